Source: an optimization exercise on an open RTL-to-GDS flow (aim: a short achievable clock period and few clock cycles per item). Production flows keep margins and buffers that such runs may drop. Function was checked by simulation only, so behaviour that the tests miss may differ from the original. Runs are listed by start time; runs that overlapped did not see each other's results, and the first one shown may already differ from the original design. The series may have gaps, and a smaller design here may also do less where the tests do not look. Power and IR drop assume default switching activity.

## config.mk

```make
export PLATFORM = sky130hd
export DESIGN_NAME = fps_top
export DESIGN_NICKNAME = fps_top
export VERILOG_FILES = /design/flow/design.v
export SDC_FILE = /design/flow/constraint.sdc
export NUM_CORES = 4
export LEC_CHECK = 0
export CAP_MARGIN = 20
export CORE_MARGIN = 2
export CORE_UTILIZATION = 40
export PLACE_DENSITY = 0.6
export SLEW_MARGIN = 20
```

## constraint.sdc

```tcl
create_clock -name core_clock -period 8.0 [get_ports {clk}]
set_input_delay 1.6000 -clock core_clock [delete_from_list [all_inputs] [get_ports {clk}]]
set_output_delay 1.6000 -clock core_clock [all_outputs]
set_load 0.01 [all_outputs]
```

## design.v

```verilog
module fps_top (
    input             clk,
    input             rst,           
    input             reg_we,
    input      [4:0]  reg_addr,
    input      [31:0] reg_wdata,
    output reg [31:0] reg_rdata,
    output     [8:0]  ibuf_addr,
    input      [7:0]  ibuf_rdata,
    output reg        obuf_we,
    output reg [8:0]  obuf_addr,
    output reg [7:0]  obuf_wdata,
    output reg        fdesc_we,
    output reg [7:0]  fdesc_addr,
    output reg [31:0] fdesc_wdata,
    output            irq
);
    localparam [16:0] IBUF_BYTES = 17'd512;
    localparam [3:0] OP_CHECKSUM = 4'd0, OP_ENCODE = 4'd1, OP_DECODE_RSP = 4'd2,
                     OP_EXTRACT  = 4'd3, OP_DECODE_FRAME = 4'd4;
    localparam [3:0] R_OK = 4'd1, R_NOT_FOUND = 4'd2, R_INCOMPLETE = 4'd3,
                     R_ENC_ERR = 4'd4, R_MALFORMED = 4'd5, R_BAD_OP = 4'd6,
                     R_BAD_RANGE = 4'd7;
    localparam [2:0] S_IDLE = 3'd0, S_CHECK = 3'd1, S_HDR = 3'd2, S_FETCH = 3'd3,
                     S_USE = 3'd4, S_TAIL = 3'd5;
    reg        irq_en;
    reg [3:0]  op;
    reg [15:0] in_off, in_len;
    reg [7:0]  arg;
    reg        busy, done, chk_ok;
    reg [3:0]  result;
    reg [15:0] out_len;
    reg [7:0]  chk_result;
    reg [23:0] rsp_hdr;
    reg [15:0] rsp_chk, rsp_offset, frame_count, ext_cursor;
    reg [7:0]  telem;
    reg [15:0] an [0:7];
    reg [3:0]  op_l;
    reg [15:0] off_l, len_l;
    reg [7:0]  arg_l;
    reg [2:0]  state;
    reg [15:0] idx;        
    reg [7:0]  acc;        
    reg [2:0]  phase;      
    reg        prev;       
    reg [15:0] mark;       
    reg [1:0]  hcnt;       
    reg [7:0]  h_status, h_cmd, h_len;
    wire [7:0]  b    = ibuf_rdata;
    wire        last = (idx == len_l - 16'd1);
    wire [15:0] an_pos = idx - 16'd3;    
    wire [2:0]  an_sel = an_pos[3:1];
    wire        start_wr = reg_we && reg_addr == 5'd0 && reg_wdata[0];
    assign ibuf_addr = off_l[8:0] + idx[8:0];
    assign irq = done & irq_en;
    always @(*) begin
        case (reg_addr)
            5'd0:  reg_rdata = {24'd0, op, 2'b00, irq_en, 1'b0};
            5'd1:  reg_rdata = {23'd0, chk_ok, result, 2'b00, done, busy};
            5'd2:  reg_rdata = {16'd0, in_off};
            5'd3:  reg_rdata = {16'd0, in_len};
            5'd4:  reg_rdata = {24'd0, arg};
            5'd5:  reg_rdata = {16'd0, out_len};
            5'd6:  reg_rdata = {24'd0, chk_result};
            5'd7:  reg_rdata = {8'd0, rsp_hdr};
            5'd8:  reg_rdata = {16'd0, rsp_chk};
            5'd9:  reg_rdata = {16'd0, rsp_offset};
            5'd10: reg_rdata = {16'd0, frame_count};
            5'd11: reg_rdata = {16'd0, ext_cursor};
            5'd12: reg_rdata = {24'd0, telem};
            5'd16: reg_rdata = {16'd0, an[0]};
            5'd17: reg_rdata = {16'd0, an[1]};
            5'd18: reg_rdata = {16'd0, an[2]};
            5'd19: reg_rdata = {16'd0, an[3]};
            5'd20: reg_rdata = {16'd0, an[4]};
            5'd21: reg_rdata = {16'd0, an[5]};
            5'd22: reg_rdata = {16'd0, an[6]};
            5'd23: reg_rdata = {16'd0, an[7]};
            default: reg_rdata = 32'd0;
        endcase
    end
    always @(*) begin
        obuf_we     = 1'b0;
        obuf_addr   = 9'd0;
        obuf_wdata  = 8'd0;
        fdesc_we    = 1'b0;
        fdesc_addr  = frame_count[7:0];
        fdesc_wdata = {idx, mark};
        if (state == S_HDR) begin
            obuf_we   = 1'b1;
            obuf_addr = {7'd0, hcnt};
            case (hcnt)
                2'd0: obuf_wdata = 8'h55;
                2'd1: obuf_wdata = 8'hAA;
                2'd2: obuf_wdata = arg_l;
                default: obuf_wdata = len_l[7:0];
            endcase
        end else if (state == S_TAIL) begin
            obuf_we    = 1'b1;
            obuf_addr  = len_l[8:0] + 9'd4;
            obuf_wdata = acc;
        end else if (state == S_USE) begin
            if (op_l == OP_ENCODE) begin
                obuf_we    = 1'b1;
                obuf_addr  = idx[8:0] + 9'd4;
                obuf_wdata = b;
            end else if (op_l == OP_DECODE_RSP && phase == 3'd4) begin
                obuf_we    = 1'b1;
                obuf_addr  = idx[8:0] - mark[8:0] - 9'd5;
                obuf_wdata = b;
            end else if (op_l == OP_EXTRACT && phase == 3'd1 && b == 8'h7C) begin
                fdesc_we   = 1'b1;
            end
        end
    end
    task finish(input [3:0] code);
        begin
            busy   <= 1'b0;
            done   <= 1'b1;
            result <= code;
            state  <= S_IDLE;
        end
    endtask
    integer i;
    always @(posedge clk) begin
        if (rst) begin
            irq_en <= 1'b0; op <= 4'd0; in_off <= 16'd0; in_len <= 16'd0; arg <= 8'd0;
            busy <= 1'b0; done <= 1'b0; chk_ok <= 1'b0; result <= 4'd0;
            out_len <= 16'd0; chk_result <= 8'd0; rsp_hdr <= 24'd0; rsp_chk <= 16'd0;
            rsp_offset <= 16'd0; frame_count <= 16'd0; ext_cursor <= 16'd0; telem <= 8'd0;
            for (i = 0; i < 8; i = i + 1) an[i] <= 16'd0;
            off_l <= 16'd0; idx <= 16'd0;    
            state <= S_IDLE;
        end else begin
            if (reg_we) begin
                case (reg_addr)
                    5'd0: begin irq_en <= reg_wdata[1]; op <= reg_wdata[7:4]; end
                    5'd1: if (reg_wdata[1]) done <= 1'b0;
                    5'd2: in_off <= reg_wdata[15:0];
                    5'd3: in_len <= reg_wdata[15:0];
                    5'd4: arg <= reg_wdata[7:0];
                    default: ;
                endcase
            end
            case (state)
                S_IDLE: if (start_wr) begin
                    op_l  <= reg_wdata[7:4];
                    off_l <= in_off;
                    len_l <= in_len;
                    arg_l <= arg;
                    busy  <= 1'b1;
                    done  <= 1'b0;
                    chk_ok <= 1'b0; out_len <= 16'd0; chk_result <= 8'd0; rsp_hdr <= 24'd0;
                    rsp_chk <= 16'd0; rsp_offset <= 16'd0; frame_count <= 16'd0;
                    ext_cursor <= 16'd0; telem <= 8'd0;
                    for (i = 0; i < 8; i = i + 1) an[i] <= 16'd0;
                    state <= S_CHECK;
                end
                S_CHECK: begin
                    idx   <= 16'd0;
                    acc   <= 8'd0;
                    phase <= 3'd0;
                    prev  <= 1'b0;
                    hcnt  <= 2'd0;
                    if (op_l > OP_DECODE_FRAME)
                        finish(R_BAD_OP);
                    else if ({1'b0, off_l} + {1'b0, len_l} > IBUF_BYTES)
                        finish(R_BAD_RANGE);
                    else case (op_l)
                        OP_CHECKSUM:
                            if (len_l == 16'd0) finish(R_OK);
                            else state <= S_FETCH;
                        OP_ENCODE:
                            if (len_l > 16'd255) finish(R_ENC_ERR);
                            else begin
                                acc   <= arg_l ^ len_l[7:0];
                                state <= S_HDR;
                            end
                        OP_DECODE_RSP:
                            if (len_l == 16'd0) finish(R_NOT_FOUND);
                            else state <= S_FETCH;
                        OP_EXTRACT:
                            if (len_l == 16'd0) finish(R_OK);
                            else state <= S_FETCH;
                        default:  
                            if (len_l != 16'd20) finish(R_MALFORMED);
                            else state <= S_FETCH;
                    endcase
                end
                S_HDR: begin
                    hcnt <= hcnt + 2'd1;
                    if (hcnt == 2'd3)
                        state <= (len_l == 16'd0) ? S_TAIL : S_FETCH;
                end
                S_TAIL: begin
                    out_len    <= len_l + 16'd5;
                    chk_result <= acc;
                    finish(R_OK);
                end
                S_FETCH: state <= S_USE;
                S_USE: begin
                    state <= S_FETCH;
                    idx   <= idx + 16'd1;
                    case (op_l)
                        OP_CHECKSUM: begin
                            acc <= acc ^ b;
                            if (last) begin
                                chk_result <= acc ^ b;
                                finish(R_OK);
                            end
                        end
                        OP_ENCODE: begin
                            acc <= acc ^ b;
                            if (last) state <= S_TAIL;
                        end
                        OP_DECODE_RSP: case (phase)
                            3'd0: begin  
                                if (prev && b == 8'hAB) begin
                                    mark       <= idx - 16'd1;
                                    rsp_offset <= idx - 16'd1;
                                    if ({1'b0, idx} + 17'd4 > {1'b0, len_l})
                                        finish(R_INCOMPLETE);
                                    else
                                        phase <= 3'd1;
                                end else begin
                                    prev <= (b == 8'h55);
                                    if (last) finish(R_NOT_FOUND);
                                end
                            end
                            3'd1: begin h_status <= b; phase <= 3'd2; end
                            3'd2: begin h_cmd <= b; phase <= 3'd3; end
                            3'd3: begin
                                h_len <= b;
                                acc   <= h_status ^ h_cmd ^ b;
                                if ({1'b0, mark} + 17'd6 + {9'd0, b} > {1'b0, len_l})
                                    finish(R_INCOMPLETE);
                                else
                                    phase <= (b == 8'd0) ? 3'd5 : 3'd4;
                            end
                            3'd4: begin  
                                acc <= acc ^ b;
                                if (idx == mark + 16'd4 + {8'd0, h_len}) phase <= 3'd5;
                            end
                            default: begin  
                                rsp_hdr <= {h_len, h_cmd, h_status};
                                rsp_chk <= {acc, b};
                                out_len <= {8'd0, h_len};
                                chk_ok  <= (acc == b);
                                finish(R_OK);
                            end
                        endcase
                        OP_EXTRACT: begin
                            if (phase == 3'd0) begin  
                                if (prev && b == 8'h7B) begin
                                    mark  <= idx - 16'd1;
                                    phase <= 3'd1;
                                    prev  <= 1'b0;
                                end else
                                    prev <= (b == 8'h7A);
                            end else if (b == 8'h7C) begin  
                                frame_count <= frame_count + 16'd1;
                                ext_cursor  <= idx + 16'd1;
                                phase       <= 3'd0;
                            end
                            if (last) finish(R_OK);
                        end
                        default: begin  
                            if ((idx == 16'd0 && b != 8'h7A) || (idx == 16'd1 && b != 8'h7B))
                                finish(R_MALFORMED);
                            else if (idx == 16'd2)
                                telem <= b;
                            else if (idx == 16'd19) begin
                                if (b == 8'h7C)
                                    finish(R_OK);
                                else begin
                                    telem <= 8'd0;
                                    for (i = 0; i < 8; i = i + 1) an[i] <= 16'd0;
                                    finish(R_MALFORMED);
                                end
                            end else if (idx >= 16'd3) begin
                                if (idx[0])
                                    an[an_sel][7:0] <= b;
                                else
                                    an[an_sel][15:8] <= b;
                            end
                        end
                    endcase
                end
                default: state <= S_IDLE;
            endcase
        end
    end
endmodule
```

## run.sh

```bash
#!/bin/bash
# synth_recipe.tcl (not shown) runs the flow's synth.tcl, then flattens the netlist and writes it again
# the make line also repeats each setting of config.mk as NAME=value (left out here)
make -C /OpenROAD-flow-scripts/flow DESIGN_CONFIG=/design/flow/config.mk WORK_HOME=/design/flow/orfs CLKGATE_MAP_FILE= SYNTH_SCRIPT=/design/flow/synth_recipe.tcl finish
```

==> impl_results.md, run 1 <==
- Critical path type: in -> reg
- Congestion Overflow GR: 0
- Final core utilization: 46.5%
- Pre-antenna DRT Iters: 6
- Largest net degree at the start of global routing: 87
- Final period util: 86.1%
- Fin nets: 2946
- Type of origin of the critical path: input port
- Drt total wl: 99.2 mm
- Fraction of layout cells with a size suffix above 1: 8.01%
- Largest family of logic cells by synthesized area: simple AND/OR/NAND/NOR gates
- Comb pwr share: 4.3%
- H-tree depth: 2
- Antenna violations before repair: 1
- Final Slew Violations: 0
- Post-synthesis compound-gate area fraction: 17.4%
- Worst slack, placed: 0.735 ns
- Drt drc: 0
- Leak: 10.1 nW
- Hold slack: 0.452 ns
- Sink Count: 416
- Slew headroom: 21.9%
- Unrepaired setup endpoints after global routing: false
- Sequential share of the synthesized area: 42.8%
- Main synth FF type: edfxtp_1
- Worst Skew: 0.0419 ns
- Clk latency of the worst-skew pair: 0.62 ns
- Die H: 251 µm
- Worst slew pin tran: 1.17 ns
- Top-area cell type share of the netlist area: 25.9%
- Dpl cells: 3506
- Post-Layout Cell Count: 3594
- WL/cell: 27.6 µm
- Worst EP arrival: 7.17 ns
- Min-delay worst type: reg -> reg
- Total track usage: 31.0%
- ANT nets after route: 0
- Post-synth top area cell: edfxtp_1
- First-pass GRT wire length: 144 mm
- Worst path bufs/invs: 4
- Max-cap viol count: 0
- Gate Count Post-Synth: 2704
- Number of global-route vias before repair: 20986
- Final Hold Fails: 0
- Setup TNS: 0 ns
- Int Pwr: 3.61 mW
- Status: no timing/DRC/antenna violations
- Psw: 1.09 mW
- Top post-synthesis cells by area: edfxtp_1 26%, dfxtp_1 17%, ha_1 6.2%
- Port Buf Inserts: 124
- CTS Buffer Depth: 3
- Clk pwr share: 47.4%
- Adder-Cell Fraction of Synth Area: 6.62%
- Simple-Gate Fraction of Synth Area: 20.7%
- Seq cells post-synth: 416
- FFs w/ async S/R, synth: 0%
- Post-DP HPWL: 74.0 mm
- DRT iter0 DRCs: 2803
- CTS buffer count: 46
- VDD IR max: 0.171 mV
- Achievable frequency: 145 MHz
- Final worst path period need: 6.89 ns
- Crit path max fanout: 3
- Req. time, crit path: 8.28 ns
- Most used cell, CP: o21ai_0
- Seq pwr share: 48.2%
- CP top delay family: compound AO/OA/AOI/OAI gates
- Via count: 22209
- Area grow syn2layout: 14.8%
- CP max-delay cell: o311ai_0
- Cell area after synthesis: 24400 µm²
- Setup crit end kind: register
- Vias per inst: 6.18
- Root Driver: clkbuf_16
- Die extent in x: 251 µm
- Slowest stage delay, CP: 0.78 ns
- Mux cell area share after synthesis: 0.657%
- YS warnings: 1
- Post-CTS setup buffer count: 0
- Setup violators final: 0
- Switching Share: 23.2%
- Die area: 62900 µm²
- CTS Hold Bufs: 0
- Core ar.: 60200 µm²
- Initial Util: 40.5%
- Post-synth EDFFs: 210
- Placer Congestion: 1.02
- Power per cell area: 168 nW/µm²
- CTS tree: done
- # rows: 90
- # resized after CTS: 0
- Top-count cell post-synth: nand2_1
- Post-synthesis xor/xnor area fraction: 6.61%
- Fin worst setup slack: 1.11 ns
- Io pins: 149
- Syn_area_per_cell: 9.01 µm²
- Synth cell count leaders: 267 x nand2_1, 264 x nor2_1, 240 x a21oi_1
- Clk slew on worst S/H paths: 0.06 ns
- Post-synthesis cell type count: 97
-- layout make-up --
type                       count  area, µm²
clock inverter                25        298
tap                          782        978
inverter                      81        304
sequential                   416      10400
clock buffer                  61       1270
antenna                        2       5.00
fill                        5663      32300
timing repair buffer         216       1930
multi-input combinational   2011      12800
-- worst paths after layout --
kind                  from     endpoint  slack, ns  cells after the start
max          ibuf_rdata[1]     phase[1]       1.11                     26
min            rsp_hdr[23]  rsp_hdr[23]       0.45                      2
max reg2reg        mark[1]     phase[1]       2.12                     25
min reg2reg    rsp_hdr[23]  rsp_hdr[23]       0.45                      2
-- flip-flops by register name (all words and copies together), names as in the netlist, 4 cells and up --
name / cells
acc: 8
an: 128
arg: 8
arg_l: 8
chk_result: 8
ext_cursor: 16
frame_count: 16
h_cmd: 8
h_len: 8
h_status: 8
idx: 16
in_len: 16
in_off: 16
len_l: 16
mark: 16
off_l: 16
op: 4
op_l: 4
out_len: 16
rsp_chk: 16
rsp_hdr: 24
rsp_offset: 16
telem: 8
-- cell usage in the layout (no fill, tap or decap), drive strengths merged, types with 18 or more instances in the layout --
master / count
clkbuf: 61
xor2: 62
a221oi: 47
clkdlybuf4s50: 123
a21o: 19
and3: 26
inv: 83
or3: 20
clkinv: 18
nand4: 40
a21oi: 241
and2: 102
a22o: 43
edfxtp: 210
xnor2: 122
o21ai: 72
o22ai: 21
a22oi: 80
nand3: 127
nor4: 20
nor2: 264
buf: 93
nand2: 267
dfxtp: 206
nor3: 103
ha: 121
-- logic make-up (layout without fill, tap and decap cells) --
family,Yosys count,after routing
other cells,1,10
buf+inv,284,383
flops,416,416
simple gates,1042,1042
compound gates,635,635
xor+xnor,184,184
mux,16,16
fa+ha+maj,126,126
-- per-layer routing --
layer  GRT usage, %  vias to the layer above  wire [µm]
met3           5.23                      257       9510
met4           16.5                        2       5860
met1           40.7                    10775      39700
met5              0                        -         16
met2           49.0                     1279      44100
li1               -                     9896          -
-- power by group through the flow --
stage	registers, mW	clock network (mW)	logic [mW]
6_report	2.27	2.23	0.204
3_3_place_gp	2.31	0	0.197
2_1_floorplan	2.31	0	0.106
3_5_place_dp	2.31	0	0.200
5_1_grt	2.27	2.33	0.218
4_1_cts	2.27	2.25	0.201
-- metrics by stage --
stage               cell area (µm²)  total power [mW]
floorplan                     24400              2.41
global placement              26400              2.51
detailed placement            26400              2.51
CTS                           28000              4.72
global route                  28000              4.82
finish                        28000              4.70
-- worst reg2reg max path: cells and delay by family, from the launching register on --
kind / cells / cell delay (ns)
buffers and inverters: 3 / 0.27
xor gates and xnor gates: 1 / 0.18
DFF: 1 / 0.48
and+or+nand+nor: 7 / 1.16
AOI/OAI and AO/OA: 10 / 2.40
adders and majority gates: 4 / 1.06
Testbench counts, summed over its fixed seeds: cycles 60,806, ops 423.
==> run 2, diff against run 1 <==
==> design.v (replaced) <==
module fps_top (
    input             clk,
    input             rst,           
    input             reg_we,
    input      [4:0]  reg_addr,
    input      [31:0] reg_wdata,
    output reg [31:0] reg_rdata,
    output     [8:0]  ibuf_addr,
    input      [7:0]  ibuf_rdata,
    output            obuf_we,
    output     [8:0]  obuf_addr,
    output     [7:0]  obuf_wdata,
    output            fdesc_we,
    output     [7:0]  fdesc_addr,
    output     [31:0] fdesc_wdata,
    output            irq
);
    localparam [3:0] R_OK = 4'd1, R_NOT_FOUND = 4'd2, R_INCOMPLETE = 4'd3,
                     R_ENC_ERR = 4'd4, R_MALFORMED = 4'd5, R_BAD_OP = 4'd6,
                     R_BAD_RANGE = 4'd7;
    reg        irq_en;
    reg [3:0]  op;
    reg [15:0] in_off, in_len;
    reg [7:0]  arg;
    reg        busy, done, chk_ok;
    reg [3:0]  result;
    reg [8:0]  out_len;        
    reg [7:0]  chk_result;
    reg [23:0] rsp_hdr;
    reg [15:0] rsp_chk;
    reg [8:0]  rsp_offset;     
    reg [7:0]  frame_count;    
    reg [9:0]  ext_cursor;     
    reg [7:0]  telem;
    reg [15:0] an [0:7];
    reg        first;          
    reg        early;          
    reg [3:0]  early_code;
    reg        m_chk, m_enc, m_rsp, m_ext, m_df;    
    reg [8:0]  ra;             
    reg [9:0]  pidx;           
    reg [9:0]  cand;           
    reg [9:0]  rem;            
    reg [7:0]  acc;            
    reg [7:0]  arg_l, len8;
    reg [8:0]  len4;           
    reg        epay, ehdr;
    reg [2:0]  hcnt;
    reg        rs, rh1, rh2, rh3, rpay, rchk;
    reg        prev;           
    reg [7:0]  h_status, h_cmd, h_len, pc;
    reg [9:0]  thr;           
    reg        thr_neg;
    reg        eph;            
    reg [9:0]  mark;
    reg        dbad;
    reg [8:0]  oaddr;
    wire [7:0] b    = ibuf_rdata;
    wire       last = (rem == 10'd1);
    wire       start_wr = reg_we && reg_addr == 5'd0 && reg_wdata[0] && !busy;
    wire [15:0] in_off_next = (reg_we && reg_addr == 5'd2) ? reg_wdata[15:0] : in_off;
    assign ibuf_addr = ra;
    assign irq = done & irq_en;
    always @(*) begin
        case (reg_addr)
            5'd0:  reg_rdata = {24'd0, op, 2'b00, irq_en, 1'b0};
            5'd1:  reg_rdata = {23'd0, chk_ok, result, 2'b00, done, busy};
            5'd2:  reg_rdata = {16'd0, in_off};
            5'd3:  reg_rdata = {16'd0, in_len};
            5'd4:  reg_rdata = {24'd0, arg};
            5'd5:  reg_rdata = {23'd0, out_len};
            5'd6:  reg_rdata = {24'd0, chk_result};
            5'd7:  reg_rdata = {8'd0, rsp_hdr};
            5'd8:  reg_rdata = {16'd0, rsp_chk};
            5'd9:  reg_rdata = {23'd0, rsp_offset};
            5'd10: reg_rdata = {24'd0, frame_count};
            5'd11: reg_rdata = {22'd0, ext_cursor};
            5'd12: reg_rdata = {24'd0, telem};
            5'd16: reg_rdata = {16'd0, an[0]};
            5'd17: reg_rdata = {16'd0, an[1]};
            5'd18: reg_rdata = {16'd0, an[2]};
            5'd19: reg_rdata = {16'd0, an[3]};
            5'd20: reg_rdata = {16'd0, an[4]};
            5'd21: reg_rdata = {16'd0, an[5]};
            5'd22: reg_rdata = {16'd0, an[6]};
            5'd23: reg_rdata = {16'd0, an[7]};
            default: reg_rdata = 32'd0;
        endcase
    end
    reg [7:0] hdr_byte;
    always @(*) begin
        case (hcnt)
            3'd0:    hdr_byte = 8'h55;
            3'd1:    hdr_byte = 8'hAA;
            3'd2:    hdr_byte = arg_l;
            3'd3:    hdr_byte = len8;
            default: hdr_byte = acc;
        endcase
    end
    assign obuf_we     = epay | ehdr | rpay;
    assign obuf_addr   = oaddr;
    assign obuf_wdata  = ehdr ? hdr_byte : b;
    assign fdesc_we    = m_ext & eph & (b == 8'h7C);
    assign fdesc_addr  = frame_count;
    assign fdesc_wdata = {6'd0, pidx, 6'd0, mark};
    wire [3:0]  wop = reg_wdata[7:4];
    wire [16:0] endp = {1'b0, in_off} + {1'b0, in_len};
    wire        bad_range = endp > 17'd512;
    wire        len_zero = in_len == 16'd0;
    reg  [3:0]  code0;
    always @(*) begin
        if (wop > 4'd4)                          code0 = R_BAD_OP;
        else if (bad_range)                      code0 = R_BAD_RANGE;
        else if (wop == 4'd0 && len_zero)        code0 = R_OK;
        else if (wop == 4'd1 && in_len > 16'd255) code0 = R_ENC_ERR;
        else if (wop == 4'd2 && len_zero)        code0 = R_NOT_FOUND;
        else if (wop == 4'd3 && len_zero)        code0 = R_OK;
        else if (wop == 4'd4 && in_len != 16'd20) code0 = R_MALFORMED;
        else                                     code0 = 4'd0;
    end
    wire go = (code0 == 4'd0);
    task finish(input [3:0] code);
        begin
            busy   <= 1'b0;
            done   <= 1'b1;
            result <= code;
            m_chk <= 1'b0; m_enc <= 1'b0; m_rsp <= 1'b0; m_ext <= 1'b0; m_df <= 1'b0;
            epay <= 1'b0; ehdr <= 1'b0;
            rs <= 1'b0; rh1 <= 1'b0; rh2 <= 1'b0; rh3 <= 1'b0; rpay <= 1'b0; rchk <= 1'b0;
            ra <= in_off_next[8:0];
        end
    endtask
    integer i;
    always @(posedge clk) begin
        if (rst) begin
            irq_en <= 1'b0; op <= 4'd0; in_off <= 16'd0; in_len <= 16'd0; arg <= 8'd0;
            busy <= 1'b0; done <= 1'b0; chk_ok <= 1'b0; result <= 4'd0;
            out_len <= 9'd0; chk_result <= 8'd0; rsp_hdr <= 24'd0; rsp_chk <= 16'd0;
            rsp_offset <= 9'd0; frame_count <= 8'd0; ext_cursor <= 10'd0; telem <= 8'd0;
            for (i = 0; i < 8; i = i + 1) an[i] <= 16'd0;
            first <= 1'b0; early <= 1'b0;
            m_chk <= 1'b0; m_enc <= 1'b0; m_rsp <= 1'b0; m_ext <= 1'b0; m_df <= 1'b0;
            epay <= 1'b0; ehdr <= 1'b0;
            rs <= 1'b0; rh1 <= 1'b0; rh2 <= 1'b0; rh3 <= 1'b0; rpay <= 1'b0; rchk <= 1'b0;
            ra <= 9'd0;
        end else begin
            if (reg_we) begin
                case (reg_addr)
                    5'd0: begin irq_en <= reg_wdata[1]; op <= reg_wdata[7:4]; end
                    5'd1: if (reg_wdata[1]) done <= 1'b0;
                    5'd2: in_off <= reg_wdata[15:0];
                    5'd3: in_len <= reg_wdata[15:0];
                    5'd4: arg <= reg_wdata[7:0];
                    default: ;
                endcase
            end
            first <= 1'b0;
            cand  <= pidx;
            if (!busy) begin
                ra <= in_off_next[8:0];
                if (start_wr) begin
                    busy  <= 1'b1;
                    done  <= 1'b0;
                    first <= 1'b1;
                    early <= !go;
                    early_code <= code0;
                    m_chk <= go && wop == 4'd0;
                    m_enc <= go && wop == 4'd1;
                    m_rsp <= go && wop == 4'd2;
                    m_ext <= go && wop == 4'd3;
                    m_df  <= go && wop == 4'd4;
                    epay  <= go && wop == 4'd1 && !len_zero;
                    ehdr  <= go && wop == 4'd1 && len_zero;
                    rs    <= go && wop == 4'd2;
                    oaddr <= (wop == 4'd1 && !len_zero) ? 9'd4 : 9'd0;
                    hcnt  <= 3'd0;
                    ra    <= in_off[8:0] + 9'd1;
                    pidx  <= 10'd0;
                    rem   <= in_len[9:0];
                    acc   <= (wop == 4'd1) ? (arg ^ in_len[7:0]) : 8'd0;
                    arg_l <= arg;
                    len8  <= in_len[7:0];
                    len4  <= in_len[8:0] + 9'd4;
                    prev  <= 1'b0;
                    eph   <= 1'b0;
                    dbad  <= 1'b0;
                end
            end else begin
                ra   <= ra + 9'd1;
                pidx <= pidx + 10'd1;
                rem  <= rem - 10'd1;
                if (first) begin
                    chk_ok <= 1'b0; out_len <= 9'd0; chk_result <= 8'd0; rsp_hdr <= 24'd0;
                    rsp_chk <= 16'd0; rsp_offset <= 9'd0; frame_count <= 8'd0;
                    ext_cursor <= 10'd0; telem <= 8'd0;
                    for (i = 0; i < 8; i = i + 1) an[i] <= 16'd0;
                end
                if (early)
                    finish(early_code);
                if (m_chk) begin
                    acc <= acc ^ b;
                    if (last) begin
                        chk_result <= acc ^ b;
                        finish(R_OK);
                    end
                end
                if (epay) begin
                    acc   <= acc ^ b;
                    oaddr <= oaddr + 9'd1;
                    if (last) begin
                        epay  <= 1'b0;
                        ehdr  <= 1'b1;
                        oaddr <= 9'd0;
                    end
                end
                if (ehdr) begin
                    hcnt  <= hcnt + 3'd1;
                    oaddr <= (hcnt == 3'd3) ? len4 : oaddr + 9'd1;
                    if (hcnt == 3'd4) begin
                        out_len    <= len4 + 9'd1;
                        chk_result <= acc;
                        finish(R_OK);
                    end
                end
                if (rs) begin
                    prev <= (b == 8'h55);
                    if (prev && b == 8'hAB) begin
                        rsp_offset <= cand[8:0];
                        if (rem < 10'd4)
                            finish(R_INCOMPLETE);
                        else begin
                            rs  <= 1'b0;
                            rh1 <= 1'b1;
                        end
                    end else if (last)
                        finish(R_NOT_FOUND);
                end
                if (rh1) begin
                    h_status <= b;
                    rh1 <= 1'b0; rh2 <= 1'b1;
                end
                if (rh2) begin
                    h_cmd <= b;
                    thr     <= rem - 10'd3;
                    thr_neg <= rem < 10'd3;
                    rh2 <= 1'b0; rh3 <= 1'b1;
                end
                if (rh3) begin
                    h_len <= b;
                    pc    <= b;
                    acc   <= h_status ^ h_cmd ^ b;
                    oaddr <= 9'd0;
                    rh3   <= 1'b0;
                    if (thr_neg || {2'b00, b} > thr)
                        finish(R_INCOMPLETE);
                    else if (b == 8'd0)
                        rchk <= 1'b1;
                    else
                        rpay <= 1'b1;
                end
                if (rpay) begin
                    acc   <= acc ^ b;
                    oaddr <= oaddr + 9'd1;
                    pc    <= pc - 8'd1;
                    if (pc == 8'd1) begin
                        rpay <= 1'b0;
                        rchk <= 1'b1;
                    end
                end
                if (rchk) begin
                    rsp_hdr <= {h_len, h_cmd, h_status};
                    rsp_chk <= {acc, b};
                    out_len <= {1'b0, h_len};
                    chk_ok  <= (acc == b);
                    finish(R_OK);
                end
                if (m_ext) begin
                    if (!eph) begin
                        if (prev && b == 8'h7B) begin
                            mark <= cand;
                            eph  <= 1'b1;
                            prev <= 1'b0;
                        end else
                            prev <= (b == 8'h7A);
                    end else if (b == 8'h7C) begin
                        frame_count <= frame_count + 8'd1;
                        ext_cursor  <= pidx + 10'd1;
                        eph         <= 1'b0;
                    end
                    if (last) finish(R_OK);
                end
                if (m_df) begin
                    if (dbad) begin
                        telem <= 8'd0;
                        for (i = 0; i < 8; i = i + 1) an[i] <= 16'd0;
                        finish(R_MALFORMED);
                    end else if ((pidx == 10'd0 && b != 8'h7A) || (pidx == 10'd1 && b != 8'h7B))
                        finish(R_MALFORMED);
                    else if (pidx == 10'd19) begin
                        if (b == 8'h7C) finish(R_OK);
                        else dbad <= 1'b1;
                    end else if (pidx >= 10'd2) begin
                        telem <= an[0][7:0];
                        for (i = 0; i < 8; i = i + 1) begin
                            an[i][7:0]  <= an[i][15:8];
                            an[i][15:8] <= (i == 7) ? b : an[i + 1][7:0];
                        end
                    end
                end
            end
        end
    end
endmodule
==> impl_results.md, run 2 <==
- Setup crit end kind: output pin
- Worst Skew: 0.0325 ns
- Congestion Overflow GR: 0
- WL/cell: 23.6 µm
- Worst EP arrival: 5.22 ns
- Main synth FF type: dfxtp_1
- Top-count cell post-synth: nand2_1
- Die area: 59800 µm²
- Commonest non-fill, non-tap cell in the layout: nand2_1
- Antenna violations before repair: 2
- Seq cells post-synth: 426
- Most frequent cells in the layout: 528 x nand2_1, 363 x a21oi_1, 295 x o21ai_0
- Gate Count Post-Synth: 2889
- Post-synth EDFFs: 132
- CP max-delay cell: clkdlybuf4s50_1
- Post-synthesis compound-gate area fraction: 25.6%
- Clk pwr share: 49.1%
- # resized after CTS: 0
- DRT iter0 DRCs: 3010
- Slowest stage delay, CP: 0.96 ns
- Comb pwr share: 3.4%
- Final core utilization: 45.9%
- Fin nets: 2972
- Die extent in x: 245 µm
- Setup violators final: 0
- Largest regs: an: 128 flops, rsp_hdr: 24 flops
- VDD IR max: 0.148 mV
- Core ar.: 57500 µm²
- Overall power: 4.70 mW
- Int Pwr: 3.60 mW
- Synth cell count leaders: 528 x nand2_1, 363 x a21oi_1, 295 x o21ai_0
- Io pins: 149
- Largest net degree at the start of global routing: 93
- Simple-Gate Fraction of Synth Area: 19.2%
- Design area: 26400 µm²
- Total track usage: 28.1%
- Power per cell area: 178 nW/µm²
- Initial Util: 40.3%
- Final Hold Fails: 0
- Fin worst setup slack: 1.18 ns
- Status: no timing/DRC/antenna violations
- Cell area after synthesis: 23200 µm²
- Post-synthesis xor/xnor area fraction: 3.70%
- First-pass GRT wire length: 130 mm
- Seq pwr share: 47.5%
- Drt total wl: 86.8 mm
- Top post-synthesis cells by area: dfxtp_1 25%, edfxtp_1 17%, nand2_1 8.6%
- Post-synth top area cell: dfxtp_1
- Die H: 245 µm
- Top-area cell type share of the netlist area: 25.4%
- Setup TNS: 0 ns
- Via count: 22569
- Psw: 1.10 mW
- Placer Congestion: 0.979
- Unrepaired setup endpoints after global routing: false
- CTS Hold Bufs: 0
- Port Buf Inserts: 112
- Vias per inst: 6.13
- Mux cell area share after synthesis: 1.28%
- Type of origin of the critical path: input port
- Post-DP HPWL: 59.4 mm
- Switching Share: 23.4%
- Largest family of logic cells by synthesized area: compound AO/OA/AOI/OAI gates
- Slew headroom: 25.2%
- ANT nets after route: 0
- Drt drc: 0
- Syn_area_per_cell: 8.01 µm²
- CTS Buffer Depth: 3
- Max reg flops: 128
- Pre-antenna DRT Iters: 8
- Root Driver: clkbuf_16
- Hold slack: 0.424 ns
- Req. time, crit path: 6.40 ns
- Area after DPL: 24700 µm²
- Achievable frequency: 147 MHz
- CTS buffer count: 48
- CTS tree: done
- Sequential share of the synthesized area: 42.5%
- Fraction of layout cells with a size suffix above 1: 5.87%
- Final period util: 85.3%
- CP cell instances: clkdlybuf4s50_1 > inv_1 > or3_1 > nor2_1 > a22oi_1 > nand4_1 > nor2_1 > nand4_1 > clkdlybuf4s50_1
- Crit path max fanout: 14
- Dpl cells: 3590
- Post-synthesis cell type count: 87
- Worst slack, placed: 1.35 ns
- Min-delay worst type: reg -> reg
- Post-Layout Cell Count: 3679
- Final worst path period need: 6.82 ns
- Critical path type: in -> out
- Final Slew Violations: 0
- H-tree depth: 2
- # rows: 88
- Largest Register: an
- Post-CTS setup buffer count: 0
- Sink Count: 426
- Area grow syn2layout: 13.9%
- Clk latency of the worst-skew pair: 0.62 ns
- Leak: 9.70 nW
- Max-cap viol count: 0
- Clk slew on worst S/H paths: 0.06 ns
- YS warnings: 2
- Worst slew pin tran: 1.12 ns
- FFs w/ async S/R, synth: 0%
- Adder-Cell Fraction of Synth Area: 2.57%
- Number of global-route vias before repair: 21043
## run 2: layout make-up
type | instances | area (µm²)
Sequential cell | 426 | 9850
Timing Repair Buffer | 157 | 1510
Clock inverter | 22 | 234
Tap cell | 765 | 957
Antenna cell | 1 | 2.50
Multi-Input combinational cell | 2199 | 12300
Inverter | 45 | 171
Clock buffer | 64 | 1390
Fill cell | 5556 | 31100
## run 2: worst paths after layout
kind	start	to	slack, ns	cells after the start
hold reg to reg	cand[9]	mark[9]	0.42	0
hold / removal	cand[9]	mark[9]	0.42	0
setup reg to reg	in_len[7]	early_code[2]	4.13	9
setup / recovery	reg_addr[0]	reg_rdata[7]	1.18	9
## run 2: power by group through the flow
| stage | registers [mW] | clock network [mW] | logic, mW |
|---|---|---|---|
| 2_1_floorplan | 2.27 | 0 | 0.0970 |
| 3_3_place_gp | 2.28 | 0 | 0.154 |
| 3_5_place_dp | 2.28 | 0 | 0.156 |
| 4_1_cts | 2.23 | 2.33 | 0.157 |
| 5_1_grt | 2.23 | 2.41 | 0.171 |
| 6_report | 2.23 | 2.31 | 0.161 |
## run 2: worst max-delay path: cells and delay by family
kind | cells | cell delay [ns]
buf+inv | 3 | 1.74
simple gates | 5 | 1.65
compound gates | 1 | 0.23
## run 2: cells by family (layout without fill, tap and decap cells)
group / count (synthesis) / in the layout
AO/OA/AOI/OAI: 982 / 982
XOR/XNOR: 97 / 97
adder cells (fa/ha/maj): 47 / 47
buffers and inverters: 283 / 288
flip-flops: 426 / 426
multiplexers: 28 / 28
other: 1 / 21
AND/OR/NAND/NOR: 1025 / 1025
## run 2: routing by layer
metal	global-route usage [%]	up-vias	share of wire, %
met5	0	-	0
met4	13.6	0	5.3
met3	6.12	247	9.7
met2	42.9	1146	44
met1	37.8	10858	41
li1	-	10318	-
Testbench counts for the RTL of run 2, summed over its fixed seeds: cycles 34,775, ops 423.
==> run 3, diff against run 2 <==
--- a/config.mk
+++ b/config.mk
@@ -5,8 +5,11 @@
 export SDC_FILE = /design/flow/constraint.sdc
 export NUM_CORES = 4
 export LEC_CHECK = 0
+export ABC_CLOCK_PERIOD_IN_PS = 4000
 export CAP_MARGIN = 20
 export CORE_MARGIN = 2
 export CORE_UTILIZATION = 40
 export PLACE_DENSITY = 0.6
+export SETUP_SLACK_MARGIN = 4.0
 export SLEW_MARGIN = 20
+export TNS_END_PERCENT = 100
==> impl_results.md, run 3 <==
- ANT nets after route: 0
- CP max-delay cell: nor3_4
- Post-DP HPWL: 58.9 mm
- Leak: 10.9 nW
- Slew headroom: 26.1%
- Design area: 28800 µm²
- Multi-input logic area: 13100 µm²
- CTS tree: done
- Req. time, crit path: 6.40 ns
- First-pass GRT wire length: 137 mm
- Worst path bufs/invs: 4
- Max reg flops: 128
- Final core utilization: 50.1%
- Type of origin of the critical path: input port
- FFs w/ async S/R, synth: 0%
- Achievable frequency: 203 MHz
- Worst EP arrival: 3.33 ns
- # fillers: 5347
- Vias per inst: 6.16
- Most frequent cells in the layout: 519 x nand2_1, 361 x a21oi_1, 292 x o21ai_0
- H-tree depth: 2
- Power per cell area: 169 nW/µm²
- Commonest non-fill, non-tap cell in the layout: nand2_1
- Congestion Overflow GR: 0
- Critical path launch point: reg_addr[2]
- Worst slew pin tran: 1.11 ns
- Synth cell count leaders: 528 x nand2_1, 363 x a21oi_1, 295 x o21ai_0
- Setup crit end kind: output pin
- Syn_area_per_cell: 8.01 µm²
- Gate Count Post-Synth: 2889
- CTS Buffer Depth: 3
- Hold slack: 0.423 ns
- Critical path type: in -> out
- WL/cell: 24.1 µm
- Die H: 245 µm
- Top-count cell post-synth: nand2_1
- VDD IR max: 0.145 mV
- Met1 Track Usage GR: 39.4%
- Largest regs: an: 128 flops, rsp_hdr: 24 flops
- Post-synth EDFFs: 132
- GRT met3 Usage: 7.02%
- R2R Path Start: in_len[2]
- Final period util: 61.6%
- R2r endpoint: early_code[2]
- Post-synth top area cell: dfxtp_1
- Placer Congestion: 0.964
- M2 GR Usage: 45.5%
- Largest net degree at the start of global routing: 120
- Drt drc: 0
- Cell area after synthesis: 23200 µm²
- CTS buffer count: 49
- Top post-synthesis cells by area: dfxtp_1 25%, edfxtp_1 17%, nand2_1 8.6%
- FF+latch area: 9860 µm²
- Area after DPL: 24800 µm²
- Crit path to: reg_rdata[7]
- Fraction of layout cells with a size suffix above 1: 15.7%
- Top-area cell type share of the netlist area: 25.4%
- CP cell instances: buf_12 > or2_4 > buf_6 > nor3_4 > buf_6 > a22oi_2 > nand4_1 > nor2_1 > nand4_1 > buf_2
- FF-to-FF setup slack: 4.03 ns
- Clk slew on worst S/H paths: 0.06 ns
- Die area: 59800 µm²
- Pre-antenna DRT Iters: 10
- Post-synthesis cell type count: 87
- Area grow syn2layout: 24.3%
- Final worst path period need: 4.93 ns
- Antenna violations before repair: 3
- DRT iter0 DRCs: 2984
- Sequential share of the synthesized area: 42.5%
- Worst Reg-to-Reg Cells: 9
- Via count: 23689
- Setup violators final: 0
- Sink Count: 426
- # rows: 88
- Number of global-route vias before repair: 22020
- Core ar.: 57500 µm²
- Initial Util: 40.3%
- Unrepaired setup endpoints after global routing: true
- Final Slew Violations: 0
- Die extent in x: 245 µm
- Setup TNS: 0 ns
- YS warnings: 2
- Max-cap viol count: 0
- Drt total wl: 92.8 mm
- Slowest stage delay, CP: 0.32 ns
- Largest Register: an
- CP top delay family: simple AND/OR/NAND/NOR gates
- Root Driver: clkbuf_16
- Fin nets: 3131
- Port Buf Inserts: 112
- Final Hold Fails: 0
- Status: no timing/DRC/antenna violations
- Total track usage: 29.9%
- Seq cells post-synth: 426
- Min-delay worst type: reg -> reg
- Clk latency of the worst-skew pair: 0.61 ns
- Main synth FF type: dfxtp_1
- GRT Max-Usage Layer: met2
- Worst Skew: 0.0294 ns
- Io pins: 149
- Number of stages on the worst setup path: 10
- Crit path max fanout: 6
==> run 3: cell counts after synthesis <==
No cell type changed its count.
==> run 3: logic make-up (layout without fill, tap and decap cells) <==
group | Yosys count | after routing | share of synthesized area (%)
AOI/OAI and AO/OA | 982 | 982 | 25.6
xor gates and xnor gates | 97 | 97 | 3.70
adders and majority gates | 47 | 47 | 2.57
buffers and inverters | 283 | 446 | 5.10
DFF | 426 | 426 | 42.5
muxes | 28 | 28 | 1.28
other | 1 | 25 | 0.0162
and+or+nand+nor | 1025 | 1030 | 19.2
==> run 3: timing repair <==
item | 4_1_cts | 5_1_grt
setup endpoints to repair | 267 | 230
cloned | 5 | 3
hold buffers | 0 | 0
setup buffers | 130 | 25
resized for setup | 386 | 57
pin swaps | 77 | 37
==> run 3: worst min-delay path by stage <==
stage	from	endpoint	slack [ns]	cells after the start
2_1_floorplan	cand[9]	mark[9]	0.40	0
3_3_place_gp	cand[9]	mark[9]	0.40	0
3_5_place_dp	cand[9]	mark[9]	0.41	0
4_1_cts	cand[9]	mark[9]	0.42	0
5_1_grt	cand[9]	mark[9]	0.44	0
6_report	cand[9]	mark[9]	0.42	0
==> run 3: final cells by class <==
type,count,area share [%]
diodes,5,0.0435
flip-flops and latches,426,34.2
repair buffers,309,10.5
multi-input cells,2204,45.4
well taps,765,3.33
repair inverters,1,0.0174
inverters,45,0.617
clock inverters,21,0.913
clock buffers,70,4.92
==> run 3: per-layer routing <==
metal	up-vias	wire (µm)
li1	10640	-
met3	295	9840
met1	11331	37300
met2	1421	40500
met5	-	9
met4	2	5080
==> run 3: metrics by stage <==
stage          std cells  power (mW)  setup WS [ns]
6_report            3846        4.86           3.07
5_1_grt             3841        4.96           3.06
4_1_cts             3813        4.85           3.20
3_5_place_dp        3587        2.44           1.47
3_3_place_gp        3586        2.44           1.54
2_1_floorplan       2908        2.38           3.62
==> run 3: power breakdown <==
| group | switching, mW | total [mW] | internal, mW |
|---|---|---|---|
| sequential | 0.00922 | 2.23 | 2.22 |
| combinational | 0.140 | 0.225 | 0.0851 |
| clock | 0.976 | 2.40 | 1.42 |
==> run 4, diff against run 3 <==
--- a/design.v
+++ b/design.v
@@ -4,15 +4,15 @@
     input             reg_we,
     input      [4:0]  reg_addr,
     input      [31:0] reg_wdata,
-    output reg [31:0] reg_rdata,
+    output     [31:0] reg_rdata,
     output     [8:0]  ibuf_addr,
     input      [7:0]  ibuf_rdata,
-    output            obuf_we,
-    output     [8:0]  obuf_addr,
-    output     [7:0]  obuf_wdata,
-    output            fdesc_we,
-    output     [7:0]  fdesc_addr,
-    output     [31:0] fdesc_wdata,
+    output reg        obuf_we,
+    output reg [8:0]  obuf_addr,
+    output reg [7:0]  obuf_wdata,
+    output reg        fdesc_we,
+    output reg [7:0]  fdesc_addr,
+    output reg [31:0] fdesc_wdata,
     output            irq
 );
     localparam [3:0] R_OK = 4'd1, R_NOT_FOUND = 4'd2, R_INCOMPLETE = 4'd3,
@@ -45,64 +45,65 @@
     reg [7:0]  arg_l, len8;
     reg [8:0]  len4;           
     reg        epay, ehdr;
-    reg [2:0]  hcnt;
+    reg [1:0]  hcnt;
     reg        rs, rh1, rh2, rh3, rpay, rchk;
     reg        prev;           
     reg [7:0]  h_status, h_cmd, h_len, pc;
-    reg [9:0]  thr;           
+    reg [9:0]  thr;            
     reg        thr_neg;
+    reg [8:0]  oidx;           
     reg        eph;            
+    reg        etail;          
     reg [9:0]  mark;
     reg        dbad;
-    reg [8:0]  oaddr;
     wire [7:0] b    = ibuf_rdata;
     wire       last = (rem == 10'd1);
     wire       start_wr = reg_we && reg_addr == 5'd0 && reg_wdata[0] && !busy;
-    wire [15:0] in_off_next = (reg_we && reg_addr == 5'd2) ? reg_wdata[15:0] : in_off;
-    assign ibuf_addr = ra;
+    assign ibuf_addr = busy ? ra : in_off[8:0];    
     assign irq = done & irq_en;
-    always @(*) begin
-        case (reg_addr)
-            5'd0:  reg_rdata = {24'd0, op, 2'b00, irq_en, 1'b0};
-            5'd1:  reg_rdata = {23'd0, chk_ok, result, 2'b00, done, busy};
-            5'd2:  reg_rdata = {16'd0, in_off};
-            5'd3:  reg_rdata = {16'd0, in_len};
-            5'd4:  reg_rdata = {24'd0, arg};
-            5'd5:  reg_rdata = {23'd0, out_len};
-            5'd6:  reg_rdata = {24'd0, chk_result};
-            5'd7:  reg_rdata = {8'd0, rsp_hdr};
-            5'd8:  reg_rdata = {16'd0, rsp_chk};
-            5'd9:  reg_rdata = {23'd0, rsp_offset};
-            5'd10: reg_rdata = {24'd0, frame_count};
-            5'd11: reg_rdata = {22'd0, ext_cursor};
-            5'd12: reg_rdata = {24'd0, telem};
-            5'd16: reg_rdata = {16'd0, an[0]};
-            5'd17: reg_rdata = {16'd0, an[1]};
-            5'd18: reg_rdata = {16'd0, an[2]};
-            5'd19: reg_rdata = {16'd0, an[3]};
-            5'd20: reg_rdata = {16'd0, an[4]};
-            5'd21: reg_rdata = {16'd0, an[5]};
-            5'd22: reg_rdata = {16'd0, an[6]};
-            5'd23: reg_rdata = {16'd0, an[7]};
-            default: reg_rdata = 32'd0;
-        endcase
-    end
-    reg [7:0] hdr_byte;
-    always @(*) begin
-        case (hcnt)
-            3'd0:    hdr_byte = 8'h55;
-            3'd1:    hdr_byte = 8'hAA;
-            3'd2:    hdr_byte = arg_l;
-            3'd3:    hdr_byte = len8;
-            default: hdr_byte = acc;
-        endcase
-    end
-    assign obuf_we     = epay | ehdr | rpay;
-    assign obuf_addr   = oaddr;
-    assign obuf_wdata  = ehdr ? hdr_byte : b;
-    assign fdesc_we    = m_ext & eph & (b == 8'h7C);
-    assign fdesc_addr  = frame_count;
-    assign fdesc_wdata = {6'd0, pidx, 6'd0, mark};
+    wire [31:0] rv [0:31];
+    assign rv[0]  = {24'd0, op, 2'b00, irq_en, 1'b0};
+    assign rv[1]  = {23'd0, chk_ok, result, 2'b00, done, busy};
+    assign rv[2]  = {16'd0, in_off};
+    assign rv[3]  = {16'd0, in_len};
+    assign rv[4]  = {24'd0, arg};
+    assign rv[5]  = {23'd0, out_len};
+    assign rv[6]  = {24'd0, chk_result};
+    assign rv[7]  = {8'd0, rsp_hdr};
+    assign rv[8]  = {16'd0, rsp_chk};
+    assign rv[9]  = {23'd0, rsp_offset};
+    assign rv[10] = {24'd0, frame_count};
+    assign rv[11] = {22'd0, ext_cursor};
+    assign rv[12] = {24'd0, telem};
+    assign rv[13] = 32'd0;
+    assign rv[14] = 32'd0;
+    assign rv[15] = 32'd0;
+    genvar g;
+    generate
+        for (g = 0; g < 8; g = g + 1) begin : g_an
+            assign rv[16 + g] = {16'd0, an[g]};
+            assign rv[24 + g] = 32'd0;
+        end
+    endgenerate
+    wire [31:0] s0 [0:15];
+    wire [31:0] s1 [0:7];
+    wire [31:0] s2 [0:3];
+    wire [31:0] s3 [0:1];
+    generate
+        for (g = 0; g < 16; g = g + 1) begin : g_s0
+            assign s0[g] = reg_addr[0] ? rv[2 * g + 1] : rv[2 * g];
+        end
+        for (g = 0; g < 8; g = g + 1) begin : g_s1
+            assign s1[g] = reg_addr[1] ? s0[2 * g + 1] : s0[2 * g];
+        end
+        for (g = 0; g < 4; g = g + 1) begin : g_s2
+            assign s2[g] = reg_addr[2] ? s1[2 * g + 1] : s1[2 * g];
+        end
+        for (g = 0; g < 2; g = g + 1) begin : g_s3
+            assign s3[g] = reg_addr[3] ? s2[2 * g + 1] : s2[2 * g];
+        end
+    endgenerate
+    assign reg_rdata = reg_addr[4] ? s3[1] : s3[0];
     wire [3:0]  wop = reg_wdata[7:4];
     wire [16:0] endp = {1'b0, in_off} + {1'b0, in_len};
     wire        bad_range = endp > 17'd512;
@@ -125,9 +126,8 @@
             done   <= 1'b1;
             result <= code;
             m_chk <= 1'b0; m_enc <= 1'b0; m_rsp <= 1'b0; m_ext <= 1'b0; m_df <= 1'b0;
-            epay <= 1'b0; ehdr <= 1'b0;
+            epay <= 1'b0; ehdr <= 1'b0; etail <= 1'b0;
             rs <= 1'b0; rh1 <= 1'b0; rh2 <= 1'b0; rh3 <= 1'b0; rpay <= 1'b0; rchk <= 1'b0;
-            ra <= in_off_next[8:0];
         end
     endtask
     integer i;
@@ -140,8 +140,9 @@
             for (i = 0; i < 8; i = i + 1) an[i] <= 16'd0;
             first <= 1'b0; early <= 1'b0;
             m_chk <= 1'b0; m_enc <= 1'b0; m_rsp <= 1'b0; m_ext <= 1'b0; m_df <= 1'b0;
-            epay <= 1'b0; ehdr <= 1'b0;
+            epay <= 1'b0; ehdr <= 1'b0; etail <= 1'b0;
             rs <= 1'b0; rh1 <= 1'b0; rh2 <= 1'b0; rh3 <= 1'b0; rpay <= 1'b0; rchk <= 1'b0;
+            obuf_we <= 1'b0; fdesc_we <= 1'b0;
             ra <= 9'd0;
         end else begin
             if (reg_we) begin
@@ -154,10 +155,11 @@
                     default: ;
                 endcase
             end
-            first <= 1'b0;
-            cand  <= pidx;
+            first    <= 1'b0;
+            cand     <= pidx;
+            obuf_we  <= 1'b0;
+            fdesc_we <= 1'b0;
             if (!busy) begin
-                ra <= in_off_next[8:0];
                 if (start_wr) begin
                     busy  <= 1'b1;
                     done  <= 1'b0;
@@ -172,8 +174,11 @@
                     epay  <= go && wop == 4'd1 && !len_zero;
                     ehdr  <= go && wop == 4'd1 && len_zero;
                     rs    <= go && wop == 4'd2;
-                    oaddr <= (wop == 4'd1 && !len_zero) ? 9'd4 : 9'd0;
-                    hcnt  <= 3'd0;
+                    obuf_we    <= go && wop == 4'd1;
+                    obuf_addr  <= 9'd0;
+                    obuf_wdata <= 8'h55;
+                    oidx  <= 9'd4;
+                    hcnt  <= 2'd1;
                     ra    <= in_off[8:0] + 9'd1;
                     pidx  <= 10'd0;
                     rem   <= in_len[9:0];
@@ -205,22 +210,32 @@
                     end
                 end
                 if (epay) begin
-                    acc   <= acc ^ b;
-                    oaddr <= oaddr + 9'd1;
+                    acc        <= acc ^ b;
+                    obuf_we    <= 1'b1;
+                    obuf_addr  <= oidx;
+                    obuf_wdata <= b;
+                    oidx       <= oidx + 9'd1;
                     if (last) begin
-                        epay  <= 1'b0;
-                        ehdr  <= 1'b1;
-                        oaddr <= 9'd0;
+                        epay <= 1'b0;
+                        ehdr <= 1'b1;
                     end
                 end
                 if (ehdr) begin
-                    hcnt  <= hcnt + 3'd1;
-                    oaddr <= (hcnt == 3'd3) ? len4 : oaddr + 9'd1;
-                    if (hcnt == 3'd4) begin
-                        out_len    <= len4 + 9'd1;
-                        chk_result <= acc;
-                        finish(R_OK);
-                    end
+                    hcnt    <= hcnt + 2'd1;
+                    obuf_we <= 1'b1;
+                    case (hcnt)
+                        2'd1: begin obuf_addr <= 9'd1; obuf_wdata <= 8'hAA; end
+                        2'd2: begin obuf_addr <= 9'd2; obuf_wdata <= arg_l; end
+                        2'd3: begin obuf_addr <= 9'd3; obuf_wdata <= len8; end
+                        default: begin obuf_addr <= len4; obuf_wdata <= acc; end
+                    endcase
+                    if (hcnt == 2'd0)
+                        ehdr <= 1'b0;
+                end
+                if (m_enc && !epay && !ehdr) begin
+                    out_len    <= len4 + 9'd1;
+                    chk_result <= acc;
+                    finish(R_OK);
                 end
                 if (rs) begin
                     prev <= (b == 8'h55);
@@ -240,7 +255,7 @@
                     rh1 <= 1'b0; rh2 <= 1'b1;
                 end
                 if (rh2) begin
-                    h_cmd <= b;
+                    h_cmd   <= b;
                     thr     <= rem - 10'd3;
                     thr_neg <= rem < 10'd3;
                     rh2 <= 1'b0; rh3 <= 1'b1;
@@ -249,7 +264,7 @@
                     h_len <= b;
                     pc    <= b;
                     acc   <= h_status ^ h_cmd ^ b;
-                    oaddr <= 9'd0;
+                    oidx  <= 9'd0;
                     rh3   <= 1'b0;
                     if (thr_neg || {2'b00, b} > thr)
                         finish(R_INCOMPLETE);
@@ -259,9 +274,12 @@
                         rpay <= 1'b1;
                 end
                 if (rpay) begin
-                    acc   <= acc ^ b;
-                    oaddr <= oaddr + 9'd1;
-                    pc    <= pc - 8'd1;
+                    acc        <= acc ^ b;
+                    obuf_we    <= 1'b1;
+                    obuf_addr  <= oidx;
+                    obuf_wdata <= b;
+                    oidx       <= oidx + 9'd1;
+                    pc         <= pc - 8'd1;
                     if (pc == 8'd1) begin
                         rpay <= 1'b0;
                         rchk <= 1'b1;
@@ -274,7 +292,9 @@
                     chk_ok  <= (acc == b);
                     finish(R_OK);
                 end
-                if (m_ext) begin
+                if (etail)
+                    finish(R_OK);
+                else if (m_ext) begin
                     if (!eph) begin
                         if (prev && b == 8'h7B) begin
                             mark <= cand;
@@ -282,12 +302,17 @@
                             prev <= 1'b0;
                         end else
                             prev <= (b == 8'h7A);
+                        if (last) finish(R_OK);
                     end else if (b == 8'h7C) begin
+                        fdesc_we    <= 1'b1;
+                        fdesc_addr  <= frame_count;
+                        fdesc_wdata <= {6'd0, pidx, 6'd0, mark};
                         frame_count <= frame_count + 8'd1;
                         ext_cursor  <= pidx + 10'd1;
                         eph         <= 1'b0;
-                    end
-                    if (last) finish(R_OK);
+                        if (last) etail <= 1'b1;
+                    end else if (last)
+                        finish(R_OK);
                 end
                 if (m_df) begin
                     if (dbad) begin
==> impl_results.md, run 4 <==
- Overall power: 5.23 mW
- Post-DP HPWL: 44.8 mm
- Port Buf Inserts: 112
- Sink Count: 474
- Core ar.: 56200 µm²
- Largest net degree at the start of global routing: 88
- Placer Congestion: 0.892
- CTS Hold Bufs: 0
- Req. time, crit path: 6.40 ns
- H-tree depth: 2
- Area grow syn2layout: 22.5%
- DRT iter0 DRCs: 2019
- CTS Buffer Depth: 3
- Clk latency of the worst-skew pair: 0.61 ns
- Drt drc: 0
- Critical path type: in -> out
- Post-Layout Cell Count: 3144
- Final Slew Violations: 0
- Worst Reg-to-Reg Cells: 9
- Vias per inst: 5.89
- First-pass GRT wire length: 108 mm
- Gate Count Post-Synth: 2224
- Most frequent cells in the layout: 322 x nand2_1, 296 x dfxtp_1, 179 x a22o_1
- Commonest non-fill, non-tap cell in the layout: nand2_1
- Crit path to: reg_rdata[2]
- VDD IR max: 0.165 mV
- Slew headroom: 22.1%
- Syn_area_per_cell: 10.2 µm²
- Top-count cell post-synth: nand2_1
- Worst Skew: 0.00886 ns
- Setup TNS: 0 ns
- Setup crit end kind: output pin
- Setup violators final: 0
- Largest Register: an
- Die area: 58500 µm²
- Max-cap viol count: 0
- ANT nets after route: 0
- Worst EP arrival: 3.13 ns
- Achievable frequency: 211 MHz
- Via count: 18523
- Dpl cells: 2972
- Cell area after synthesis: 22600 µm²
- Antenna violations before repair: 0
- Pre-antenna DRT Iters: 7
- Post-synth EDFFs: 176
- Seq cells post-synth: 474
- Type of origin of the critical path: input port
- Main synth FF type: dfxtp_1
- # rows: 87
- FFs w/ async S/R, synth: 0%
- FF-to-FF setup slack: 4.25 ns
- WL/cell: 22.8 µm
- Leak: 10.5 nW
- Die extent in x: 242 µm
- Post-synth top area cell: dfxtp_1
- Clk slew on worst S/H paths: 0.06 ns
- Initial Util: 40.3%
- Critical path launch point: reg_addr[0]
- Fraction of layout cells with a size suffix above 1: 16.6%
- Hold slack: 0.419 ns
- Total track usage: 23.7%
- Final worst path period need: 4.73 ns
- Root Driver: clkbuf_16
- Top post-synthesis cells by area: dfxtp_1 26%, edfxtp_1 23%, a22o_1 6.9%
- Worst slew pin tran: 1.17 ns
- Power per cell area: 189 nW/µm²
- Sequential share of the synthesized area: 49.7%
- R2R Path Start: in_len[4]
- Status: no timing/DRC/antenna violations
- Largest regs: an: 128 flops, rsp_hdr: 24 flops, fdesc_wdata: 20 flops
- N_diodes: 0
- CTS tree: done
- Post-synthesis cell type count: 76
- # fillers: 5096
- Top-area cell type share of the netlist area: 26.4%
- Final Hold Fails: 0
- Fin nets: 2440
- Crit path max fanout: 7
- CTS buffer count: 51
- R2r endpoint: obuf_we
- Final period util: 59.2%
- Die H: 242 µm
- Congestion Overflow GR: 0
- Max reg flops: 128
- Min-delay worst type: reg -> reg
- YS warnings: 2
- Unrepaired setup endpoints after global routing: true
- Io pins: 149
- Number of global-route vias before repair: 17603
- Synth cell count leaders: 325 x nand2_1, 298 x dfxtp_1, 179 x a22o_1
- Drt total wl: 71.7 mm
==> run 4: changes by cell type after synthesis, sizes merged, moves of 76 or more <==
cell / delta
a21oi: -217
a22o: +141
a22oi: -106
clkbuf: -76
nand2: -203
nor2: -98
o21ai: -242
==> run 4: cell families (layout without fill, tap and decap cells) <==
| logic type | count (synthesis) | in the layout | synth area share [%] |
|---|---|---|---|
| flops | 474 | 474 | 49.7 |
| compound gates | 573 | 575 | 18.2 |
| fa+ha+maj | 45 | 45 | 2.52 |
| buf+inv | 220 | 362 | 4.05 |
| simple gates | 711 | 712 | 14.1 |
| other cells | 1 | 20 | 0.0166 |
| xor+xnor | 90 | 90 | 3.48 |
| mux | 110 | 110 | 7.93 |
==> run 4: power breakdown <==
part,internal [mW],leakage [nW],switching [mW]
combinational,0.117,5.62,0.173
sequential,2.49,4.04,0.00679
clock,1.41,0.819,1.03
==> run 4: final cells by class <==
| type | count | area, µm² | share of cell area [%] |
|---|---|---|---|
| inverters | 50 | 199 | 0.717 |
| well taps | 756 | 946 | 3.41 |
| repair inverters | 1 | 7.51 | 0.0271 |
| repair buffers | 217 | 2440 | 8.80 |
| clock buffers | 63 | 1360 | 4.91 |
| flip-flops and latches | 474 | 11300 | 40.6 |
| clock inverters | 31 | 349 | 1.26 |
| multi-input cells | 1552 | 11200 | 40.3 |
==> run 4: critical path: stages <==
cell and delay [ns]:
buf_16 0.14, mux4_2 0.53, inv_2 0.12, o21ai_1 0.07, a221o_1 0.33, o22ai_2 0.12
a21oi_2 0.07, buf_2 0.15
==> run 4: worst min path at each step <==
stage | from | end | slack [ns] | cells after the start
2_1_floorplan | mark[0] | fdesc_wdata[0] | 0.40 | 0
4_1_cts | cand[9] | mark[9] | 0.42 | 0
3_5_place_dp | cand[9] | mark[9] | 0.41 | 0
3_3_place_gp | cand[9] | mark[9] | 0.40 | 0
6_report | mark[7] | fdesc_wdata[7] | 0.42 | 0
5_1_grt | mark[0] | fdesc_wdata[0] | 0.43 | 0
==> run 4: per-stage QoR <==
stage	util, %	setup slack, ns	cell area (µm²)
3_3_place_gp	43.5	2.00	24400
6_report	49.4	3.27	27700
2_1_floorplan	-	3.57	23000
5_1_grt	49.4	3.25	27700
4_1_cts	48.8	3.27	27400
3_5_place_dp	43.5	1.93	24400
==> run 4: per-layer routing <==
metal | vias up | GRT usage (%) | part of all wire (%)
met1 | 9062 | 31.7 | 42
li1 | 8430 | - | -
met2 | 846 | 38.2 | 46
met4 | 0 | 8.55 | 3.7
met5 | - | 0 | 0
met3 | 185 | 4.63 | 8.1
==> run 4: what timing repair did <==
action	4_1_cts	5_1_grt
pin swaps	41	34
gates cloned	14	2
setup buffers	46	15
endpoints found under the setup margin	327	258
resized for setup	240	50
Testbench counts for the RTL of run 4, summed over its fixed seeds: cycles 34,775, ops 423.
==> run 5, diff against run 4 <==
--- a/design.v
+++ b/design.v
@@ -24,15 +24,10 @@
     reg [7:0]  arg;
     reg        busy, done, chk_ok;
     reg [3:0]  result;
-    reg [8:0]  out_len;        
-    reg [7:0]  chk_result;
-    reg [23:0] rsp_hdr;
-    reg [15:0] rsp_chk;
-    reg [8:0]  rsp_offset;     
-    reg [7:0]  frame_count;    
-    reg [9:0]  ext_cursor;     
+    reg [15:0] slot [0:7];     
+    reg [7:0]  hdr_len;        
     reg [7:0]  telem;
-    reg [15:0] an [0:7];
+    reg        df;             
     reg        first;          
     reg        early;          
     reg [3:0]  early_code;
@@ -61,49 +56,34 @@
     wire       start_wr = reg_we && reg_addr == 5'd0 && reg_wdata[0] && !busy;
     assign ibuf_addr = busy ? ra : in_off[8:0];    
     assign irq = done & irq_en;
-    wire [31:0] rv [0:31];
-    assign rv[0]  = {24'd0, op, 2'b00, irq_en, 1'b0};
-    assign rv[1]  = {23'd0, chk_ok, result, 2'b00, done, busy};
-    assign rv[2]  = {16'd0, in_off};
-    assign rv[3]  = {16'd0, in_len};
-    assign rv[4]  = {24'd0, arg};
-    assign rv[5]  = {23'd0, out_len};
-    assign rv[6]  = {24'd0, chk_result};
-    assign rv[7]  = {8'd0, rsp_hdr};
-    assign rv[8]  = {16'd0, rsp_chk};
-    assign rv[9]  = {23'd0, rsp_offset};
-    assign rv[10] = {24'd0, frame_count};
-    assign rv[11] = {22'd0, ext_cursor};
-    assign rv[12] = {24'd0, telem};
-    assign rv[13] = 32'd0;
-    assign rv[14] = 32'd0;
-    assign rv[15] = 32'd0;
+    wire [15:0] host [0:4];
+    assign host[0] = {8'd0, op, 2'b00, irq_en, 1'b0};
+    assign host[1] = {7'd0, chk_ok, result, 2'b00, done, busy};
+    assign host[2] = in_off;
+    assign host[3] = in_len;
+    assign host[4] = {8'd0, arg};
+    wire r0 = !reg_addr[4] && !reg_addr[3];         
+    wire r1 = !reg_addr[4] &&  reg_addr[3];         
+    wire r2 =  reg_addr[4] && !reg_addr[3];         
+    wire [15:0] lane [0:7];
     genvar g;
     generate
-        for (g = 0; g < 8; g = g + 1) begin : g_an
-            assign rv[16 + g] = {16'd0, an[g]};
-            assign rv[24 + g] = 32'd0;
+        for (g = 0; g < 8; g = g + 1) begin : g_lane
+            if (g < 4)
+                assign lane[g] = ({16{r0}} & host[g]) | ({16{(r1 && !df) || (r2 && df)}} & slot[g]);
+            else if (g == 4)
+                assign lane[g] = ({16{r0}} & host[g]) | ({16{r1}} & {8'd0, telem}) | ({16{r2 && df}} & slot[g]);
+            else
+                assign lane[g] = {16{(r0 && !df) || (r2 && df)}} & slot[g];
         end
     endgenerate
-    wire [31:0] s0 [0:15];
-    wire [31:0] s1 [0:7];
-    wire [31:0] s2 [0:3];
-    wire [31:0] s3 [0:1];
-    generate
-        for (g = 0; g < 16; g = g + 1) begin : g_s0
-            assign s0[g] = reg_addr[0] ? rv[2 * g + 1] : rv[2 * g];
-        end
-        for (g = 0; g < 8; g = g + 1) begin : g_s1
-            assign s1[g] = reg_addr[1] ? s0[2 * g + 1] : s0[2 * g];
-        end
-        for (g = 0; g < 4; g = g + 1) begin : g_s2
-            assign s2[g] = reg_addr[2] ? s1[2 * g + 1] : s1[2 * g];
-        end
-        for (g = 0; g < 2; g = g + 1) begin : g_s3
-            assign s3[g] = reg_addr[3] ? s2[2 * g + 1] : s2[2 * g];
-        end
-    endgenerate
-    assign reg_rdata = reg_addr[4] ? s3[1] : s3[0];
+    wire [15:0] l0 = reg_addr[0] ? lane[1] : lane[0];
+    wire [15:0] l1 = reg_addr[0] ? lane[3] : lane[2];
+    wire [15:0] l2 = reg_addr[0] ? lane[5] : lane[4];
+    wire [15:0] l3 = reg_addr[0] ? lane[7] : lane[6];
+    wire [15:0] m0 = reg_addr[1] ? l1 : l0;
+    wire [15:0] m1 = reg_addr[1] ? l3 : l2;
+    assign reg_rdata = {8'd0, (reg_addr == 5'd7) ? hdr_len : 8'd0, reg_addr[2] ? m1 : m0};
     wire [3:0]  wop = reg_wdata[7:4];
     wire [16:0] endp = {1'b0, in_off} + {1'b0, in_len};
     wire        bad_range = endp > 17'd512;
@@ -135,9 +115,8 @@
         if (rst) begin
             irq_en <= 1'b0; op <= 4'd0; in_off <= 16'd0; in_len <= 16'd0; arg <= 8'd0;
             busy <= 1'b0; done <= 1'b0; chk_ok <= 1'b0; result <= 4'd0;
-            out_len <= 9'd0; chk_result <= 8'd0; rsp_hdr <= 24'd0; rsp_chk <= 16'd0;
-            rsp_offset <= 9'd0; frame_count <= 8'd0; ext_cursor <= 10'd0; telem <= 8'd0;
-            for (i = 0; i < 8; i = i + 1) an[i] <= 16'd0;
+            for (i = 0; i < 8; i = i + 1) slot[i] <= 16'd0;
+            hdr_len <= 8'd0; telem <= 8'd0; df <= 1'b0;
             first <= 1'b0; early <= 1'b0;
             m_chk <= 1'b0; m_enc <= 1'b0; m_rsp <= 1'b0; m_ext <= 1'b0; m_df <= 1'b0;
             epay <= 1'b0; ehdr <= 1'b0; etail <= 1'b0;
@@ -164,6 +143,7 @@
                     busy  <= 1'b1;
                     done  <= 1'b0;
                     first <= 1'b1;
+                    df    <= wop == 4'd4;
                     early <= !go;
                     early_code <= code0;
                     m_chk <= go && wop == 4'd0;
@@ -195,17 +175,15 @@
                 pidx <= pidx + 10'd1;
                 rem  <= rem - 10'd1;
                 if (first) begin
-                    chk_ok <= 1'b0; out_len <= 9'd0; chk_result <= 8'd0; rsp_hdr <= 24'd0;
-                    rsp_chk <= 16'd0; rsp_offset <= 9'd0; frame_count <= 8'd0;
-                    ext_cursor <= 10'd0; telem <= 8'd0;
-                    for (i = 0; i < 8; i = i + 1) an[i] <= 16'd0;
+                    chk_ok <= 1'b0; hdr_len <= 8'd0; telem <= 8'd0;
+                    for (i = 0; i < 8; i = i + 1) slot[i] <= 16'd0;
                 end
                 if (early)
                     finish(early_code);
                 if (m_chk) begin
                     acc <= acc ^ b;
                     if (last) begin
-                        chk_result <= acc ^ b;
+                        slot[6] <= {8'd0, acc ^ b};           
                         finish(R_OK);
                     end
                 end
@@ -233,14 +211,14 @@
                         ehdr <= 1'b0;
                 end
                 if (m_enc && !epay && !ehdr) begin
-                    out_len    <= len4 + 9'd1;
-                    chk_result <= acc;
+                    slot[5] <= {7'd0, len4 + 9'd1};           
+                    slot[6] <= {8'd0, acc};                   
                     finish(R_OK);
                 end
                 if (rs) begin
                     prev <= (b == 8'h55);
                     if (prev && b == 8'hAB) begin
-                        rsp_offset <= cand[8:0];
+                        slot[1] <= {6'd0, cand};              
                         if (rem < 10'd4)
                             finish(R_INCOMPLETE);
                         else begin
@@ -286,9 +264,10 @@
                     end
                 end
                 if (rchk) begin
-                    rsp_hdr <= {h_len, h_cmd, h_status};
-                    rsp_chk <= {acc, b};
-                    out_len <= {1'b0, h_len};
+                    hdr_len <= h_len;                         
+                    slot[7] <= {h_cmd, h_status};
+                    slot[0] <= {acc, b};                      
+                    slot[5] <= {8'd0, h_len};                 
                     chk_ok  <= (acc == b);
                     finish(R_OK);
                 end
@@ -305,10 +284,10 @@
                         if (last) finish(R_OK);
                     end else if (b == 8'h7C) begin
                         fdesc_we    <= 1'b1;
-                        fdesc_addr  <= frame_count;
+                        fdesc_addr  <= slot[2][7:0];
                         fdesc_wdata <= {6'd0, pidx, 6'd0, mark};
-                        frame_count <= frame_count + 8'd1;
-                        ext_cursor  <= pidx + 10'd1;
+                        slot[2]     <= {8'd0, slot[2][7:0] + 8'd1};    
+                        slot[3]     <= {6'd0, pidx + 10'd1};           
                         eph         <= 1'b0;
                         if (last) etail <= 1'b1;
                     end else if (last)
@@ -317,7 +296,7 @@
                 if (m_df) begin
                     if (dbad) begin
                         telem <= 8'd0;
-                        for (i = 0; i < 8; i = i + 1) an[i] <= 16'd0;
+                        for (i = 0; i < 8; i = i + 1) slot[i] <= 16'd0;
                         finish(R_MALFORMED);
                     end else if ((pidx == 10'd0 && b != 8'h7A) || (pidx == 10'd1 && b != 8'h7B))
                         finish(R_MALFORMED);
@@ -325,10 +304,10 @@
                         if (b == 8'h7C) finish(R_OK);
                         else dbad <= 1'b1;
                     end else if (pidx >= 10'd2) begin
-                        telem <= an[0][7:0];
-                        for (i = 0; i < 8; i = i + 1) begin
-                            an[i][7:0]  <= an[i][15:8];
-                            an[i][15:8] <= (i == 7) ? b : an[i + 1][7:0];
+                        telem <= slot[0][7:0];
+                        for (i = 0; i < 8; i = i + 1) begin   
+                            slot[i][7:0]  <= slot[i][15:8];
+                            slot[i][15:8] <= (i == 7) ? b : slot[i + 1][7:0];
                         end
                     end
                 end
==> flow/run.sh (new file) <==
#!/bin/bash
# Standard layout, with the 4:1 mux cells kept out of synthesis and layout:
# on the register-read path from reg_addr to reg_rdata their select-to-output
# delay is slower than the gates the mapper uses instead. Everything else,
# including the synthesis script and its registers, is the standard flow.
set -o pipefail
cat >> config.mk <<'EOC'
export DONT_USE_CELLS += sky130_fd_sc_hd__mux4_1 sky130_fd_sc_hd__mux4_2 sky130_fd_sc_hd__mux4_4
EOC
bash standard.sh > standard.log 2>&1
==> standard.sh (new file) <==
#!/bin/bash
# synth_recipe.tcl (not shown) runs the flow's synth.tcl, then flattens the netlist and writes it again
# the make line also repeats each setting of config.mk as NAME=value (left out here)
make -C /OpenROAD-flow-scripts/flow DESIGN_CONFIG=/design/flow/config.mk WORK_HOME=/design/flow/orfs CLKGATE_MAP_FILE= SYNTH_SCRIPT=/design/flow/synth_recipe.tcl "${@:-finish}"
--- a/config.mk
+++ b/config.mk
@@ -13,3 +13,4 @@
 export SETUP_SLACK_MARGIN = 4.0
 export SLEW_MARGIN = 20
 export TNS_END_PERCENT = 100
+export DONT_USE_CELLS += sky130_fd_sc_hd__mux4_1 sky130_fd_sc_hd__mux4_2 sky130_fd_sc_hd__mux4_4
removed: run.sh
==> impl_results.md, run 5 <==
- Die extent in x: 233 µm
- Post-synthesis cell type count: 80
- CTS Buffer Depth: 3
- Via count: 18785
- Number of global-route vias before repair: 17406
- ANT nets after route: 0
- CTS tree: done
- Seq cells post-synth: 399
- Achievable frequency: 220 MHz
- R2r endpoint: early_code[1]
- First-pass GRT wire length: 110 mm
- Req. time, crit path: 6.40 ns
- Syn_area_per_cell: 9.23 µm²
- WHS Path Cells: 0
- Core ar.: 52300 µm²
- Power per cell area: 175 nW/µm²
- Type of origin of the critical path: input port
- Hold Crit Start: mark[6]
- Fin worst setup slack: 3.45 ns
- Die area: 54500 µm²
- Area grow syn2layout: 21.6%
- CP cell instances: buf_16 > buf_16 > or3_4 > o21ai_1 > a221oi_2 > nor2_2 > buf_2
- Setup TNS: 0 ns
- Worst EP arrival: 2.95 ns
- Die H: 233 µm
- FF-to-FF setup slack: 4.24 ns
- Most frequent cells in the layout: 228 x a21oi_1, 227 x nand2_1, 221 x dfxtp_1
- N_diodes: 0
- Placer Congestion: 0.939
- Unrepaired setup endpoints after global routing: true
- Worst Skew: 0.0208 ns
- Area after DPL: 22600 µm²
- Top post-synthesis cells by area: edfxtp_1 25%, dfxtp_1 21%, a21oi_1 5.8%
- Setup violators final: 0
- Largest Register: slot
- Max-cap viol count: 0
- Cell area after synthesis: 21000 µm²
- Crit path max fanout: 8
- WHS Endpoint: fdesc_wdata[6]
- Final Hold Fails: 0
- DRT iter0 DRCs: 2083
- Multi-input logic area: 11000 µm²
- Worst slew pin tran: 1.06 ns
- Slew headroom: 29.1%
- Drt total wl: 74.6 mm
- CP top delay family: simple AND/OR/NAND/NOR gates
- Final Slew Violations: 0
- # rows: 84
- YS warnings: 2
- Total track usage: 26.7%
- Worst Reg-to-Reg Cells: 9
- Gate Count Post-Synth: 2280
- Post-synth top area cell: edfxtp_1
- Min-delay worst type: reg -> reg
- Most used cell, CP: buf_16
- Top-count cell post-synth: a21oi_1
- VDD IR max: 0.190 mV
- Io pins: 149
- # fillers: 4827
- Congestion Overflow GR: 0
- Drt drc: 0
- H-tree depth: 2
- Sink Count: 399
- Status: no timing/DRC/antenna violations
- WL/cell: 24.1 µm
- Fraction of layout cells with a size suffix above 1: 15.5%
- Sequential share of the synthesized area: 46.3%
- Root Driver: clkbuf_16
- Critical path type: in -> out
- Leak: 9.23 nW
- Clk slew on worst S/H paths: 0.06 ns
- Largest regs: slot: 128 flops, fdesc_wdata: 20 flops
- Port Buf Inserts: 112
- Worst path bufs/invs: 3
- Max reg flops: 128
- Commonest non-fill, non-tap cell in the layout: a21oi_1
- FF+latch area: 9750 µm²
- CTS buffer count: 45
- Final period util: 56.9%
- Design area: 25600 µm²
- CTS Hold Bufs: 0
- Pre-antenna DRT Iters: 5
- Synth cell count leaders: 245 x a21oi_1, 230 x nand2_1, 223 x dfxtp_1
- Initial Util: 40.2%
- Post-synth EDFFs: 176
- Clk latency of the worst-skew pair: 0.60 ns
- Antenna violations before repair: 0
- Setup crit end kind: output pin
- R2R Path Start: in_len[5]
- Slowest stage delay, CP: 0.44 ns
- CP max-delay cell: or3_4
- Main synth FF type: dfxtp_1
- FFs w/ async S/R, synth: 0%
- Largest net degree at the start of global routing: 64
- Vias per inst: 6.07
- Post-DP HPWL: 48.7 mm
- Worst slack, placed: 1.68 ns
- Final worst path period need: 4.55 ns
- Fin nets: 2466
- Top-area cell type share of the netlist area: 25.1%
-- run 5: cells by family after synthesis --
family,Yosys count,share of synthesized area [%]
flip-flops,399,46.3
AO/OA/AOI/OAI,698,21.7
adder cells (fa/ha/maj),45,2.71
XOR/XNOR,93,3.87
AND/OR/NAND/NOR,728,16.7
buffers and inverters,239,4.88
multiplexers,77,3.88
other,1,0.0178
-- run 5: worst max path at each step --
stage / startpoint / to / slack (ns) / depth (start not counted)
floorplan: reg_addr[3] / reg_rdata[10] / 3.65 / 6
global route: reg_addr[3] / reg_rdata[0] / 3.39 / 10
detailed placement: reg_addr[3] / reg_rdata[0] / 1.68 / 6
finish: reg_addr[0] / reg_rdata[4] / 3.45 / 7
global placement: reg_addr[3] / reg_rdata[0] / 1.74 / 6
CTS: reg_addr[0] / reg_rdata[7] / 3.48 / 7
-- run 5: per-stage QoR --
stage                     hold WS [ns]  power (mW)  util (%)  instances
after detailed placement         0.405        2.36      43.2       2938
after global placement           0.401        2.36      43.2       2938
after global routing             0.420        4.59      48.9       3096
final                            0.411        4.48      48.9       3096
after floorplan                  0.400        2.29         -       2299
after CTS                        0.418        4.47      47.8       3068
-- run 5: routing by layer --
metal	routed length, µm	GRT usage, %	up-vias
met2	34000	42.4	960
met3	6490	4.91	206
met1	29900	34.9	9105
met5	0	0	-
met4	4140	13.5	0
li1	-	-	8514
-- run 5: final cells by class --
cell class	instances	area share, %
clock inverter	24	0.929
inverter	46	0.704
timing repair buffer	214	9.09
tap	688	3.36
multi-input combinational	1667	43.1
sequential	399	38.1
clock buffer	58	4.71
-- run 5: repair_timing --
action,in CTS,in global routing
setup endpoints to repair,292,187
setup buffers,31,27
resized for setup,232,67
pin swaps,53,37
cloned,17,1
-- run 5: power breakdown --
part	leakage, nW	total, mW	internal, mW	switching, mW
registers	3.50	2.13	2.12	0.00802
logic	5.02	0.256	0.104	0.152
clock network	0.706	2.10	1.22	0.876
Testbench counts for the RTL of run 5, summed over its fixed seeds: cycles 34,775, ops 423.
==> run 6, diff against run 5 <==
==> run.sh (new file) <==
#!/bin/bash
# synth_recipe.tcl (not shown) runs the flow's synth.tcl, then flattens the netlist and writes it again
# the make line also repeats each setting of config.mk as NAME=value (left out here)
make -C /OpenROAD-flow-scripts/flow DESIGN_CONFIG=/design/flow/config.mk WORK_HOME=/design/flow/orfs CLKGATE_MAP_FILE= SYNTH_SCRIPT=/design/flow/synth_recipe.tcl finish
--- a/config.mk
+++ b/config.mk
@@ -13,4 +13,3 @@
 export SETUP_SLACK_MARGIN = 4.0
 export SLEW_MARGIN = 20
 export TNS_END_PERCENT = 100
-export DONT_USE_CELLS += sky130_fd_sc_hd__mux4_1 sky130_fd_sc_hd__mux4_2 sky130_fd_sc_hd__mux4_4
removed: flow/run.sh
removed: standard.sh
==> impl_results.md, run 6 <==
- Power per cell area: 181 nW/µm²
- Largest net degree at the start of global routing: 81
- Sink Count: 399
- Met1 Track Usage GR: 37.4%
- Max reg flops: 128
- Drt total wl: 74.0 mm
- GRT Max-Usage Layer: met2
- Root Driver: clkbuf_16
- Final Slew Violations: 0
- Initial Util: 40.6%
- Type of origin of the critical path: input port
- Die area: 54100 µm²
- YS warnings: 2
- Congestion Overflow GR: 0
- First-pass GRT wire length: 110 mm
- Worst slack, placed: 1.74 ns
- Most frequent cells in the layout: 221 x dfxtp_1, 215 x nand2_1, 211 x a21oi_1
- Die H: 233 µm
- WHS Endpoint: fdesc_wdata[2]
- Post-synthesis cell type count: 80
- Clk slew on worst S/H paths: 0.06 ns
- CTS Buffer Depth: 3
- Largest Register: slot
- Unrepaired setup endpoints after global routing: true
- Synth cell count leaders: 223 x dfxtp_1, 220 x a21oi_1, 218 x nand2_1
- R2r endpoint: early_code[1]
- Seq cells post-synth: 399
- Worst slew pin tran: 1.04 ns
- Min-delay worst type: reg -> reg
- Commonest non-fill, non-tap cell in the layout: dfxtp_1
- R2R Path Start: in_len[4]
- Fin nets: 2377
- Io pins: 149
- FF+latch area: 9750 µm²
- ANT nets after route: 0
- CTS tree: done
- GRT met3 Usage: 5.37%
- Main synth FF type: dfxtp_1
- Post-DP HPWL: 48.7 mm
- Die extent in x: 233 µm
- Final period util: 59.2%
- Setup crit end kind: output pin
- Setup violators final: 0
- H-tree depth: 2
- Vias per inst: 6.11
- Post-synthesis xor/xnor area fraction: 3.90%
- Worst EP arrival: 3.14 ns
- Status: no timing/DRC/antenna violations
- Setup TNS: 0 ns
- Hold Crit Start: mark[2]
- Slew headroom: 30.3%
- Fraction of layout cells with a size suffix above 1: 15.1%
- Worst Skew: 0.0293 ns
- WL/cell: 24.7 µm
- Req. time, crit path: 6.40 ns
- Total track usage: 26.9%
- Clk latency of the worst-skew pair: 0.61 ns
- Sequential share of the synthesized area: 46.7%
- Max-cap viol count: 0
- Worst Reg-to-Reg Cells: 9
- Post-synth top area cell: edfxtp_1
- Adder-Cell Fraction of Synth Area: 2.73%
- Area grow syn2layout: 20.1%
- Antenna violations before repair: 1
- Leak: 9.05 nW
- Top post-synthesis cells by area: edfxtp_1 25%, dfxtp_1 21%, a21oi_1 5.3%
- Top-area cell type share of the netlist area: 25.3%
- Final Hold Fails: 0
- WHS Path Cells: 0
- Fin worst setup slack: 3.26 ns
- Top-count cell post-synth: dfxtp_1
- Cell area after synthesis: 20900 µm²
- Achievable frequency: 211 MHz
- Via count: 18351
- Mux cell area share after synthesis: 5.28%
- Crit path max fanout: 6
- Number of global-route vias before repair: 16940
- FF-to-FF setup slack: 4.24 ns
- Simple-Gate Fraction of Synth Area: 16.0%
- CTS buffer count: 45
- Drt drc: 0
- M2 GR Usage: 40.8%
- Post-synthesis compound-gate area fraction: 20.5%
- Placer Congestion: 0.941
- Gate Count Post-Synth: 2211
- DRT iter0 DRCs: 2148
- Multi-input logic area: 10700 µm²
- Post-synth EDFFs: 176
- Port Buf Inserts: 112
- Pre-antenna DRT Iters: 8
- Largest family of logic cells by synthesized area: compound AO/OA/AOI/OAI gates
- Largest regs: slot: 128 flops, fdesc_wdata: 20 flops
- FFs w/ async S/R, synth: 0%
- # fillers: 4762
- Final worst path period need: 4.74 ns
- Critical path type: in -> out
- VDD IR max: 0.127 mV
- Syn_area_per_cell: 9.45 µm²
- Core ar.: 51500 µm²
- # rows: 83
- N_diodes: 0
run 6: cell type report:
cell class | count | share of cell area, %
Timing Repair Buffer | 189 | 7.86
Clock buffer | 58 | 4.92
Inverter | 46 | 0.703
Tap cell | 680 | 3.39
Clock inverter | 26 | 1.39
Multi-Input combinational cell | 1602 | 42.8
Timing Repair inverter | 1 | 0.0200
Sequential cell | 399 | 38.9
run 6: how the worst max path moves through the flow:
stage / from / endpoint / slack (ns) / depth (start not counted)
after detailed placement: reg_addr[3] / reg_rdata[8] / 1.74 / 9
after global placement: reg_addr[3] / reg_rdata[8] / 1.78 / 9
after floorplan: reg_addr[3] / reg_rdata[0] / 3.62 / 9
final: reg_addr[0] / reg_rdata[1] / 3.26 / 7
after CTS: reg_addr[0] / reg_rdata[11] / 3.30 / 7
after global routing: reg_addr[0] / reg_rdata[11] / 3.23 / 7
run 6: repair_timing:
item,4_1_cts,5_1_grt
cloned,13,1
endpoints found under the setup margin,261,213
resized for setup,233,36
setup buffers,33,12
pin swaps,46,12
hold buffers,0,0
run 6: report_power, final:
part | internal (mW) | switching [mW] | total [mW]
Combinational | 0.0824 | 0.134 | 0.216
Clock | 1.30 | 0.906 | 2.21
Sequential | 2.12 | 0.00829 | 2.13
Total | 3.50 | 1.05 | 4.55
run 6: per-stage QoR:
stage / power [mW] / hold slack (ns) / utilization, % / instance area (µm²) / cells
2_1_floorplan: 2.28 / 0.400 / - / 21200 / 2230
3_3_place_gp: 2.34 / 0.405 / 43.4 / 22400 / 2858
3_5_place_dp: 2.35 / 0.405 / 43.4 / 22400 / 2858
4_1_cts: 4.57 / 0.420 / 48.3 / 24900 / 2988
5_1_grt: 4.67 / 0.425 / 48.7 / 25100 / 3001
6_report: 4.55 / 0.419 / 48.7 / 25100 / 3001
run 6: kinds of logic (layout without fill, tap and decap cells):
| kind of cell | after synthesis | after routing |
|---|---|---|
| AO/OA/AOI/OAI | 654 | 654 |
| multiplexers | 82 | 82 |
| other | 1 | 20 |
| adder cells (fa/ha/maj) | 45 | 45 |
| AND/OR/NAND/NOR | 702 | 708 |
| XOR/XNOR | 93 | 93 |
| buffers and inverters | 235 | 320 |
| flip-flops | 399 | 399 |
run 6: routing by layer:
| layer | wire length, µm | share of wire (%) |
|---|---|---|
| met1 | 30600 | 41 |
| met2 | 32300 | 44 |
| met3 | 7880 | 11 |
| met4 | 3200 | 4.3 |
| met5 | 0 | 0 |
run 6: worst max-delay path, stage by stage:
cell and delay, ns:
buf_16 0.13, buf_16 0.15, buf_4 0.12, mux4_2 0.58, a221oi_2 0.31, nor2_2 0.09
buf_2 0.15

## static timing again, ports no longer ideal
No port has a modelled driver above. Below, the same layouts with a new extraction and two added sets of constraints. Step 1 assumes that a clkbuf_16 drives the clock port and a buf_2 every other input. Step 2 adds t to the input delays and takes it off the output delays; t is the mean of the earliest and latest rising clock arrival at the registers after step 1. Input paths then give back, and output paths get back, about the clock's delay inside the block. Slacks: no drivers / after step 1 / after step 2; pairs: no drivers / after step 1.
| run | t, ns | setup slack, ns | worst setup path at the end |
|---|---|---|---|
| run 1 | 0.659 | 1.110 / 1.134 / 0.475 | input to register |
| run 2 | 0.661 | 1.177 / 1.155 / 1.155 | input to output |
| run 3 | 0.663 | 3.073 / 3.012 / 3.012 | input to output |
| run 4 | 0.663 | 3.266 / 2.854 / 2.854 | input to output |
| run 5 | 0.647 | 3.447 / 3.193 / 3.193 | input to output |
| run 6 | 0.649 | 3.262 / 3.176 / 3.176 | input to output |
After both steps every run listed still meets setup and hold. For run 1, which loses most, drivers alone change the setup slack by +0.024 ns; drivers and shift together by -0.635 ns.
